From an optimization exercise on the open Yosys and OpenROAD flow, aimed at small area, a short achievable clock period and few clock cycles per item; shortcuts taken in it are not production practice.
At most, simulation tests tie the RTL to the original design; equivalence was not proved.
The runs stand in the order in which they began. Some may have run side by side, so a run need not build on the results above it, and the first need not be the original design.
Not every run is shown, and edits may drop behaviour that the tests do not exercise.
Only the layout flow was run in runs 3 and 6; the RTL was not checked for function there.
No activity file was given, so power comes from the tool's default toggle rates.

**flow/run.sh**
```bash
#!/bin/bash
# synth_recipe.tcl (not shown) runs the flow's synth.tcl, then flattens the netlist and writes it again
# the make line also repeats each setting of config.mk as NAME=value (left out here)
make -C /OpenROAD-flow-scripts/flow DESIGN_CONFIG=/design/flow/config.mk WORK_HOME=/design/flow/orfs CLKGATE_MAP_FILE= SYNTH_SCRIPT=/design/flow/synth_recipe.tcl finish
```
**flow/config.mk**
```make
export PLATFORM = sky130hd
export DESIGN_NAME = huf_codegen
export DESIGN_NICKNAME = huf_codegen
export VERILOG_FILES = /design/flow/design.v
export SDC_FILE = /design/flow/constraint.sdc
export NUM_CORES = 4
export LEC_CHECK = 0
export CAP_MARGIN = 20
export CORE_MARGIN = 2
export CORE_UTILIZATION = 40
export SLEW_MARGIN = 20
```
**flow/constraint.sdc**
```tcl
create_clock -name core_clock -period 25.0 [get_ports {clk}]
set_input_delay 5.0000 -clock core_clock [delete_from_list [all_inputs] [get_ports {clk}]]
set_output_delay 5.0000 -clock core_clock [all_outputs]
set_load 0.01 [all_outputs]
```
**flow/design.v**
```verilog
module huf_codegen #(
    parameter N  = 16,                  
    parameter FW = 16                   
) (
    input  wire                     clk,
    input  wire                     rst,         
    input  wire                     in_valid,
    output wire                     in_ready,
    input  wire [FW-1:0]            in_freq,
    output wire                     out_valid,
    input  wire                     out_ready,
    output wire [$clog2(N)-1:0]     out_sym,
    output wire [$clog2(N)-1:0]     out_len,
    output wire [N-2:0]             out_code
);
    localparam SW  = $clog2(N);         
    localparam KW  = FW + SW;           
    localparam [KW-1:0] INF = {KW{1'b1}};
    localparam CW  = N - 1;             
    reg            ph;                  
    reg [SW:0]     ld_cnt;              
    reg            ins_v;               
    reg [FW-1:0]   in_q;
    reg [N-1:0]    occ;                 
    reg [SW:0]     kc;                  
    reg [SW-1:0]   steps;               
    reg            mx, my;              
    reg [SW:0]     opend;               
    reg            drain;               
    reg [1:0]      oc;                  
    reg [SW-1:0]   osym;
    reg [SW-1:0]   o_len, s_len;
    reg [CW-1:0]   o_code, s_code;
    reg [KW-1:0]   key [0:N-1];
    reg [SW-1:0]   tg  [0:N-1];
    reg [SW-1:0]   ctag [0:N-1];
    reg [CW:0]     R    [0:N-1];
    wire accept   = in_valid && in_ready;
    wire last_st  = ph && (steps == 1);
    wire push     = (opend != 0) && !oc[1];
    wire pop      = oc[0] | oc[1];                  
    wire do_pop   = pop && out_ready;
    wire start    = !ph && ld_cnt[SW] &&
                    ((opend == 0) || ((opend == 1) && push));
    wire ins_nz   = (in_q != 0);
    wire [SW:0] kfin = kc + (ins_v && ins_nz);
    assign in_ready  = (!ph && !ld_cnt[SW]) || last_st;
    assign out_valid = pop;
    assign out_sym   = osym;
    assign out_len   = o_len;
    assign out_code  = o_code;
    wire [KW-1:0] sum = key[0] + key[1];
    wire [KW-1:0] V   = ph ? sum : (ins_nz ? {{SW{1'b0}}, in_q} : INF);
    wire [SW-1:0] vtag = ph ? tg[0] : (ld_cnt[SW-1:0] - 1'b1);
    reg  [N+1:0]  le;                   
    integer i;
    always @(*) begin
        for (i = 0; i < N; i = i + 1)
            le[i] = !occ[i] || (key[i] <= V);
        le[N]   = 1'b0;
        le[N+1] = 1'b0;
    end
    reg [KW-1:0]  key_n [0:N-1];
    reg [SW-1:0]  tg_n  [0:N-1];
    reg [KW-1:0]  k1, k2;
    reg [SW-1:0]  t1, t2;
    reg           l1;
    always @(*) begin
        for (i = 0; i < N; i = i + 1) begin
            k1 = (i + 1 < N) ? key[(i + 1) % N] : INF;
            t1 = (i + 1 < N) ? tg[(i + 1) % N]  : {SW{1'b0}};
            k2 = (i + 2 < N) ? key[(i + 2) % N] : INF;
            t2 = (i + 2 < N) ? tg[(i + 2) % N]  : {SW{1'b0}};
            key_n[i] = key[i];
            tg_n[i]  = tg[i];
            if (ph) begin
                l1 = (i == 0) ? 1'b1 : le[i + 1];
                if (le[i + 2]) begin
                    key_n[i] = k2;   tg_n[i] = t2;
                end else if (l1) begin
                    key_n[i] = V;    tg_n[i] = vtag;
                end else begin
                    key_n[i] = k1;   tg_n[i] = t1;
                end
            end else if (ins_v) begin
                if (le[i + 1]) begin
                    key_n[i] = k1;   tg_n[i] = t1;
                end else if (le[i]) begin
                    key_n[i] = V;    tg_n[i] = vtag;
                end
            end
        end
    end
    always @(posedge clk) begin
        for (i = 0; i < N; i = i + 1) begin
            key[i] <= key_n[i];
            tg[i]  <= tg_n[i];
        end
    end
    always @(posedge clk) begin
        for (i = 0; i < N; i = i + 1) begin
            if (start)
                ctag[i] <= i[SW-1:0];
            else if (ph && my && ctag[i] == tg[1])
                ctag[i] <= tg[0];
            if (ph) begin
                if ((mx && ctag[i] == tg[0]) || (my && ctag[i] == tg[1]))
                    R[i] <= {my && ctag[i] == tg[1],
                             R[i][CW] || (R[i][CW-1:0] == 0),
                             R[i][CW-1:1]};
            end else if (push) begin
                R[i] <= (i + 1 < N) ? R[(i + 1) % N] : {(CW+1){1'b0}};
            end
        end
    end
    reg [SW-1:0]  f_len;
    reg [CW-1:0]  f_code;
    reg [CW:0]    r0;
    always @(*) begin
        r0     = R[0];
        f_len  = 0;
        f_code = 0;
        for (i = CW; i >= 0; i = i - 1)
            if (r0[i]) begin
                f_len  = CW - i;
                f_code = r0 >> (i + 1);
            end
    end
    always @(posedge clk) begin
        in_q  <= in_freq;
        if (rst) begin
            ph     <= 1'b0;
            ld_cnt <= 0;
            ins_v  <= 1'b0;
            occ    <= {N{1'b0}};
            kc     <= 0;
            steps  <= 0;
            mx     <= 1'b0;
            my     <= 1'b0;
            opend  <= N;
            drain  <= 1'b1;
            oc     <= 2'b00;
            osym   <= 0;
        end else begin
            ins_v <= accept;
            if (ins_v && !ph) begin
                occ <= {1'b1, occ[N-1:1]};
                kc  <= kfin;
            end
            if (start) begin
                ph     <= 1'b1;
                ld_cnt <= accept;
                steps  <= (kfin >= 2) ? kfin - 1'b1 : 1'b1;
                mx     <= (kfin >= 1);
                my     <= (kfin >= 2);
            end else begin
                ld_cnt <= ld_cnt + accept;
                if (ph) begin
                    steps <= steps - 1'b1;
                    if (steps == 1) begin
                        ph    <= 1'b0;
                        occ   <= {N{1'b0}};
                        kc    <= 0;
                        opend <= N;
                        drain <= 1'b0;
                    end
                end
            end
            if (push)
                opend <= opend - 1'b1;
            if (do_pop)
                osym <= osym + 1'b1;
            if (push && !drain) begin
                if (oc == 2'b00 || (oc == 2'b01 && do_pop)) begin
                    o_len <= f_len;  o_code <= f_code;
                end else begin
                    s_len <= f_len;  s_code <= f_code;
                end
                if (!do_pop)
                    oc <= {oc[0], 1'b1};
            end else if (do_pop) begin
                o_len  <= s_len;
                o_code <= s_code;
                oc     <= {1'b0, oc[1]};
            end
        end
    end
endmodule
```
==> impl_results.md, run 1 <==
- Crit path max fanout: 164
- Max-Cap Viols: 0
- Core Box Area: 128000 um2
- CP startpoint: ph
- Setup crit end kind: primary output
- Total congestion overflow: 0
- Starting density of the core: 40.4%
- Worst EP arrival: 3.18 ns
- Reg2reg path depth: 22
- Setup WS post-layout: 16.82 ns
- Ant. Diodes: 0
- Post-CTS Hold Fix Bufs: 0
- WL/cell: 20.9 um
- Compound-gate portion of the synthesized area: 21.8%
- DRT iter0 DRCs: 3914
- Distinct cells, synth: 89
- CTS tree: done
- Via count: 40900
- Final core occ: 44.3%
- Final period util: 32.7%
- Post-route cell area: 56600 um2
- Unrepaired setup endpoints after global routing: false
- Vias/cell: 5.99
- Crit Path Class: flop to primary output
- Setup TNS: 0 ns
- Max frequency: 122 MHz
- Total chip power: 4.08 mW
- FP Rows: 131
- Final nets: 5436
- Hpwl dp: 98.9 mm
- Kind of start point of the critical path: flop
- Pre-CTS WS: 17.38 ns
- HP Start: drain
- Post-synth ARST share: 0%
- XOR/XNOR share of the synthesized area: 2.53%
- Mux contribution to synthesized area: 7.74%
- Max-slew violations: 0
- Gr usage total: 21.1%
- Die height: 363 um
- CP required: 20.00 ns
- Largest net degree at the start of global routing: 165
- Root buf cell: clkbuf_16
- Status: timing/DRC/antenna clean
- Clock latency (worst-skew pair): 0.72 ns
- Relative slew margins: 22.9%
- GP Congestion: 0.912
- Clock sinks: 804
- Leakage: 20.4 nW
- PostCTS Resize Cnt: 0
- Post-synthesis instance total: 5225
- Post-Place Cell Area: 53500 um2
- Proportion of layout cells with a drive suffix above 1: 11.8%
- H-Tree Depth: 3
- Hold depth: 1
- WHS: 0.462 ns
- Drt drc: 0
- Total routed wirelength: 143 mm
- Worst Tran Pin Value: 1.15 ns
- Top_reg_cell synth: edfxtp_1
- Min Tclk post-route: 8.18 ns
- Pwr dens: 72.0 nW/um2
- Synthesized flop and latch total: 804
- Count of final setup violators: 0
- TritonCTS buffer count: 93
- Met3 Routed Length: 7.13 mm
- Finished Layout Cells: 6821
- FF-to-FF Start: key[1][0]
- Largest family of logic cells by synthesized area: compound AO/OA/AOI/OAI gates
- CTS Buffer Depth: 3
- Vias in the first global route: 38900
- M1 WL: 64.5 mm
- First-pass GRT wire length: 225 mm
- Metal2 WL: 66.1 mm
- VDD IR-drop max: 50.3 uV
- EDFF count, synth: 654
- Die area: 132000 um2
- IO buf count: 44
- Setup Fix Bufs, Post-CTS: 0
- DR pass1 iterations: 8
- Ports: 45
- Clock Skews: 0.0210 ns
- Final hold viol count: 0
- Post-synth net total: 5583
- Ys Warns: 7
- DRT antenna net count: 0
- Synth Cell Area: 51700 um2
- Highest metal used: met5
- Area Growth Syn to Fin: 9.54%
- HP Class: flop to flop
- Avg Inst Size Synth: 9.89 um2
- Simple-gate area share of the yosys netlist: 11.8%
- Placed Instances: 6644
- Adder-Cell Fraction of Synth Area: 8.22%
- Seq/Total Area, Yosys: 43.8%
- Initial antenna violation count: 2
- Die W: 363 um
- Clock slew at reported path FFs: 0.06 ns
## synthesized netlist by cell type, types with 14 or more instances
| library cell | number | share of area, % |
|---|---|---|
| a211oi_1 | 188 | 2.7 |
| a211oi_2 | 22 | 0.53 |
| a21o_1 | 52 | 0.76 |
| a21oi_1 | 324 | 3.1 |
| a22oi_1 | 15 | 0.22 |
| a31o_2 | 21 | 0.36 |
| a31oi_1 | 74 | 0.90 |
| a32oi_1 | 14 | 0.24 |
| and2_1 | 30 | 0.36 |
| and3_1 | 20 | 0.24 |
| buf_1 | 21 | 0.15 |
| buf_2 | 68 | 0.66 |
| buf_4 | 21 | 0.31 |
| clkbuf_1 | 268 | 1.9 |
| dfxtp_1 | 150 | 5.8 |
| edfxtp_1 | 654 | 38 |
| ha_1 | 337 | 8.2 |
| inv_1 | 107 | 0.78 |
| mux2_2 | 268 | 5.8 |
| mux2i_1 | 97 | 1.9 |
| nand2_1 | 381 | 2.8 |
| nand2b_1 | 17 | 0.21 |
| nand3_1 | 81 | 0.78 |
| nand4_1 | 85 | 1.0 |
| nor2_1 | 536 | 3.9 |
| nor2b_1 | 38 | 0.46 |
| nor3_1 | 79 | 0.77 |
| nor4_1 | 58 | 0.70 |
| o211ai_1 | 86 | 1.2 |
| o21a_1 | 43 | 0.62 |
| o21ai_0 | 449 | 4.3 |
| o221ai_1 | 15 | 0.25 |
| o22ai_1 | 76 | 0.92 |
| o2bb2ai_1 | 80 | 1.4 |
| o311ai_0 | 19 | 0.32 |
| o32ai_1 | 91 | 1.5 |
| xnor2_1 | 96 | 1.6 |
| xor2_1 | 53 | 0.90 |
## kinds of logic after synthesis
family / count (synthesis)
AO/OA/AOI/OAI: 1703
AND/OR/NAND/NOR: 1368
flip-flops: 804
multiplexers: 366
buffers and inverters: 496
adder cells (fa/ha/maj): 339
XOR/XNOR: 149
## final timing paths
kind	endpoint	slack [ns]
worst max-delay path	in_ready	16.82
worst min-delay path	drain	0.46
worst max register to register	tg[10][0]	17.32
worst min register to register	drain	0.46
## per-layer routing
layer / track usage (%) / vias to the layer above
met4: 7.84 / 2
met2: 33.8 / 1126
li1: - / 19700
met1: 29.0 / 19700
met3: 2.69 / 261
met5: 0 / -
## where the power goes
part / internal [mW] / total, mW / leakage [nW] / switching, mW
logic: 0.323 / 0.695 / 11.1 / 0.372
registers: 1.76 / 2.00 / 7.87 / 0.241
clock network: 0.796 / 1.39 / 1.48 / 0.590
total: 2.87 / 4.08 / 20.4 / 1.20
## sequential cells by signal, indices dropped and copies added (netlist names), 5 cells and up
name,cells
R,256
ctag,64
in_q,16
kc,5
key,320
ld_cnt,5
o_code,15
occ,16
opend,5
s_code,15
tg,64
## worst max-delay path: stages, from the launching register on
cell	delay, ns
dfxtp_4	0.89
buf_12	0.67
o21ai_0	0.29
clkdlybuf4s50_1	0.54
## cell usage in the layout (no fill, tap or decap), types with 107 or more instances in the layout
master	n
mux2_2	268
ha_1	337
edfxtp_1	654
nand2_1	380
dfxtp_1	149
inv_1	107
nor2_1	535
o21ai_0	448
a21oi_1	322
a211oi_1	188
## area by class of cell
class,instances,area (um2)
clock buffers,133,2590
multi-input cells,3925,27200
well taps,1662,2080
repair buffers,144,1230
inverters,110,420
clock inverters,43,454
flip-flops and latches,804,22600
fillers,12100,71200
Testbench counts, summed over its fixed seeds: cycles 44,927, tables 1,600.
==> inputs of run 2 (changes only) <==
==> flow/design.v (replaced) <==
module huf_codegen #(
    parameter N  = 16,                  
    parameter FW = 16                   
) (
    input  wire                     clk,
    input  wire                     rst,         
    input  wire                     in_valid,
    output wire                     in_ready,
    input  wire [FW-1:0]            in_freq,
    output wire                     out_valid,
    input  wire                     out_ready,
    output wire [$clog2(N)-1:0]     out_sym,
    output wire [$clog2(N)-1:0]     out_len,
    output wire [N-2:0]             out_code
);
    localparam SW  = $clog2(N);         
    localparam KW  = FW + SW;           
    localparam CW  = N - 1;             
    localparam [KW-1:0] INF  = {KW{1'b1}};
    localparam [FW:0]   AINF = {1'b1, {FW{1'b0}}};
    localparam H1  = 8;                 
    integer i, ia, ib, j1, j2;
    reg  [FW-1:0] in_q;
    reg           ins_v;                
    reg  [SW:0]   ains;                 
    reg  [SW:0]   akc;                  
    reg  [N-1:0]  aocc;                 
    wire ins_go  = ins_v && !ains[SW];
    assign in_ready = !ins_v || !ains[SW];
    wire accept  = in_valid && in_ready;
    wire ins_nz  = (in_q != 0);
    reg  [FW:0]   akey [0:N-1];
    reg  [SW-1:0] atag [0:N-1];
    reg  [FW:0]   akey_n [0:N-1];
    reg  [SW-1:0] atag_n [0:N-1];
    reg  [N:0]    ale;
    wire [FW:0]   av   = ins_nz ? {1'b0, in_q} : AINF;
    wire [SW-1:0] avt  = ains[SW-1:0];
    wire          acomp = ains[SW] || (ins_v && ains == N - 1);
    wire [SW:0]   akfin = akc + (ins_go && ins_nz);
    reg  [KW-1:0] bkey [0:N-1];
    reg  [SW-1:0] btag [0:N-1];
    reg           bact;                 
    reg  [SW-1:0] bsteps;               
    reg  [SW-1:0] bm;                   
    reg           bmy;                  
    reg           bcur;                 
    reg           bufv [0:1];           
    reg           bufd [0:1];           
    reg  [SW-1:0] nm   [0:1];           
    reg  [SW-1:0] lgx  [0:1][0:CW-1];
    reg  [SW-1:0] lgy  [0:1][0:CW-1];
    reg           s1_v, s1_last, s1_buf;
    reg  [SW-1:0] s1_t;
    reg  [H1:0]   s1_r;                 
    wire          bnext = ~bcur;
    wire          bfree = !bufv[bnext] || (s1_v && s1_last && s1_buf == bnext);
    wire          bload = acomp && (!bact || bsteps == 1) && bfree;
    wire [KW-1:0] sum = bkey[0] + bkey[1];
    reg  [N+1:0]  ble;
    reg  [KW-1:0] bkey_n [0:N-1];
    reg  [SW-1:0] btag_n [0:N-1];
    always @(*) begin
        for (ia = 0; ia < N; ia = ia + 1)
            ale[ia] = !aocc[ia] || (akey[ia] <= av);
        ale[N] = 1'b0;
        for (ia = 0; ia < N; ia = ia + 1) begin
            akey_n[ia] = akey[ia];
            atag_n[ia] = atag[ia];
            if (ins_go) begin
                if (ale[ia + 1]) begin
                    akey_n[ia] = akey[(ia + 1) % N];
                    atag_n[ia] = atag[(ia + 1) % N];
                end else if (ale[ia]) begin
                    akey_n[ia] = av;
                    atag_n[ia] = avt;
                end
            end
        end
        ble = 0;
        for (ib = 2; ib < N; ib = ib + 1)
            ble[ib] = (bkey[ib] <= sum);
        ble[1] = 1'b1;
        for (ib = 0; ib < N; ib = ib + 1) begin
            if (bload) begin
                bkey_n[ib] = akey_n[ib][FW] ? INF : {{SW{1'b0}}, akey_n[ib][FW-1:0]};
                btag_n[ib] = atag_n[ib];
            end else if (ble[ib + 2]) begin
                bkey_n[ib] = (ib + 2 < N) ? bkey[(ib + 2) % N] : INF;
                btag_n[ib] = btag[(ib + 2) % N];
            end else if (ble[ib + 1]) begin
                bkey_n[ib] = sum;
                btag_n[ib] = btag[0];
            end else begin
                bkey_n[ib] = (ib + 1 < N) ? bkey[(ib + 1) % N] : INF;
                btag_n[ib] = btag[(ib + 1) % N];
            end
        end
    end
    always @(posedge clk) begin
        for (i = 0; i < N; i = i + 1) begin
            akey[i] <= akey_n[i];
            atag[i] <= atag_n[i];
            bkey[i] <= bkey_n[i];
            btag[i] <= btag_n[i];
        end
        if (ins_go || !ins_v)
            in_q <= in_freq;
        if (bact) begin
            lgx[bcur][bm] <= btag[0];
            lgy[bcur][bm] <= bmy ? btag[1] : btag[0];
        end
    end
    reg  [1:0]    oc;                   
    reg  [SW-1:0] osym;                 
    reg  [SW-1:0] isym;                 
    reg           obuf;                 
    reg  [SW-1:0] o_len, s_len;
    reg  [CW-1:0] o_code, s_code;
    wire pop    = (oc != 0) && out_ready;
    wire [1:0] ocnt = {1'b0, oc[0]} + {1'b0, oc[1]};
    wire issue  = bufd[obuf] && ((ocnt - pop + s1_v) <= 1);
    reg  [SW-1:0] t1;
    reg  [CW:0]   r1;
    reg           h1, h2;
    always @(*) begin
        t1 = isym;
        r1 = {1'b1, {CW{1'b0}}};
        for (j1 = 0; j1 < H1; j1 = j1 + 1) begin
            h1 = (j1 < nm[obuf]) && (t1 == lgx[obuf][j1] || t1 == lgy[obuf][j1]);
            if (h1) begin
                r1 = {t1 != lgx[obuf][j1], r1[CW:1]};
                t1 = lgx[obuf][j1];
            end
        end
    end
    reg  [SW-1:0] t2;
    reg  [CW:0]   r2;
    reg  [SW-1:0] f_len;
    reg  [CW-1:0] f_code;
    always @(*) begin
        t2 = s1_t;
        r2 = {s1_r, {(CW-H1){1'b0}}};
        for (j2 = H1; j2 < CW; j2 = j2 + 1) begin
            h2 = (j2 < nm[s1_buf]) && (t2 == lgx[s1_buf][j2] || t2 == lgy[s1_buf][j2]);
            if (h2) begin
                r2 = {t2 != lgx[s1_buf][j2], r2[CW:1]};
                t2 = lgx[s1_buf][j2];
            end
        end
        f_len  = 0;
        f_code = 0;
        for (j2 = CW; j2 >= 0; j2 = j2 - 1)
            if (r2[j2]) begin
                f_len  = CW - j2;
                f_code = r2 >> (j2 + 1);
            end
    end
    assign out_valid = oc[0];
    assign out_sym   = osym;
    assign out_len   = o_len;
    assign out_code  = o_code;
    always @(posedge clk) begin
        s1_t <= t1;
        s1_r <= r1[CW:CW-H1];
        if (rst) begin
            ins_v  <= 1'b0;
            ains   <= 0;
            akc    <= 0;
            aocc   <= 0;
            bact   <= 1'b0;
            bsteps <= 0;
            bm     <= 0;
            bmy    <= 1'b0;
            bcur   <= 1'b1;
            bufv[0] <= 1'b0; bufv[1] <= 1'b0;
            bufd[0] <= 1'b0; bufd[1] <= 1'b0;
            s1_v   <= 1'b0;
            s1_last <= 1'b0;
            s1_buf <= 1'b0;
            oc     <= 2'b00;
            osym   <= 0;
            isym   <= 0;
            obuf   <= 1'b0;
        end else begin
            ins_v <= accept || (ins_v && !ins_go);
            if (bload) begin
                ains <= 0;
                akc  <= 0;
                aocc <= 0;
            end else if (ins_go) begin
                ains <= ains + 1'b1;
                akc  <= akfin;
                aocc <= {1'b1, aocc[N-1:1]};
            end
            if (bact) begin
                bsteps <= bsteps - 1'b1;
                bm     <= bm + 1'b1;
                if (bsteps == 1) begin
                    bact       <= 1'b0;
                    bufd[bcur] <= 1'b1;
                end
            end
            if (s1_v && s1_last) begin
                bufv[s1_buf] <= 1'b0;
                bufd[s1_buf] <= 1'b0;
            end
            if (bload) begin
                bact        <= 1'b1;
                bcur        <= bnext;
                bufv[bnext] <= 1'b1;
                bm          <= 0;
                bsteps      <= (akfin >= 2) ? akfin - 1'b1 : 1'b1;
                bmy         <= (akfin >= 2);
                nm[bnext]   <= (akfin >= 2) ? akfin - 1'b1 : akfin;
            end
            s1_v <= issue;
            if (issue) begin
                s1_buf  <= obuf;
                s1_last <= (isym == N - 1);
                isym    <= isym + 1'b1;
                if (isym == N - 1)
                    obuf <= ~obuf;
            end
            if (pop)
                osym <= osym + 1'b1;
            if (s1_v) begin
                if (!oc[0] || (!oc[1] && pop)) begin
                    o_len <= f_len;  o_code <= f_code;
                end else begin
                    s_len <= f_len;  s_code <= f_code;
                end
                if (!pop)
                    oc <= {oc[0], 1'b1};
            end else if (pop) begin
                o_len  <= s_len;
                o_code <= s_code;
                oc     <= {1'b0, oc[1]};
            end
        end
    end
endmodule
==> run 2 against run 1 <==
Against the previous run:
- first-iteration DRC count increased by 23%
- sequential power up 3%
- design area grew 30%
- synthesized area grew 28%
- power is 27% higher
- clock-buffer cell count increased by 24
- non-clock buffer count is 83 higher
- critical path type is now flop to flop
- largest cell class unchanged
- largest power group unchanged
==> impl_results.md, run 2 <==
- Clock slew at reported path FFs: 0.07 ns
- Most common cell after layout, fill and taps aside: a21oi_1
- Post-synth net total: 8113
- DR pass1 iterations: 7
- Largest net degree at the start of global routing: 189
- Clock Skews: 0.0557 ns
- Post-synth ARST share: 0%
- Yosys top cell by area: dfxtp_1
- Max FFs per register: 317
- Largest regs: bkey x317, akey x272
- WHS: 0.454 ns
- Distinct cells, synth: 112
- Via count: 56700
- VDD IR-drop max: 76.5 uV
- Die area: 169000 um2
- Ant. Diodes: 0
- Setup Fix Bufs, Post-CTS: 0
- Most frequent cells in the layout: 826 x a21oi_1, 825 x nor2_1, 782 x dfxtp_1
- Pwr dens: 70.6 nW/um2
- Initial antenna violation count: 2
- Max-slew violations: 0
- Vias in the first global route: 54600
- Seq/Total Area, Yosys: 37.6%
- Final period util: 43.8%
- Leakage: 27.4 nW
- DRT iter0 DRCs: 4833
- Gr usage total: 25.7%
- Worst Tran Pin Value: 1.11 ns
- Setup TNS: 0 ns
- Die height: 411 um
- FP Rows: 149
- Post-CTS Hold Fix Bufs: 0
- Synth Cell Area: 66100 um2
- DRT antenna net count: 0
- CP required: 25.62 ns
- Unrepaired setup endpoints after global routing: false
- Total congestion overflow: 0
- Final hold viol count: 0
- WL/cell: 23.2 um
- Worst EP arrival: 11.56 ns
- EDFF count, synth: 306
- Total routed wirelength: 224 mm
- Die W: 411 um
- CTS tree: done
- Top_reg_cell synth: dfxtp_1
- Relative slew margins: 25.8%
- Crit path max fanout: 22
- Top-area cell type share of the netlist area: 23.7%
- Final core occ: 44.6%
- GP Congestion: 0.938
- Finished Layout Cells: 9650
- Post-synth top cells: 830 x a21oi_1, 826 x nor2_1, 784 x dfxtp_1
- H-Tree Depth: 3
- CTS Buffer Depth: 3
- Max frequency: 91.4 MHz
- Vias/cell: 5.88
- Kind of start point of the critical path: flop
- Clock sinks: 1090
- Hpwl dp: 169 mm
- Root buf cell: clkbuf_16
- Final nets: 7973
- Synthesized flop and latch total: 1090
- Status: timing/DRC/antenna clean
- Ys Warns: 9
- Clock latency (worst-skew pair): 0.79 ns
- Avg Inst Size Synth: 8.82 um2
- TritonCTS buffer count: 119
- Setup crit end kind: flop
- Setup WS post-layout: 14.06 ns
- Count of final setup violators: 0
- Drt drc: 0
- Pre-CTS WS: 14.22 ns
- Placed Instances: 9418
- Area Growth Syn to Fin: 11.1%
- Proportion of layout cells with a drive suffix above 1: 8.52%
- HP Class: flop to flop
- Max-Cap Viols: 0
- First-pass GRT wire length: 337 mm
- Top reg by flops: bkey
- Post-synthesis instance total: 7494
- Ports: 45
- IO buf count: 44
- Crit Path Class: flop to flop
- Most common cell in the netlist: a21oi_1
- Synth area leaders: dfxtp_1 24%, edfxtp_1 14%, ha_1 11%, mux2i_1 6.9%, a21oi_1 6.3%
- Min Tclk post-route: 10.94 ns
- Core Box Area: 165000 um2
- Starting density of the core: 40.2%
- PostCTS Resize Cnt: 0
[run 2: cell types whose count changed after synthesis, moves of 117 or more]
| cell | previous run | this run |
|---|---|---|
| a21oi_1 | 324 | 830 |
| clkbuf_1 | 268 | 385 |
| dfxtp_1 | 150 | 784 |
| edfxtp_1 | 654 | 306 |
| ha_1 | 337 | 597 |
| mux2_2 | 268 | 132 |
| mux2i_1 | 97 | 459 |
| nor2_1 | 536 | 826 |
| o21ai_0 | 449 | 637 |
| o22ai_1 | 76 | 241 |
[run 2: worst paths after layout]
check | startpoint | endpoint | slack, ns | cells after the start
max | obuf | s1_r[5] | 14.06 | 26
min | aocc[15] | aocc[14] | 0.45 | 2
max reg2reg | obuf | s1_r[5] | 14.06 | 26
min reg2reg | aocc[15] | aocc[14] | 0.45 | 2
[run 2: power by group]
part	switching, mW	total, mW	leakage (nW)	internal (mW)
Combinational	0.725	1.21	16.2	0.482
Sequential	0.114	2.05	9.09	1.94
Clock	0.795	1.93	2.12	1.13
Total	1.63	5.18	27.4	3.55
[run 2: layout make-up]
type | count | area [um2]
Inverter | 120 | 450
Sequential cell | 1090 | 24900
Fill cell | 15900 | 91200
Tap cell | 2189 | 2740
Timing Repair Buffer | 227 | 1900
Clock inverter | 71 | 953
Clock buffer | 157 | 3340
Multi-Input combinational cell | 5796 | 39200
[run 2: cell families (layout without fill, tap and decap cells)]
| family | after synthesis | in the layout | share of synthesized area [%] |
|---|---|---|---|
| and+or+nand+nor | 2063 | 2063 | 14.3 |
| AOI/OAI and AO/OA | 2349 | 2349 | 21.2 |
| adders and majority gates | 599 | 599 | 11.4 |
| buffers and inverters | 608 | 575 | 3.58 |
| xor gates and xnor gates | 180 | 180 | 2.40 |
| DFF | 1090 | 1090 | 37.6 |
| muxes | 605 | 605 | 9.54 |
[run 2: stage by stage]
| stage | area [um2] | power (mW) |
|---|---|---|
| after floorplan | 66100 | 2.85 |
| after global placement | 69000 | 3.21 |
| after detailed placement | 69000 | 3.26 |
| after CTS | 73300 | 5.18 |
| after global routing | 73400 | 5.43 |
| final | 73400 | 5.18 |
[run 2: metal layers]
metal | vias to the layer above | track usage, % | routed length (um)
li1 | 27300 | - | -
met2 | 1834 | 39.5 | 96600
met1 | 27200 | 36.9 | 105000
met3 | 400 | 2.39 | 12600
met4 | 2 | 10.7 | 9500
met5 | - | 0 | 12
[run 2: worst max-delay path: stages (launching register included)]
cell and delay [ns]:
dfxtp_4 0.58, mux2i_4 0.41, xnor2_1 0.13, or4_1 0.69
a21oi_2 0.76, o21ai_1 0.34, xor2_1 0.24, nor4_1 0.35
mux2i_1 0.20, o31ai_4 0.50, mux2i_1 0.47, o31a_4 0.33
mux2i_1 0.33, and3_4 0.25, a21o_1 0.57, mux2i_4 0.35
nand4_2 0.26, nor2_2 0.34, nor2_1 0.09, or4b_1 0.54
and4_1 0.31, nor2_1 0.89, mux2i_1 0.28, a211oi_1 0.09
a21oi_2 0.87, mux2i_1 0.26, mux2_2 0.33
Testbench counts for the RTL of run 2, summed over its fixed seeds: cycles 25,872, tables 1,600.
==> inputs of run 3 (changes only) <==
==> flow/design.v (replaced) <==
module huf_codegen #(
    parameter N  = 16,                  
    parameter FW = 16                   
) (
    input  wire                     clk,
    input  wire                     rst,         
    input  wire                     in_valid,
    output wire                     in_ready,
    input  wire [FW-1:0]            in_freq,
    output wire                     out_valid,
    input  wire                     out_ready,
    output wire [$clog2(N)-1:0]     out_sym,
    output wire [$clog2(N)-1:0]     out_len,
    output wire [N-2:0]             out_code
);
    localparam SW  = $clog2(N);         
    localparam KW  = FW + SW;           
    localparam CW  = N - 1;             
    localparam [KW-1:0] INF  = {KW{1'b1}};
    localparam [FW:0]   AINF = {1'b1, {FW{1'b0}}};
    localparam H1  = 5;                 
    localparam H2  = 10;                
    integer i, ia, ib, j1, j2, j3;
    function automatic f_le(input [KW-1:0] a, input [KW-1:0] b);
        reg [31:0] g, e;
        integer l, k;
        begin
            g = 32'b0;
            e = {32{1'b1}};
            g[KW-1:0] = ~a & b;
            e[KW-1:0] = ~(a ^ b);
            for (l = 1; l < 32; l = 2 * l)
                for (k = 0; k + l < 32; k = k + 2 * l) begin
                    g[k] = g[k + l] | (e[k + l] & g[k]);
                    e[k] = e[k + l] & e[k];
                end
            f_le = g[0] | e[0];
        end
    endfunction
    function automatic [KW-1:0] f_add(input [KW-1:0] a, input [KW-1:0] b);
        reg [KW-1:0] g, p;
        integer l, k, j;
        begin
            g = a & b;
            p = a ^ b;
            for (l = 1; l < KW; l = 2 * l)
                for (k = 0; k < KW; k = k + 1)
                    if (k & l) begin
                        j = (k & ~(2 * l - 1)) + l - 1;
                        g[k] = g[k] | (p[k] & g[j]);
                        p[k] = p[k] & p[j];
                    end
            f_add = (a ^ b) ^ {g[KW-2:0], 1'b0};
        end
    endfunction
    reg  [FW-1:0] in_q;
    reg           ins_v;                
    reg  [SW:0]   ains;                 
    reg  [SW:0]   akc;                  
    reg  [N-1:0]  aocc;                 
    wire ins_go  = ins_v && !ains[SW];
    assign in_ready = !ins_v || !ains[SW];
    wire accept  = in_valid && in_ready;
    wire ins_nz  = (in_q != 0);
    reg  [FW:0]   akey [0:N-1];
    reg  [SW-1:0] atag [0:N-1];
    reg  [FW:0]   akey_n [0:N-1];
    reg  [SW-1:0] atag_n [0:N-1];
    reg  [N:0]    ale;
    wire [FW:0]   av   = ins_nz ? {1'b0, in_q} : AINF;
    wire [SW-1:0] avt  = ains[SW-1:0];
    wire          acomp = ains[SW] || (ins_v && ains == N - 1);
    wire [SW:0]   akfin = akc + (ins_go && ins_nz);
    reg  [KW-1:0] bkey [0:N-1];
    reg  [SW-1:0] btag [0:N-1];
    reg  [KW-1:0] bsum;                 
    reg           bact;                 
    reg  [SW-1:0] bsteps;               
    reg  [SW-1:0] bm;                   
    reg           bmy;                  
    reg  [SW-1:0] bnm;                  
    reg           bcur;                 
    reg           bufv [0:1];           
    reg           bufd [0:1];           
    reg  [SW-1:0] nm   [0:1];           
    reg  [SW-1:0] lgx  [0:1][0:CW-1];
    reg  [SW-1:0] lgy  [0:1][0:CW-1];
    reg  [SW-1:0] isym;                 
    reg           obuf;                 
    wire          bnext = ~bcur;
    wire          bfree = !bufv[bnext];
    wire          bload = acomp && (!bact || bsteps == 1) && bfree;
    wire [KW-1:0] a12  = f_add({{(SW-1){1'b0}}, akey[1]}, {{(SW-1){1'b0}}, akey[2]});
    wire [KW-1:0] a1v  = f_add({{(SW-1){1'b0}}, akey[1]}, {{(SW-1){1'b0}}, av});
    wire [KW-1:0] a01  = f_add({{(SW-1){1'b0}}, akey[0]}, {{(SW-1){1'b0}}, akey[1]});
    wire [KW-1:0] b23  = f_add(bkey[2], bkey[3]);
    wire [KW-1:0] b2s  = f_add(bkey[2], bsum);
    reg  [N+1:0]  ble;
    reg  [KW-1:0] bkey_n [0:N-1];
    reg  [SW-1:0] btag_n [0:N-1];
    reg  [KW-1:0] bsum_n;
    always @(*) begin
        for (ia = 0; ia < N; ia = ia + 1)
            ale[ia] = !aocc[ia] || f_le({{(SW-1){1'b0}}, akey[ia]}, {{(SW-1){1'b0}}, av});
        ale[N] = 1'b0;
        for (ia = 0; ia < N; ia = ia + 1) begin
            akey_n[ia] = akey[ia];
            atag_n[ia] = atag[ia];
            if (ins_go) begin
                if (ale[ia + 1]) begin
                    akey_n[ia] = akey[(ia + 1) % N];
                    atag_n[ia] = atag[(ia + 1) % N];
                end else if (ale[ia]) begin
                    akey_n[ia] = av;
                    atag_n[ia] = avt;
                end
            end
        end
        ble = 0;
        for (ib = 2; ib < N; ib = ib + 1)
            ble[ib] = f_le(bkey[ib], bsum);
        ble[1] = 1'b1;
        for (ib = 0; ib < N; ib = ib + 1) begin
            if (bload) begin
                bkey_n[ib] = akey_n[ib][FW] ? INF : {{SW{1'b0}}, akey_n[ib][FW-1:0]};
                btag_n[ib] = atag_n[ib];
            end else if (ble[ib + 2]) begin
                bkey_n[ib] = (ib + 2 < N) ? bkey[(ib + 2) % N] : INF;
                btag_n[ib] = btag[(ib + 2) % N];
            end else if (ble[ib + 1]) begin
                bkey_n[ib] = bsum;
                btag_n[ib] = btag[0];
            end else begin
                bkey_n[ib] = (ib + 1 < N) ? bkey[(ib + 1) % N] : INF;
                btag_n[ib] = btag[(ib + 1) % N];
            end
        end
        if (bload)
            bsum_n = !ins_go ? a01 : (ale[2] ? a12 : a1v);
        else
            bsum_n = ble[3] ? b23 : b2s;
    end
    always @(posedge clk) begin
        for (i = 0; i < N; i = i + 1) begin
            akey[i] <= akey_n[i];
            atag[i] <= atag_n[i];
            bkey[i] <= bkey_n[i];
            btag[i] <= btag_n[i];
        end
        bsum <= bsum_n;
        if (ins_go || !ins_v)
            in_q <= in_freq;
        if (bact) begin
            lgx[bcur][bm] <= btag[0];
            lgy[bcur][bm] <= bmy ? btag[1] : btag[0];
        end
        if (bact && bsteps == 1)
            nm[bcur] <= bnm;
    end
    reg  [2:0]    oc;                   
    reg  [SW-1:0] osym;                 
    reg  [SW-1:0] q_len  [0:2];
    reg  [CW-1:0] q_code [0:2];
    reg           s1_v, s1_buf;
    reg  [SW-1:0] s1_t;
    reg  [H1:0]   s1_r;                 
    reg           s2_v, s2_buf;
    reg  [SW-1:0] s2_t;
    reg  [H2:0]   s2_r;                 
    wire pop    = oc[0] && out_ready;
    wire room   = !oc[0] ||
                  (!oc[1] && (out_ready || !(s1_v && s2_v))) ||
                  (!oc[2] && oc[1] && ((!s1_v && !s2_v) || (out_ready && !(s1_v && s2_v)))) ||
                  (oc[2] && out_ready && !s1_v && !s2_v);
    wire issue  = bufd[obuf] && room;
    reg  [SW-1:0] t1, t2, t3;
    reg  [CW:0]   r1, r2, r3;
    reg           h1, h2, h3;
    reg  [SW-1:0] f_len;
    reg  [CW-1:0] f_code;
    always @(*) begin
        t1 = isym;
        r1 = {1'b1, {CW{1'b0}}};
        for (j1 = 0; j1 < H1; j1 = j1 + 1) begin
            h1 = (j1 < nm[obuf]) && (t1 == lgx[obuf][j1] || t1 == lgy[obuf][j1]);
            if (h1) begin
                r1 = {t1 != lgx[obuf][j1], r1[CW:1]};
                t1 = lgx[obuf][j1];
            end
        end
    end
    always @(*) begin
        t2 = s1_t;
        r2 = {s1_r, {(CW-H1){1'b0}}};
        for (j2 = H1; j2 < H2; j2 = j2 + 1) begin
            h2 = (j2 < nm[s1_buf]) && (t2 == lgx[s1_buf][j2] || t2 == lgy[s1_buf][j2]);
            if (h2) begin
                r2 = {t2 != lgx[s1_buf][j2], r2[CW:1]};
                t2 = lgx[s1_buf][j2];
            end
        end
    end
    always @(*) begin
        t3 = s2_t;
        r3 = {s2_r, {(CW-H2){1'b0}}};
        for (j3 = H2; j3 < CW; j3 = j3 + 1) begin
            h3 = (j3 < nm[s2_buf]) && (t3 == lgx[s2_buf][j3] || t3 == lgy[s2_buf][j3]);
            if (h3) begin
                r3 = {t3 != lgx[s2_buf][j3], r3[CW:1]};
                t3 = lgx[s2_buf][j3];
            end
        end
        f_len  = 0;
        f_code = 0;
        for (j3 = CW; j3 >= 0; j3 = j3 - 1)
            if (r3[j3]) begin
                f_len  = CW - j3;
                f_code = r3 >> (j3 + 1);
            end
    end
    assign out_valid = oc[0];
    assign out_sym   = osym;
    assign out_len   = q_len[0];
    assign out_code  = q_code[0];
    always @(posedge clk) begin
        s1_t   <= t1;
        s1_r   <= r1[CW:CW-H1];
        s1_buf <= obuf;
        s2_t   <= t2;
        s2_r   <= r2[CW:CW-H2];
        s2_buf <= s1_buf;
        for (i = 0; i < 3; i = i + 1) begin
            if (pop ? (s2_v && oc[i] && (i == 2 || !oc[i + 1]))
                    : (s2_v && !oc[i] && (i == 0 || oc[i - 1]))) begin
                q_len[i]  <= f_len;
                q_code[i] <= f_code;
            end else if (pop && i < 2) begin
                q_len[i]  <= q_len[(i + 1) % 3];
                q_code[i] <= q_code[(i + 1) % 3];
            end
        end
        if (rst) begin
            ins_v  <= 1'b0;
            ains   <= 0;
            akc    <= 0;
            aocc   <= 0;
            bact   <= 1'b0;
            bsteps <= 0;
            bm     <= 0;
            bmy    <= 1'b0;
            bnm    <= 0;
            bcur   <= 1'b1;
            bufv[0] <= 1'b0; bufv[1] <= 1'b0;
            bufd[0] <= 1'b0; bufd[1] <= 1'b0;
            s1_v   <= 1'b0;
            s2_v   <= 1'b0;
            oc     <= 3'b000;
            osym   <= 0;
            isym   <= 0;
            obuf   <= 1'b0;
        end else begin
            ins_v <= accept || (ins_v && !ins_go);
            if (bload) begin
                ains <= 0;
                akc  <= 0;
                aocc <= 0;
            end else if (ins_go) begin
                ains <= ains + 1'b1;
                akc  <= akfin;
                aocc <= {1'b1, aocc[N-1:1]};
            end
            if (bact) begin
                bsteps <= bsteps - 1'b1;
                bm     <= bm + 1'b1;
                if (bsteps == 1) begin
                    bact       <= 1'b0;
                    bufd[bcur] <= 1'b1;
                end
            end
            if (bload) begin
                bact        <= 1'b1;
                bcur        <= bnext;
                bufv[bnext] <= 1'b1;
                bm          <= 0;
                bsteps      <= (akfin >= 2) ? akfin - 1'b1 : 1'b1;
                bmy         <= (akfin >= 2);
                bnm         <= (akfin >= 2) ? akfin - 1'b1 : akfin;
            end
            s1_v <= issue;
            s2_v <= s1_v;
            if (issue) begin
                isym <= isym + 1'b1;
                if (isym == N - 1) begin
                    obuf         <= ~obuf;
                    bufv[obuf]   <= 1'b0;
                    bufd[obuf]   <= 1'b0;
                end
            end
            if (pop)
                osym <= osym + 1'b1;
            if (s2_v && !pop)
                oc <= {oc[1:0], 1'b1};
            else if (!s2_v && pop)
                oc <= {1'b0, oc[2:1]};
        end
    end
endmodule
==> flow/flow/run.sh (new file) <==
#!/bin/bash
# Standard layout, with repair_timing aiming for extra setup slack so that the
# resizer sizes and buffers the critical paths (the SDC is unchanged).
set -euo pipefail
bash standard.sh SETUP_SLACK_MARGIN=18.5 finish > make_finish.log 2>&1
==> flow/standard.sh (new file) <==
#!/bin/bash
# synth_recipe.tcl (not shown) runs the flow's synth.tcl, then flattens the netlist and writes it again
# the make line also repeats each setting of config.mk as NAME=value (left out here)
make -C /OpenROAD-flow-scripts/flow DESIGN_CONFIG=/design/flow/config.mk WORK_HOME=/design/flow/orfs CLKGATE_MAP_FILE= SYNTH_SCRIPT=/design/flow/synth_recipe.tcl "${@:-finish}"
removed: flow/run.sh
==> run 3 against run 2 <==
Against the previous run:
- die area up 3.3%
- still clean
- clock skew shrank 0.022 ns
- worst hold slack got worse by 0.0067 ns
- global-route usage down 4.5 points
- final cell count grew 1.2%
- sequential cell count rose by 16
- power fell by 12%
- clock-buffer cell count up 20
- design area increased by 5.6%
- synthesized cell count is 0.17% lower
- critical endpoint is now s2_r[3]
- synthesized area grew 3.3%
- sequential share of layout area fell by 0.68 points
==> impl_results.md, run 3 <==
- XOR/XNOR share of the synthesized area: 2.42%
- Most common cell after layout, fill and taps aside: dfxtp_1
- Post-synth top cells: 747 x dfxtp_1, 669 x inv_1, 650 x ha_1
- Initial antenna violation count: 4
- Die height: 417 um
- CTS Buffer Depth: 3
- Simple-gate area share of the yosys netlist: 9.81%
- Final hold viol count: 0
- Compound-gate portion of the synthesized area: 20.8%
- HP Class: flop to flop
- Drt drc: 0
- Area Growth Syn to Fin: 13.5%
- Ports: 45
- Cell Int Power: 3.33 mW
- Post-synthesis instance total: 7481
- Via count: 54500
- Most frequent CP cell: buf_6
- Most common cell in the netlist: dfxtp_1
- DRT iter0 DRCs: 3628
- GP Congestion: 0.877
- Kind of start point of the critical path: flop
- P_sw: 1.21 mW
- Worst Tran Pin Value: 1.03 ns
- IO buf count: 44
- Combinational Power Share: 12.6%
- Ant. Diodes: 0
- Min Tclk post-route: 6.49 ns
- DRT antenna net count: 0
- Total congestion overflow: 0
- Post-synth ARST share: 0%
- Root buf cell: clkbuf_16
- Top_reg_cell synth: dfxtp_1
- Area occupied by multi-input gates: 39500 um2
- Relative slew margins: 31.5%
- CTS tree: done
- Status: timing/DRC/antenna clean
- DR pass1 iterations: 6
- Ys Warns: 13
- Max-Cap Viols: 0
- Crit path max fanout: 8
- Crit path largest cell delay: 0.54 ns
- Largest net degree at the start of global routing: 178
- Vias/cell: 5.58
- Post-route cell area: 77600 um2
- Setup TNS: 0 ns
- Max frequency: 154 MHz
- Gr usage total: 21.3%
- Clock power share: 42.7%
- Mux contribution to synthesized area: 10.2%
- Fillers: 16100
- Total routed wirelength: 191 mm
- Leakage: 34.6 nW
- EDFF count, synth: 359
- Starting density of the core: 40.3%
- Post-synth net total: 8177
- Proportion of layout cells with a drive suffix above 1: 12.6%
- Setup crit end kind: flop
- First-pass GRT wire length: 301 mm
- Max-slew violations: 0
- Pwr dens: 58.5 nW/um2
- Largest family of logic cells by synthesized area: compound AO/OA/AOI/OAI gates
- Synth area leaders: dfxtp_1 22%, edfxtp_1 16%, ha_1 12%, mux2i_1 6.2%, o21ai_0 4.6%
- Distinct cells, synth: 105
- Hpwl dp: 134 mm
- Clock latency (worst-skew pair): 0.79 ns
- Adder-Cell Fraction of Synth Area: 12.7%
- Clock sinks: 1106
- VDD IR-drop max: 72.1 uV
- FP Rows: 151
- Synthesized flop and latch total: 1106
- Final period util: 26.0%
- WHS: 0.448 ns
- Post-CTS Hold Fix Bufs: 0
- Top-area cell type share of the netlist area: 21.9%
- Sw frac: 26.6%
- Unrepaired setup endpoints after global routing: true
- Yosys top cell by area: dfxtp_1
- H-Tree Depth: 4
- Flop pwr share: 44.7%
- Clock Skews: 0.0333 ns
- Top reg by flops: bkey
- Clock slew at reported path FFs: 0.06 ns
- CP required: 25.68 ns
- Seq/Total Area, Yosys: 37.7%
- Seq. cell area: 25800 um2
- Largest regs: bkey x277, akey x272
- WL/cell: 19.6 um
- Core Box Area: 169000 um2
- Count of final setup violators: 0
- Final nets: 8145
- Vias in the first global route: 54800
- Die W: 417 um
- Most frequent cells in the layout: 738 x dfxtp_1, 668 x inv_1, 650 x ha_1
- Max FFs per register: 277
- Synth Cell Area: 68300 um2
- Worst EP arrival: 7.17 ns
- Slowest cell on the critical path: or4_4
- Post-Place Cell Area: 70800 um2
- Crit Path Class: flop to flop
- Die area: 174000 um2
- TritonCTS buffer count: 131
- Avg Inst Size Synth: 9.13 um2
## run 3: cell types whose count changed after synthesis, sizes merged, moves of 76 or more
cell / delta
a21oi: -312
inv: +551
mux2: +97
nand4: -118
nor2: -440
nor3: -76
o21a: +306
## run 3: path summary, 6_finish.rpt
path              depth (start not counted)        from         end  slack (ns)
setup / recovery                         28      s1_buf     s2_r[3]       18.51
hold / removal                            2  akey[8][9]  akey[7][9]        0.45
setup reg to reg                         28      s1_buf     s2_r[3]       18.51
hold reg to reg                           2  akey[8][9]  akey[7][9]        0.45
## run 3: worst max-delay path, delay by kind of cell (launching register included)
kind	cells	cell delay, ns
AND/OR/NAND/NOR	6	2.01
AO/OA/AOI/OAI	7	1.36
multiplexers	5	1.15
buffers and inverters	7	1.08
XOR/XNOR	3	0.43
flip-flops	1	0.35
## run 3: layer usage
layer / wire (um) / track usage [%] / up-vias
li1: - / - / 26700
met1: 86900 / 27.7 / 26300
met2: 92600 / 37.1 / 1178
met3: 7700 / 2.84 / 291
met4: 3930 / 5.04 / 2
met5: 13 / 0 / -
## run 3: cells by family after synthesis
logic type / after synthesis
flip-flops: 1106
adder cells (fa/ha/maj): 676
XOR/XNOR: 189
multiplexers: 660
buffers and inverters: 1135
AO/OA/AOI/OAI: 2271
AND/OR/NAND/NOR: 1444
## run 3: per-stage QoR
stage | total power [mW] | setup slack [ns] | utilization (%) | instances
CTS | 4.57 | 18.46 | 45.1 | 9707
detailed placement | 2.63 | 15.87 | 41.8 | 9405
finish | 4.53 | 18.51 | 45.8 | 9769
global route | 4.74 | 18.31 | 45.8 | 9769
global placement | 2.61 | 15.60 | 41.8 | 9405
floorplan | 2.47 | 18.53 | - | 7481
## run 3: what timing repair did
action                                  CTS  global route
gates resized for setup                 176           128
gates cloned                              9             7
pin swaps                                23            39
endpoints found under the setup margin  107           126
setup buffers                            58            55
## run 3: power by group through the flow
stage | clock network (mW) | registers, mW | logic (mW)
6_report | 1.94 | 2.03 | 0.571
5_1_grt | 2.05 | 2.04 | 0.656
4_1_cts | 1.98 | 2.03 | 0.570
3_5_place_dp | 0 | 2.07 | 0.562
3_3_place_gp | 0 | 2.06 | 0.548
2_1_floorplan | 0 | 2.05 | 0.426
## run 3: area by class of cell
class | instances | area share, %
inverters | 670 | 3.25
repair buffers | 295 | 3.48
flip-flops and latches | 1106 | 33.2
well taps | 2218 | 3.58
clock inverters | 58 | 0.887
multi-input cells | 5245 | 50.9
clock buffers | 177 | 4.70
==> inputs of run 4 (changes only) <==
--- a/flow/design.v
+++ b/flow/design.v
@@ -22,35 +22,13 @@
     localparam H2  = 10;                
     integer i, ia, ib, j1, j2, j3;
     function automatic f_le(input [KW-1:0] a, input [KW-1:0] b);
-        reg [31:0] g, e;
-        integer l, k;
+        reg c;
+        integer k;
         begin
-            g = 32'b0;
-            e = {32{1'b1}};
-            g[KW-1:0] = ~a & b;
-            e[KW-1:0] = ~(a ^ b);
-            for (l = 1; l < 32; l = 2 * l)
-                for (k = 0; k + l < 32; k = k + 2 * l) begin
-                    g[k] = g[k + l] | (e[k + l] & g[k]);
-                    e[k] = e[k + l] & e[k];
-                end
-            f_le = g[0] | e[0];
-        end
-    endfunction
-    function automatic [KW-1:0] f_add(input [KW-1:0] a, input [KW-1:0] b);
-        reg [KW-1:0] g, p;
-        integer l, k, j;
-        begin
-            g = a & b;
-            p = a ^ b;
-            for (l = 1; l < KW; l = 2 * l)
-                for (k = 0; k < KW; k = k + 1)
-                    if (k & l) begin
-                        j = (k & ~(2 * l - 1)) + l - 1;
-                        g[k] = g[k] | (p[k] & g[j]);
-                        p[k] = p[k] & p[j];
-                    end
-            f_add = (a ^ b) ^ {g[KW-2:0], 1'b0};
+            c = 1'b0;
+            for (k = 0; k < KW; k = k + 1)
+                c = (~b[k] & a[k]) | ((~b[k] | a[k]) & c);
+            f_le = ~c;
         end
     endfunction
     reg  [FW-1:0] in_q;
@@ -90,11 +68,11 @@
     wire          bnext = ~bcur;
     wire          bfree = !bufv[bnext];
     wire          bload = acomp && (!bact || bsteps == 1) && bfree;
-    wire [KW-1:0] a12  = f_add({{(SW-1){1'b0}}, akey[1]}, {{(SW-1){1'b0}}, akey[2]});
-    wire [KW-1:0] a1v  = f_add({{(SW-1){1'b0}}, akey[1]}, {{(SW-1){1'b0}}, av});
-    wire [KW-1:0] a01  = f_add({{(SW-1){1'b0}}, akey[0]}, {{(SW-1){1'b0}}, akey[1]});
-    wire [KW-1:0] b23  = f_add(bkey[2], bkey[3]);
-    wire [KW-1:0] b2s  = f_add(bkey[2], bsum);
+    wire [KW-1:0] a12  = {{(SW-1){1'b0}}, akey[1]} + {{(SW-1){1'b0}}, akey[2]};
+    wire [KW-1:0] a1v  = {{(SW-1){1'b0}}, akey[1]} + {{(SW-1){1'b0}}, av};
+    wire [KW-1:0] a01  = {{(SW-1){1'b0}}, akey[0]} + {{(SW-1){1'b0}}, akey[1]};
+    wire [KW-1:0] b23  = bkey[2] + bkey[3];
+    wire [KW-1:0] b2s  = bkey[2] + bsum;
     reg  [N+1:0]  ble;
     reg  [KW-1:0] bkey_n [0:N-1];
     reg  [SW-1:0] btag_n [0:N-1];
@@ -136,9 +114,10 @@
             end
         end
         if (bload)
-            bsum_n = !ins_go ? a01 : (ale[2] ? a12 : a1v);
+            bsum_n = ({KW{!ins_go}} & a01) | ({KW{ins_go && ale[2]}} & a12) |
+                     ({KW{ins_go && !ale[2]}} & a1v);
         else
-            bsum_n = ble[3] ? b23 : b2s;
+            bsum_n = ({KW{ble[3]}} & b23) | ({KW{!ble[3]}} & b2s);
     end
     always @(posedge clk) begin
         for (i = 0; i < N; i = i + 1) begin
--- a/flow/config.mk
+++ b/flow/config.mk
@@ -7,5 +7,5 @@
 export LEC_CHECK = 0
 export CAP_MARGIN = 20
 export CORE_MARGIN = 2
-export CORE_UTILIZATION = 40
+export CORE_UTILIZATION = 65
 export SLEW_MARGIN = 20
==> run 4 against run 3 <==
Against the previous run:
- die area is 41% lower
- sequential cell count stayed put
- combinational power is 12% higher
==> impl_results.md, run 4 <==
- Largest net degree at the start of global routing: 77
- Crit path max fanout: 1
- Vias/cell: 6.70
- Post-synthesis instance total: 7237
- EDFF count, synth: 359
- Min Tclk post-route: 6.46 ns
- Final core occ: 74.8%
- CTS Buffer Depth: 3
- Cell Int Power: 3.23 mW
- Count of final setup violators: 0
- Seq/Total Area, Yosys: 39.5%
- Distinct cells, synth: 118
- Clock sinks: 1106
- CTS tree: done
- Clock power share: 39.5%
- Area Growth Syn to Fin: 14.6%
- Total congestion overflow: 0
- DR pass1 iterations: 11
- Kind of start point of the critical path: flop
- Synth area leaders: dfxtp_1 23%, edfxtp_1 17%, mux2i_1 5.9%, a21oi_1 4.1%, maj3_1 3.4%
- P_sw: 1.22 mW
- Starting density of the core: 65.3%
- Top reg by flops: bkey
- Worst path cell trace: dlygate4sd2_1
- Fillers: 7199
- Ports: 45
- Synthesized flop and latch total: 1106
- DRT iter0 DRCs: 7134
- Most frequent cells in the layout: 740 x dfxtp_1, 552 x nand2_1, 514 x nor2_1
- Proportion of layout cells with a drive suffix above 1: 15.0%
- Number of stages on the worst setup path: 1
- Crit path max-delay family: flip-flops
- Total routed wirelength: 203 mm
- Post-synth top cells: 747 x dfxtp_1, 564 x nand2_1, 535 x nor2_1
- Worst Tran Pin Value: 1.09 ns
- FP Rows: 116
- Die area: 103000 um2
- Via count: 58000
- Max-Cap Viols: 0
- Ant. Diodes: 0
- Yosys top cell by area: dfxtp_1
- Max frequency: 155 MHz
- Avg Inst Size Synth: 8.99 um2
- Pwr dens: 59.7 nW/um2
- Die height: 320 um
- Sw frac: 27.4%
- Most common cell in the netlist: dfxtp_1
- VDD IR-drop max: 88.8 uV
- Most common cell after layout, fill and taps aside: dfxtp_1
- HP Class: flop to flop
- Max-slew violations: 0
- DRT antenna net count: 0
- Ys Warns: 13
- Reg2reg path depth: 24
- Clock latency (worst-skew pair): 0.74 ns
- Synth Cell Area: 65100 um2
- Hpwl dp: 134 mm
- Post-CTS Hold Fix Bufs: 0
- Drt drc: 0
- Final nets: 7461
- Vias in the first global route: 54600
- Setup TNS: 0 ns
- Crit path largest cell delay: 0.41 ns
- WL/cell: 23.4 um
- Top_reg_cell synth: dfxtp_1
- Leakage: 30.6 nW
- Post-synth net total: 7441
- Core Box Area: 99700 um2
- Setup crit end kind: primary output
- GP Congestion: 0.906
- Max FFs per register: 277
- Final period util: 25.9%
- IO buf count: 44
- Worst EP arrival: 1.46 ns
- Post-synth ARST share: 0%
- Hold depth: 2
- Flop pwr share: 46.2%
- Final hold viol count: 0
- First-pass GRT wire length: 306 mm
- Initial antenna violation count: 1
- Combinational Power Share: 14.3%
- CP required: 20.00 ns
- Die W: 320 um
- Crit Path Class: flop to primary output
- Relative slew margins: 27.1%
- Clock slew at reported path FFs: 0.06 ns
- Top-area cell type share of the netlist area: 23.0%
- Largest regs: bkey x277, akey x272
- Root buf cell: clkbuf_16
- Gr usage total: 37.1%
- H-Tree Depth: 3
- TritonCTS buffer count: 114
- Slowest cell on the critical path: edfxtp_1
- Worst Path Buf+Inv: 1
- Clock Skews: 0.0565 ns
- Unrepaired setup endpoints after global routing: true
- Status: timing/DRC/antenna clean
-- run 4: cell types whose count changed after synthesis, sizes merged, moves of 45 or more --
cell    previous run  this run
mux2             233       128
nor2             388       537
inv              670       442
o211ai            43       101
o21a             339        21
a222oi            16        86
a22oi             50        95
maj3               0       237
nor2b             36        94
buf               75       151
a221oi            21        71
o21ai            662       444
ha               650       178
a21o             103        47
-- run 4: layout make-up --
type / count / area [um2] / area share, %
multi-input cells: 5133 / 37300 / 49.9
flip-flops and latches: 1106 / 25800 / 34.5
repair buffers: 449 / 4390 / 5.88
clock buffers: 161 / 3290 / 4.41
inverters: 452 / 1720 / 2.30
well taps: 1298 / 1620 / 2.18
clock inverters: 50 / 564 / 0.756
repair inverters: 1 / 6.26 / 0.00839
-- run 4: power by group through the flow --
stage / Sequential (mW) / Combinational [mW] / Clock [mW]
after global placement: 2.08 / 0.569 / 0
final: 2.06 / 0.639 / 1.76
after global routing: 2.07 / 0.698 / 1.83
after floorplan: 2.06 / 0.456 / 0
after CTS: 2.05 / 0.607 / 1.76
after detailed placement: 2.09 / 0.587 / 0
-- run 4: cells by family after synthesis --
group / after synthesis / share of synthesized area [%]
simple gates: 1688 / 11.9
compound gates: 2283 / 23.9
xor+xnor: 207 / 2.79
fa+ha+maj: 421 / 7.28
flops: 1106 / 39.5
mux: 515 / 8.21
buf+inv: 1017 / 6.43
-- run 4: metrics by stage --
stage | hold WS, ns | cells | worst slack, ns | instance area [um2] | total power [mW]
after floorplan | 0.326 | 7237 | 18.50 | 65100 | 2.52
after global placement | 0.421 | 8162 | 15.73 | 65900 | 2.65
after detailed placement | 0.428 | 8162 | 15.67 | 65900 | 2.67
after CTS | 0.440 | 8503 | 18.30 | 72200 | 4.42
after global routing | 0.465 | 8650 | 18.34 | 74600 | 4.60
final | 0.437 | 8650 | 18.54 | 74600 | 4.45
-- run 4: path summary, 6_finish.rpt --
check | startpoint | endpoint | slack [ns]
hold reg to reg | atag[0][2] | atag[0][2] | 0.44
hold / removal | atag[0][2] | atag[0][2] | 0.44
setup / recovery | q_code[0][2] | out_code[2] | 18.54
setup reg to reg | s1_buf | s2_r[1] | 18.54
-- run 4: layer usage --
metal | share of wire [%] | track usage (%) | wire length [um] | vias to the layer above
li1 | - | - | - | 26800
met1 | 43 | 52.8 | 87100 | 27800
met2 | 45 | 58.6 | 90300 | 2941
met3 | 8.7 | 4.65 | 17600 | 474
met4 | 3.7 | 12.6 | 7570 | 0
met5 | 0 | 0 | 0 | -
-- run 4: repair_timing --
item	CTS	global route
pin swaps	48	164
gates resized for setup	280	275
setup buffers	103	126
gates cloned	27	21
endpoints found under the setup margin	596	570
Testbench counts for the RTL of run 4, summed over its fixed seeds: cycles 25,880, tables 1,600.
==> inputs of run 5 (changes only) <==
--- a/flow/config.mk
+++ b/flow/config.mk
@@ -8,4 +8,6 @@
 export CAP_MARGIN = 20
 export CORE_MARGIN = 2
 export CORE_UTILIZATION = 65
+export CTS_BUF_LIST = sky130_fd_sc_hd__clkbuf_8
+export CTS_CLUSTER_SIZE = 30
 export SLEW_MARGIN = 20
==> run 5 against run 4 <==
Against the previous run:
- critical path depth increased by 2
- power fell by 3.5%
- clock power decreased by 9%
- largest cell class unchanged
- highest routed layer unchanged
==> impl_results.md, run 5 <==
- Status: timing/DRC/antenna clean
- Yosys top cell by area: dfxtp_1
- Leakage: 30.8 nW
- Total congestion overflow: 0
- Pwr dens: 57.6 nW/um2
- Setup TNS: 0 ns
- Compound-gate portion of the synthesized area: 23.9%
- Gr usage total: 37.3%
- Post-CTS Hold Fix Bufs: 0
- Post-synth top cells: 747 x dfxtp_1, 564 x nand2_1, 535 x nor2_1
- WL/cell: 23.1 um
- Die W: 320 um
- Drt drc: 0
- Combinational Power Share: 14.8%
- Starting density of the core: 65.3%
- Root buf cell: clkbuf_8
- Total routed wirelength: 203 mm
- Synth area leaders: dfxtp_1 23%, edfxtp_1 17%, mux2i_1 5.9%, a21oi_1 4.1%, maj3_1 3.4%
- HP Class: flop to flop
- Vias in the first global route: 54900
- Synth Cell Area: 65100 um2
- Clock slew at reported path FFs: 0.07 ns
- Mux contribution to synthesized area: 8.21%
- Worst EP arrival: 1.54 ns
- Hold Crit Endpoint: atag[0][2]
- Ports: 45
- Largest family of logic cells by synthesized area: compound AO/OA/AOI/OAI gates
- Cell Int Power: 3.08 mW
- Max-slew violations: 0
- Clock power share: 37.4%
- Pre-CTS WS: 15.67 ns
- Clock Skews: 0.0399 ns
- Unrepaired setup endpoints after global routing: true
- Clock latency (worst-skew pair): 0.88 ns
- Initial antenna violation count: 3
- Hold depth: 2
- Relative slew margins: 26.5%
- Top_reg_cell synth: dfxtp_1
- Most common cell in the netlist: dfxtp_1
- Most frequent cells in the layout: 737 x dfxtp_1, 551 x nand2_1, 511 x nor2_1
- Largest net degree at the start of global routing: 77
- Count of final setup violators: 0
- Kind of start point of the critical path: flop
- Top-area cell type share of the netlist area: 23.0%
- IO buf count: 44
- DRT antenna net count: 0
- Ys Warns: 13
- FF-to-FF End: q_code[0][5]
- Max FFs per register: 277
- H-Tree Depth: 4
- Clock sinks: 1106
- Avg Inst Size Synth: 8.99 um2
- FP Rows: 116
- Hpwl dp: 134 mm
- First-pass GRT wire length: 307 mm
- Synthesized flop and latch total: 1106
- Die height: 320 um
- Sw frac: 28.4%
- Most common cell after layout, fill and taps aside: dfxtp_1
- Post-synthesis instance total: 7237
- P_sw: 1.22 mW
- Max frequency: 153 MHz
- Min Tclk post-route: 6.54 ns
- Setup crit end kind: primary output
- Final nets: 7545
- Area Growth Syn to Fin: 14.6%
- FF-to-FF Start: s2_buf
- DR pass1 iterations: 10
- Max-Cap Viols: 0
- Post-synth net total: 7441
- Crit path max fanout: 2
- DRT iter0 DRCs: 6875
- Vias/cell: 6.61
- Via count: 58100
- Flop pwr share: 47.8%
- HP Start: atag[0][2]
- Worst Tran Pin Value: 1.10 ns
- CTS tree: done
- Final period util: 26.2%
- Reg2Reg Setup Slack: 18.48 ns
- Seq/Total Area, Yosys: 39.5%
- CP required: 20.00 ns
- CTS Buffer Depth: 3
- Setup WS post-layout: 18.46 ns
- Core Box Area: 99700 um2
- Post-synth ARST share: 0%
- Die area: 103000 um2
- Crit Path Class: flop to primary output
- GP Congestion: 0.906
- EDFF count, synth: 359
- Top reg by flops: bkey
- Reg2reg path depth: 28
- Final hold viol count: 0
- Adder-Cell Fraction of Synth Area: 7.28%
- TritonCTS buffer count: 182
- Largest regs: bkey x277, akey x272
- XOR/XNOR share of the synthesized area: 2.79%
- Simple-gate area share of the yosys netlist: 11.9%
- Proportion of layout cells with a drive suffix above 1: 16.5%
- Distinct cells, synth: 118
- VDD IR-drop max: 59.3 uV
-- run 5: cell type report --
class                           count  area [um2]
Antenna cell                        2        5.00
Clock buffer                      220        3030
Clock inverter                    112         628
Fill cell                        7302       25100
Inverter                          452        1720
Multi-Input combinational cell   5133       37400
Sequential cell                  1106       25800
Tap cell                         1298        1620
Timing Repair Buffer              465        4470
Timing Repair inverter              1        6.26
-- run 5: metrics by stage --
step / total power, mW / cell area, um2 / utilization [%] / std cells / hold WS (ns)
after floorplan: 2.52 / 65100 / - / 7237 / 0.326
after global placement: 2.65 / 65900 / 66.1 / 8162 / 0.421
after detailed placement: 2.67 / 65900 / 66.1 / 8162 / 0.428
after CTS: 4.27 / 72000 / 72.2 / 8638 / 0.440
after global routing: 4.46 / 74600 / 74.8 / 8789 / 0.465
final: 4.30 / 74600 / 74.8 / 8789 / 0.437
-- run 5: what timing repair did --
item | CTS | global route
gates resized for setup | 348 | 294
pin swaps | 60 | 162
setup endpoints to repair | 596 | 510
setup buffers | 117 | 129
cloned | 27 | 20
-- run 5: routing by layer --
layer / track usage (%) / share of wire (%) / wire length, um / up-vias
met5: 0 / 0 / 0 / -
met4: 13.6 / 3.6 / 7350 / 0
met3: 5.54 / 9.6 / 19600 / 517
met2: 58.6 / 44 / 89900 / 3100
met1: 52.4 / 42 / 86200 / 27600
li1: - / - / - / 26900
-- run 5: how the worst max path moves through the flow --
stage,start,to,slack [ns],depth (start not counted)
3_5_place_dp,s2_buf,q_code[0][5],15.67,22
2_1_floorplan,out_ready,bufd[1],18.50,10
4_1_cts,ains[4],in_ready,18.41,3
3_3_place_gp,s2_buf,q_code[0][5],15.73,22
6_report,ins_v,in_ready,18.46,3
5_1_grt,s2_buf,q_code[1][5],18.33,26
-- run 5: power groups by stage --
stage / logic (mW) / registers, mW / clock network (mW)
floorplan: 0.456 / 2.06 / 0
global placement: 0.569 / 2.08 / 0
detailed placement: 0.587 / 2.09 / 0
CTS: 0.604 / 2.05 / 1.61
global route: 0.696 / 2.07 / 1.69
finish: 0.635 / 2.06 / 1.61
-- run 5: logic make-up after synthesis --
| group | after synthesis |
|---|---|
| compound gates | 2283 |
| simple gates | 1688 |
| flops | 1106 |
| buf+inv | 1017 |
| mux | 515 |
| fa+ha+maj | 421 |
| xor+xnor | 207 |
-- run 5: critical path: stages, from the launching register on --
cell and delay (ns):
dfxtp_4 0.36, nand2_4 0.05, buf_12 0.14, buf_6 0.11
==> inputs of run 6 (changes only) <==
--- a/flow/design.v
+++ b/flow/design.v
@@ -36,9 +36,10 @@
     reg  [SW:0]   ains;                 
     reg  [SW:0]   akc;                  
     reg  [N-1:0]  aocc;                 
+    reg           in_rdy;               
     wire ins_go  = ins_v && !ains[SW];
-    assign in_ready = !ins_v || !ains[SW];
-    wire accept  = in_valid && in_ready;
+    assign in_ready = in_rdy;
+    wire accept  = in_valid && in_rdy;
     wire ins_nz  = (in_q != 0);
     reg  [FW:0]   akey [0:N-1];
     reg  [SW-1:0] atag [0:N-1];
@@ -147,6 +148,8 @@
     reg  [SW-1:0] s2_t;
     reg  [H2:0]   s2_r;                 
     wire pop    = oc[0] && out_ready;
+    reg  [SW-1:0] ql_p [0:2], ql_h [0:2];
+    reg  [CW-1:0] qc_p [0:2], qc_h [0:2];
     wire room   = !oc[0] ||
                   (!oc[1] && (out_ready || !(s1_v && s2_v))) ||
                   (!oc[2] && oc[1] && ((!s1_v && !s2_v) || (out_ready && !(s1_v && s2_v)))) ||
@@ -162,10 +165,10 @@
         r1 = {1'b1, {CW{1'b0}}};
         for (j1 = 0; j1 < H1; j1 = j1 + 1) begin
             h1 = (j1 < nm[obuf]) && (t1 == lgx[obuf][j1] || t1 == lgy[obuf][j1]);
-            if (h1) begin
+            if (h1)
                 r1 = {t1 != lgx[obuf][j1], r1[CW:1]};
+            if ((j1 < nm[obuf]) && t1 == lgy[obuf][j1])
                 t1 = lgx[obuf][j1];
-            end
         end
     end
     always @(*) begin
@@ -173,10 +176,10 @@
         r2 = {s1_r, {(CW-H1){1'b0}}};
         for (j2 = H1; j2 < H2; j2 = j2 + 1) begin
             h2 = (j2 < nm[s1_buf]) && (t2 == lgx[s1_buf][j2] || t2 == lgy[s1_buf][j2]);
-            if (h2) begin
+            if (h2)
                 r2 = {t2 != lgx[s1_buf][j2], r2[CW:1]};
+            if ((j2 < nm[s1_buf]) && t2 == lgy[s1_buf][j2])
                 t2 = lgx[s1_buf][j2];
-            end
         end
     end
     always @(*) begin
@@ -184,10 +187,10 @@
         r3 = {s2_r, {(CW-H2){1'b0}}};
         for (j3 = H2; j3 < CW; j3 = j3 + 1) begin
             h3 = (j3 < nm[s2_buf]) && (t3 == lgx[s2_buf][j3] || t3 == lgy[s2_buf][j3]);
-            if (h3) begin
+            if (h3)
                 r3 = {t3 != lgx[s2_buf][j3], r3[CW:1]};
+            if ((j3 < nm[s2_buf]) && t3 == lgy[s2_buf][j3])
                 t3 = lgx[s2_buf][j3];
-            end
         end
         f_len  = 0;
         f_code = 0;
@@ -196,6 +199,25 @@
                 f_len  = CW - j3;
                 f_code = r3 >> (j3 + 1);
             end
+        for (j3 = 0; j3 < 3; j3 = j3 + 1) begin
+            ql_h[j3] = q_len[j3];
+            qc_h[j3] = q_code[j3];
+            if (s2_v && !oc[j3] && (j3 == 0 || oc[(j3 + 2) % 3])) begin
+                ql_h[j3] = f_len;
+                qc_h[j3] = f_code;
+            end
+            ql_p[j3] = ql_h[j3];
+            qc_p[j3] = qc_h[j3];
+            if (oc[0]) begin
+                if (s2_v && oc[j3] && (j3 == 2 || !oc[(j3 + 1) % 3])) begin
+                    ql_p[j3] = f_len;
+                    qc_p[j3] = f_code;
+                end else if (j3 < 2) begin
+                    ql_p[j3] = q_len[(j3 + 1) % 3];
+                    qc_p[j3] = q_code[(j3 + 1) % 3];
+                end
+            end
+        end
     end
     assign out_valid = oc[0];
     assign out_sym   = osym;
@@ -209,17 +231,12 @@
         s2_r   <= r2[CW:CW-H2];
         s2_buf <= s1_buf;
         for (i = 0; i < 3; i = i + 1) begin
-            if (pop ? (s2_v && oc[i] && (i == 2 || !oc[i + 1]))
-                    : (s2_v && !oc[i] && (i == 0 || oc[i - 1]))) begin
-                q_len[i]  <= f_len;
-                q_code[i] <= f_code;
-            end else if (pop && i < 2) begin
-                q_len[i]  <= q_len[(i + 1) % 3];
-                q_code[i] <= q_code[(i + 1) % 3];
-            end
+            q_len[i]  <= out_ready ? ql_p[i] : ql_h[i];
+            q_code[i] <= out_ready ? qc_p[i] : qc_h[i];
         end
         if (rst) begin
             ins_v  <= 1'b0;
+            in_rdy <= 1'b1;
             ains   <= 0;
             akc    <= 0;
             aocc   <= 0;
@@ -238,7 +255,9 @@
             isym   <= 0;
             obuf   <= 1'b0;
         end else begin
-            ins_v <= accept || (ins_v && !ins_go);
+            ins_v  <= accept || (ins_v && !ins_go);
+            in_rdy <= !(accept || (ins_v && !ins_go)) ||
+                      !(bload ? 1'b0 : (ains[SW] || (ins_go && ains == N - 1)));
             if (bload) begin
                 ains <= 0;
                 akc  <= 0;
==> flow/flow/run.sh (replaced) <==
#!/bin/bash
set -euo pipefail
bash standard.sh SETUP_SLACK_MARGIN=18.5 TNS_END_PERCENT=0 finish > make_finish.log 2>&1
--- a/flow/config.mk
+++ b/flow/config.mk
@@ -8,6 +8,4 @@
 export CAP_MARGIN = 20
 export CORE_MARGIN = 2
 export CORE_UTILIZATION = 65
-export CTS_BUF_LIST = sky130_fd_sc_hd__clkbuf_8
-export CTS_CLUSTER_SIZE = 30
 export SLEW_MARGIN = 20
==> run 6 against run 5 <==
Against the previous run:
- still clean
- clock-buffer cell count down 47
- sequential cell count increased by 1
- worst setup slack got worse by 0.60 ns
- wire length fell by 8.3%
- sequential share of layout area is 1.7 points higher
- power increased by 3.2%
- register-to-register slack worse by 0.62 ns
- clock skew is 0.020 ns higher
- final cell count shrank 6.4%
==> impl_results.md, run 6 <==
- Top reg by flops: bkey
- Clock latency (worst-skew pair): 0.74 ns
- Max frequency: 140 MHz
- Crit path max fanout: 19
- Busiest grt layer: met2
- Hpwl dp: 124 mm
- Post-synth net total: 7207
- Most frequent CP cell: maj3_1
- Setup crit end kind: flop
- FP Rows: 114
- Top_reg_cell synth: dfxtp_1
- Kind of start point of the critical path: flop
- Met2 usage: 56.1%
- Yosys top cell by area: dfxtp_1
- Most common cell in the netlist: dfxtp_1
- Max-Cap Viols: 0
- WL/cell: 22.6 um
- Top-area cell type share of the netlist area: 25.6%
- Crit Path Class: flop to flop
- Ports: 45
- Worst EP arrival: 7.72 ns
- Avg Inst Size Synth: 8.99 um2
- Leakage: 26.6 nW
- Post-synth top cells: 805 x dfxtp_1, 613 x nand2_1, 578 x a21oi_1
- Area Growth Syn to Fin: 10.5%
- Drt drc: 0
- Worst path cell trace: buf_12 > nor2b_1 > maj3_1 > maj3_1 > maj3_1 > maj3_2 > maj3_1 > maj3_1 > maj3_1 > maj3_1 > maj3_2 > maj3_1 > maj3_1 > maj3_1 > maj3_2 > maj3_1 > o21a_2 > nor2_4 > a222oi_1 > buf_4 > a221oi_2
- Root buf cell: clkbuf_16
- DRT antenna net count: 0
- Seq/Total Area, Yosys: 40.0%
- Pwr dens: 63.8 nW/um2
- Clock sinks: 1107
- TritonCTS buffer count: 117
- Clock slew at reported path FFs: 0.06 ns
- CTS tree: done
- First-pass GRT wire length: 290 mm
- DR pass1 iterations: 8
- Synth area leaders: dfxtp_1 26%, edfxtp_1 14%, mux2i_1 5.5%, a21oi_1 4.6%, maj3_1 4.3%
- Gr usage total: 36.3%
- Setup TNS: 0 ns
- Worst Tran Pin Value: 1.15 ns
- GP Congestion: 0.898
- Initial antenna violation count: 0
- Met3 Track Usage GR: 5.07%
- Vias/cell: 6.55
- Die area: 99300 um2
- Synthesized flop and latch total: 1107
- Setup WS post-layout: 17.86 ns
- Synth Cell Area: 62900 um2
- Vias in the first global route: 51400
- Total routed wirelength: 186 mm
- Pre-CTS WS: 16.41 ns
- Most frequent cells in the layout: 799 x dfxtp_1, 601 x nand2_1, 563 x a21oi_1
- Ys Warns: 15
- DRT iter0 DRCs: 6205
- Die height: 315 um
- VDD IR-drop max: 70.5 uV
- Max-slew violations: 0
- Count of final setup violators: 0
- Min Tclk post-route: 7.14 ns
- CP required: 25.58 ns
- Crit path max-delay family: adder cells
- Distinct cells, synth: 115
- Reg2Reg Setup Slack: 17.86 ns
- WHS: 0.448 ns
- Clock Skews: 0.0594 ns
- Largest regs: bkey x277, akey x272
- IO buf count: 44
- HP Class: flop to flop
- EDFF count, synth: 302
- Final hold viol count: 0
- Post-synthesis instance total: 7002
- Die W: 315 um
- Post-CTS Hold Fix Bufs: 0
- Via count: 53800
- Worst Path Buf+Inv: 2
- Slowest cell on the critical path: nor2_4
- Status: timing/DRC/antenna clean
- Relative slew margins: 23.4%
- Final period util: 28.6%
- Max FFs per register: 277
- H-Tree Depth: 3
- Core Box Area: 96300 um2
- Total congestion overflow: 0
- Unrepaired setup endpoints after global routing: true
- Met1 usage: 52.7%
- Final core occ: 72.2%
- Crit path largest cell delay: 0.41 ns
- Starting density of the core: 65.4%
- Proportion of layout cells with a drive suffix above 1: 12.1%
- Most common cell after layout, fill and taps aside: dfxtp_1
- CTS Buffer Depth: 3
- Final nets: 7052
- Post-synth ARST share: 0%
- Largest net degree at the start of global routing: 201
## run 6: cell count changes after synthesis, moves of 56 or more
cell,change
inv_1,-158
o22ai_1,+92
a222oi_1,-65
clkbuf_1,-65
dfxtp_1,+58
edfxtp_1,-57
maj3_2,+56
o21ai_0,+56
## run 6: worst paths after layout
kind | start | to | depth (start not counted)
worst max-delay path | in_q[0] | btag[3][1] | 21
worst min-delay path | q_code[2][6] | q_code[2][6] | 2
worst max register to register | in_q[0] | btag[3][1] | 21
worst min register to register | q_code[2][6] | q_code[2][6] | 2
## run 6: worst reg2reg max path, cell delays in order, from the launching register on
cell	delay (ns)
edfxtp_1	0.39
buf_12	0.19
nor2b_1	0.07
maj3_1	0.35
maj3_1	0.36
maj3_1	0.37
maj3_2	0.32
maj3_1	0.36
maj3_1	0.36
maj3_1	0.37
maj3_1	0.37
maj3_2	0.33
maj3_1	0.36
maj3_1	0.37
maj3_1	0.38
maj3_2	0.32
maj3_1	0.36
o21a_2	0.28
nor2_4	0.41
a222oi_1	0.17
buf_4	0.21
a221oi_2	0.30
## run 6: where the power goes
part / internal (mW) / switching, mW
registers: 1.94 / 0.0906
logic: 0.255 / 0.335
clock network: 1.06 / 0.757
total: 3.26 / 1.18
## run 6: final cells by class
type	count	area, um2
Tap cell	1276	1600
Antenna cell	1	2.50
Fill cell	7271	26700
Timing Repair Buffer	261	2590
Multi-Input combinational cell	5062	35000
Sequential cell	1107	25200
Clock inverter	47	644
Inverter	298	1140
Clock buffer	173	3390
## run 6: logic make-up (layout without fill, tap and decap cells)
logic type                 Yosys count  in the layout  share of synthesized area [%]
AOI/OAI and AO/OA                 2212           2215                           22.5
and+or+nand+nor                   1685           1689                           12.0
DFF                               1107           1107                           40.0
buffers and inverters              842            779                           6.29
adders and majority gates          526            528                           9.32
muxes                              437            437                           7.14
xor gates and xnor gates           193            193                           2.69
other                                0              1                              0
## run 6: what timing repair did
action / CTS / global route
cloned: 24 / 0
hold endpoints to repair: 0 / 0
pin swaps: 40 / 21
setup buffers: 46 / 19
resized for setup: 206 / 46
setup endpoints to repair: 822 / 819
## run 6: per-layer routing
layer | vias up | routed length [um]
met3 | 331 | 17000
met5 | - | 0
li1 | 25300 | -
met1 | 25600 | 82500
met4 | 0 | 4780
met2 | 2577 | 81900
## run 6: metrics by stage
stage / instance area, um2 / total power [mW] / std cells
floorplan: 63100 / 2.49 / 7002
global placement: 63500 / 2.61 / 7914
detailed placement: 63500 / 2.63 / 7914
CTS: 69100 / 4.43 / 8204
global route: 69500 / 4.59 / 8224
finish: 69500 / 4.44 / 8225
==> inputs of run 7 (changes only) <==
==> flow/design.v: back to that of run 4 <==
--- a/flow/config.mk
+++ b/flow/config.mk
@@ -8,4 +8,6 @@
 export CAP_MARGIN = 20
 export CORE_MARGIN = 2
 export CORE_UTILIZATION = 65
+export CTS_BUF_LIST = sky130_fd_sc_hd__clkbuf_8
+export CTS_CLUSTER_SIZE = 30
 export SLEW_MARGIN = 20
==> run 7 against run 6 <==
Against the previous run:
- core utilization grew 1.1 points
- global-route usage is 0.32 points higher
- power down 3.7%
- clock power shrank 12%
- sequential share of layout area shrank 1.0 points
- largest cell class unchanged
- sequential power about the same
- via count increased by 7.0%
==> impl_results.md, run 7 <==
- Status: timing/DRC/antenna clean
- Count of final setup violators: 0
- TritonCTS buffer count: 180
- Kind of start point of the critical path: flop
- Clock sinks: 1106
- Root buf cell: clkbuf_8
- P_sw: 1.21 mW
- Max-slew violations: 0
- Gr usage total: 36.7%
- Die W: 320 um
- VDD IR-drop max: 60.7 uV
- Top-area cell type share of the netlist area: 23.0%
- Combinational Power Share: 14.7%
- Initial antenna violation count: 3
- Clock power share: 37.2%
- Max FFs per register: 277
- GP Congestion: 0.912
- Clock Skews: 0.0527 ns
- WHS: 0.439 ns
- Total congestion overflow: 0
- Leakage: 30.2 nW
- Most frequent cells in the layout: 741 x dfxtp_1, 553 x nand2_1, 519 x nor2_1
- Ys Warns: 13
- Top reg by flops: bkey
- Proportion of layout cells with a drive suffix above 1: 13.9%
- Worst path cell trace: nand2_4 > buf_12 > buf_6
- Synth area leaders: dfxtp_1 23%, edfxtp_1 17%, mux2i_1 5.9%, a21oi_1 4.1%, maj3_1 3.4%
- Max frequency: 152 MHz
- Post-synth ARST share: 0%
- Area Growth Syn to Fin: 12.4%
- Distinct cells, synth: 118
- WL/cell: 23.0 um
- Sw frac: 28.4%
- Final period util: 26.3%
- Most common cell in the netlist: dfxtp_1
- Post-CTS Hold Fix Bufs: 0
- CTS tree: done
- Synthesized flop and latch total: 1106
- DR pass1 iterations: 10
- Total chip power: 4.27 mW
- EDFF count, synth: 359
- Pwr dens: 58.4 nW/um2
- CP required: 20.00 ns
- Die height: 320 um
- Largest net degree at the start of global routing: 142
- IO buf count: 44
- Worst Tran Pin Value: 1.15 ns
- Ports: 45
- Vias in the first global route: 54300
- Setup crit end kind: primary output
- Drt drc: 0
- Seq/Total Area, Yosys: 39.5%
- Post-synth net total: 7441
- Core Box Area: 99700 um2
- Min Tclk post-route: 6.58 ns
- Via count: 57600
- Crit Path Class: flop to primary output
- Total routed wirelength: 200 mm
- Final hold viol count: 0
- Crit path max fanout: 2
- DRT iter0 DRCs: 7138
- Cell Int Power: 3.06 mW
- Relative slew margins: 20.8%
- Reg2Reg Setup Slack: 18.45 ns
- H-Tree Depth: 4
- Setup TNS: 0 ns
- Vias/cell: 6.63
- Final nets: 7447
- Post-synth top cells: 747 x dfxtp_1, 564 x nand2_1, 535 x nor2_1
- DRT antenna net count: 0
- Worst Path Buf+Inv: 2
- Crit path largest cell delay: 0.36 ns
- HP Class: flop to flop
- FP Rows: 116
- Post-synthesis instance total: 7237
- Worst EP arrival: 1.58 ns
- Starting density of the core: 65.3%
- Clock latency (worst-skew pair): 0.90 ns
- Die area: 103000 um2
- Clock slew at reported path FFs: 0.06 ns
- CTS Buffer Depth: 3
- Synth Cell Area: 65100 um2
- Avg Inst Size Synth: 8.99 um2
- Hpwl dp: 134 mm
- Yosys top cell by area: dfxtp_1
- Most common cell after layout, fill and taps aside: dfxtp_1
- Max-Cap Viols: 0
- Flop pwr share: 48.1%
- First-pass GRT wire length: 303 mm
- Unrepaired setup endpoints after global routing: true
- Top_reg_cell synth: dfxtp_1
- Crit path max-delay family: flip-flops
- Largest regs: bkey x277, akey x272
- Slowest cell on the critical path: dfxtp_4
[run 7: cell count changes after synthesis, moves of 41 or more]
| cell | previous run | this run |
|---|---|---|
| inv_1 | 279 | 437 |
| o22ai_1 | 279 | 187 |
| a222oi_1 | 21 | 86 |
| clkbuf_1 | 343 | 408 |
| dfxtp_1 | 805 | 747 |
| edfxtp_1 | 302 | 359 |
| maj3_2 | 70 | 14 |
| o21ai_0 | 445 | 389 |
| nand2_1 | 613 | 564 |
| o32ai_1 | 68 | 19 |
| maj3_1 | 270 | 223 |
| a21oi_1 | 578 | 532 |
| a22o_1 | 7 | 50 |
| nor3_1 | 75 | 116 |
[run 7: metal layers]
metal | part of all wire (%) | track usage, %
met5 | 0 | 0
met4 | 3.5 | 12.3
met3 | 9.0 | 5.83
met2 | 44 | 57.2
met1 | 43 | 51.9
[run 7: path summary, 6_finish.rpt]
path                   start          end  depth (start not counted)
setup reg to reg     in_q[0]  bkey[4][15]                         23
setup / recovery     ains[4]     in_ready                          3
hold reg to reg   atag[0][0]   atag[0][0]                          2
hold / removal    atag[0][0]   atag[0][0]                          2
[run 7: repair_timing]
action | CTS | global route
pin swaps | 19 | 80
gates resized for setup | 203 | 234
cloned | 14 | 26
setup buffers | 55 | 97
setup endpoints to repair | 562 | 584
[run 7: logic make-up after synthesis]
kind of cell,Yosys count,synth area share [%]
AOI/OAI and AO/OA,2283,23.9
and+or+nand+nor,1688,11.9
DFF,1106,39.5
buffers and inverters,1017,6.43
muxes,515,8.21
adders and majority gates,421,7.28
xor gates and xnor gates,207,2.79
[run 7: worst reg2reg max path, cell delays in order, from the launching register on]
cell and delay [ns]:
edfxtp_1 0.46, buf_6 0.15, clkbuf_16 0.15, nor2b_1 0.05, maj3_1 0.36, maj3_1 0.36
maj3_1 0.36, maj3_1 0.37, maj3_1 0.37, maj3_1 0.36, maj3_1 0.37, maj3_1 0.36
maj3_1 0.36, maj3_1 0.37, maj3_2 0.33, o21ai_1 0.11, a21oi_1 0.11, o21ai_2 0.23
buf_6 0.18, inv_1 0.11, a21o_1 0.19, a32o_2 0.34, nand2_4 0.19, o211ai_1 0.13
[run 7: metrics by stage]
step / area (um2) / worst slack (ns) / cells / utilization (%)
after floorplan: 65100 / 18.44 / 7237 / -
after global placement: 66000 / 15.47 / 8165 / 66.2
after detailed placement: 66000 / 15.41 / 8167 / 66.2
after CTS: 71000 / 18.38 / 8558 / 71.2
after global routing: 73100 / 18.34 / 8683 / 73.3
final: 73100 / 18.42 / 8685 / 73.4
[run 7: power by group through the flow]
stage	clock (mW)	combinational [mW]	sequential, mW
detailed placement	0	0.586	2.09
global placement	0	0.570	2.08
floorplan	0	0.456	2.06
global route	1.68	0.685	2.07
CTS	1.60	0.595	2.05
finish	1.59	0.626	2.06
[run 7: layout make-up]
cell class	count	area, um2
clock buffer	219	3010
clock inverter	103	589
multi-input combinational	5129	36800
fill	7490	26600
tap	1298	1620
timing repair buffer	374	3610
antenna	4	10.0
inverter	452	1710
sequential	1106	25800
Testbench counts for the RTL of run 7, summed over its fixed seeds: cycles 25,880, tables 1,600.
==> inputs of run 8 (changes only) <==
--- a/flow/design.v
+++ b/flow/design.v
@@ -20,7 +20,7 @@
     localparam [FW:0]   AINF = {1'b1, {FW{1'b0}}};
     localparam H1  = 5;                 
     localparam H2  = 10;                
-    integer i, ia, ib, j1, j2, j3;
+    integer i, ia, ib, iv, j1, j2, j3;
     function automatic f_le(input [KW-1:0] a, input [KW-1:0] b);
         reg c;
         integer k;
@@ -36,9 +36,10 @@
     reg  [SW:0]   ains;                 
     reg  [SW:0]   akc;                  
     reg  [N-1:0]  aocc;                 
+    reg           in_rdy;               
     wire ins_go  = ins_v && !ains[SW];
-    assign in_ready = !ins_v || !ains[SW];
-    wire accept  = in_valid && in_ready;
+    assign in_ready = in_rdy;
+    wire accept  = in_valid && in_rdy;
     wire ins_nz  = (in_q != 0);
     reg  [FW:0]   akey [0:N-1];
     reg  [SW-1:0] atag [0:N-1];
@@ -68,9 +69,9 @@
     wire          bnext = ~bcur;
     wire          bfree = !bufv[bnext];
     wire          bload = acomp && (!bact || bsteps == 1) && bfree;
+    wire          a_room = bload || !(ains[SW] || (ins_go && ains == N - 1));
     wire [KW-1:0] a12  = {{(SW-1){1'b0}}, akey[1]} + {{(SW-1){1'b0}}, akey[2]};
-    wire [KW-1:0] a1v  = {{(SW-1){1'b0}}, akey[1]} + {{(SW-1){1'b0}}, av};
-    wire [KW-1:0] a01  = {{(SW-1){1'b0}}, akey[0]} + {{(SW-1){1'b0}}, akey[1]};
+    wire [KW-1:0] a1v  = {{(SW-1){1'b0}}, akey[1]} + {{(SW-1){1'b0}}, ins_go ? av : akey[0]};
     wire [KW-1:0] b23  = bkey[2] + bkey[3];
     wire [KW-1:0] b2s  = bkey[2] + bsum;
     reg  [N+1:0]  ble;
@@ -114,8 +115,7 @@
             end
         end
         if (bload)
-            bsum_n = ({KW{!ins_go}} & a01) | ({KW{ins_go && ale[2]}} & a12) |
-                     ({KW{ins_go && !ale[2]}} & a1v);
+            bsum_n = ({KW{ins_go && ale[2]}} & a12) | ({KW{!(ins_go && ale[2])}} & a1v);
         else
             bsum_n = ({KW{ble[3]}} & b23) | ({KW{!ble[3]}} & b2s);
     end
@@ -147,11 +147,27 @@
     reg  [SW-1:0] s2_t;
     reg  [H2:0]   s2_r;                 
     wire pop    = oc[0] && out_ready;
-    wire room   = !oc[0] ||
-                  (!oc[1] && (out_ready || !(s1_v && s2_v))) ||
-                  (!oc[2] && oc[1] && ((!s1_v && !s2_v) || (out_ready && !(s1_v && s2_v)))) ||
-                  (oc[2] && out_ready && !s1_v && !s2_v);
-    wire issue  = bufd[obuf] && room;
+    reg  [SW-1:0] ql_p [0:2], ql_h [0:2];
+    reg  [CW-1:0] qc_p [0:2], qc_h [0:2];
+    wire room_r = !oc[0] || !oc[1] ||
+                  (!oc[2] && !(s1_v && s2_v)) ||
+                  (oc[2] && !s1_v && !s2_v);
+    wire room_n = !oc[0] ||
+                  (!oc[1] && !(s1_v && s2_v)) ||
+                  (!oc[2] && !s1_v && !s2_v);
+    wire issue_r = bufd[obuf] && room_r;
+    wire issue_n = bufd[obuf] && room_n;
+    wire last_i  = (isym == N - 1);
+    wire [2:0] oc_n = s2_v ? {oc[1:0], 1'b1} : oc;
+    wire [2:0] oc_r = !oc[0] ? oc_n : s2_v ? oc : {1'b0, oc[2:1]};
+    reg           bufv_b [0:1];
+    reg           bufd_b [0:1];
+    always @(*) begin
+        for (iv = 0; iv < 2; iv = iv + 1) begin
+            bufv_b[iv] = bufv[iv] || (bload && bnext == iv);
+            bufd_b[iv] = bufd[iv] || (bact && bsteps == 1 && bcur == iv);
+        end
+    end
     reg  [SW-1:0] t1, t2, t3;
     reg  [CW:0]   r1, r2, r3;
     reg           h1, h2, h3;
@@ -162,10 +178,10 @@
         r1 = {1'b1, {CW{1'b0}}};
         for (j1 = 0; j1 < H1; j1 = j1 + 1) begin
             h1 = (j1 < nm[obuf]) && (t1 == lgx[obuf][j1] || t1 == lgy[obuf][j1]);
-            if (h1) begin
+            if (h1)
                 r1 = {t1 != lgx[obuf][j1], r1[CW:1]};
+            if ((j1 < nm[obuf]) && t1 == lgy[obuf][j1])
                 t1 = lgx[obuf][j1];
-            end
         end
     end
     always @(*) begin
@@ -173,10 +189,10 @@
         r2 = {s1_r, {(CW-H1){1'b0}}};
         for (j2 = H1; j2 < H2; j2 = j2 + 1) begin
             h2 = (j2 < nm[s1_buf]) && (t2 == lgx[s1_buf][j2] || t2 == lgy[s1_buf][j2]);
-            if (h2) begin
+            if (h2)
                 r2 = {t2 != lgx[s1_buf][j2], r2[CW:1]};
+            if ((j2 < nm[s1_buf]) && t2 == lgy[s1_buf][j2])
                 t2 = lgx[s1_buf][j2];
-            end
         end
     end
     always @(*) begin
@@ -184,10 +200,10 @@
         r3 = {s2_r, {(CW-H2){1'b0}}};
         for (j3 = H2; j3 < CW; j3 = j3 + 1) begin
             h3 = (j3 < nm[s2_buf]) && (t3 == lgx[s2_buf][j3] || t3 == lgy[s2_buf][j3]);
-            if (h3) begin
+            if (h3)
                 r3 = {t3 != lgx[s2_buf][j3], r3[CW:1]};
+            if ((j3 < nm[s2_buf]) && t3 == lgy[s2_buf][j3])
                 t3 = lgx[s2_buf][j3];
-            end
         end
         f_len  = 0;
         f_code = 0;
@@ -196,6 +212,25 @@
                 f_len  = CW - j3;
                 f_code = r3 >> (j3 + 1);
             end
+        for (j3 = 0; j3 < 3; j3 = j3 + 1) begin
+            ql_h[j3] = q_len[j3];
+            qc_h[j3] = q_code[j3];
+            if (s2_v && !oc[j3] && (j3 == 0 || oc[(j3 + 2) % 3])) begin
+                ql_h[j3] = f_len;
+                qc_h[j3] = f_code;
+            end
+            ql_p[j3] = ql_h[j3];
+            qc_p[j3] = qc_h[j3];
+            if (oc[0]) begin
+                if (s2_v && oc[j3] && (j3 == 2 || !oc[(j3 + 1) % 3])) begin
+                    ql_p[j3] = f_len;
+                    qc_p[j3] = f_code;
+                end else if (j3 < 2) begin
+                    ql_p[j3] = q_len[(j3 + 1) % 3];
+                    qc_p[j3] = q_code[(j3 + 1) % 3];
+                end
+            end
+        end
     end
     assign out_valid = oc[0];
     assign out_sym   = osym;
@@ -209,17 +244,12 @@
         s2_r   <= r2[CW:CW-H2];
         s2_buf <= s1_buf;
         for (i = 0; i < 3; i = i + 1) begin
-            if (pop ? (s2_v && oc[i] && (i == 2 || !oc[i + 1]))
-                    : (s2_v && !oc[i] && (i == 0 || oc[i - 1]))) begin
-                q_len[i]  <= f_len;
-                q_code[i] <= f_code;
-            end else if (pop && i < 2) begin
-                q_len[i]  <= q_len[(i + 1) % 3];
-                q_code[i] <= q_code[(i + 1) % 3];
-            end
+            q_len[i]  <= out_ready ? ql_p[i] : ql_h[i];
+            q_code[i] <= out_ready ? qc_p[i] : qc_h[i];
         end
         if (rst) begin
             ins_v  <= 1'b0;
+            in_rdy <= 1'b1;
             ains   <= 0;
             akc    <= 0;
             aocc   <= 0;
@@ -238,7 +268,9 @@
             isym   <= 0;
             obuf   <= 1'b0;
         end else begin
-            ins_v <= accept || (ins_v && !ins_go);
+            ins_v  <= in_valid ? (in_rdy || (ins_v && !ins_go)) : (ins_v && !ins_go);
+            in_rdy <= in_valid ? (!(in_rdy || (ins_v && !ins_go)) || a_room)
+                               : (!(ins_v && !ins_go) || a_room);
             if (bload) begin
                 ains <= 0;
                 akc  <= 0;
@@ -251,36 +283,29 @@
             if (bact) begin
                 bsteps <= bsteps - 1'b1;
                 bm     <= bm + 1'b1;
-                if (bsteps == 1) begin
-                    bact       <= 1'b0;
-                    bufd[bcur] <= 1'b1;
-                end
+                if (bsteps == 1)
+                    bact <= 1'b0;
             end
             if (bload) begin
                 bact        <= 1'b1;
                 bcur        <= bnext;
-                bufv[bnext] <= 1'b1;
                 bm          <= 0;
                 bsteps      <= (akfin >= 2) ? akfin - 1'b1 : 1'b1;
                 bmy         <= (akfin >= 2);
                 bnm         <= (akfin >= 2) ? akfin - 1'b1 : akfin;
             end
-            s1_v <= issue;
+            s1_v <= out_ready ? issue_r : issue_n;
             s2_v <= s1_v;
-            if (issue) begin
-                isym <= isym + 1'b1;
-                if (isym == N - 1) begin
-                    obuf         <= ~obuf;
-                    bufv[obuf]   <= 1'b0;
-                    bufd[obuf]   <= 1'b0;
-                end
-            end
-            if (pop)
-                osym <= osym + 1'b1;
-            if (s2_v && !pop)
-                oc <= {oc[1:0], 1'b1};
-            else if (!s2_v && pop)
-                oc <= {1'b0, oc[2:1]};
+            isym <= out_ready ? isym + issue_r : isym + issue_n;
+            obuf <= out_ready ? obuf ^ (issue_r && last_i) : obuf ^ (issue_n && last_i);
+            for (i = 0; i < 2; i = i + 1) begin
+                bufv[i] <= out_ready ? bufv_b[i] && !(issue_r && last_i && obuf == i)
+                                     : bufv_b[i] && !(issue_n && last_i && obuf == i);
+                bufd[i] <= out_ready ? bufd_b[i] && !(issue_r && last_i && obuf == i)
+                                     : bufd_b[i] && !(issue_n && last_i && obuf == i);
+            end
+            osym <= out_ready ? osym + oc[0] : osym;
+            oc   <= out_ready ? oc_r : oc_n;
         end
     end
 endmodule
==> flow/flow/run.sh (replaced) <==
#!/bin/bash
set -euo pipefail
bash standard.sh SETUP_SLACK_MARGIN=18.55 TNS_END_PERCENT=0 finish > make_finish.log 2>&1
--- a/flow/config.mk
+++ b/flow/config.mk
@@ -8,6 +8,4 @@
 export CAP_MARGIN = 20
 export CORE_MARGIN = 2
 export CORE_UTILIZATION = 65
-export CTS_BUF_LIST = sky130_fd_sc_hd__clkbuf_8
-export CTS_CLUSTER_SIZE = 30
 export SLEW_MARGIN = 20
==> run 8 against run 7 <==
Against the previous run:
- still clean
- die area fell by 1.3%
- worst hold slack better by 0.0017 ns
- sequential cell count is the same
- maximum frequency down 1.6%
- worst setup slack worse by 0.11 ns
- clock skew down 0.024 ns
- clock-buffer cell count fell by 59
- via count up 1.8%
- combinational power down 4.0%
==> impl_results.md, run 8 <==
- Clock Skews: 0.0283 ns
- Pre-CTS WS: 16.91 ns
- Pwr dens: 64.0 nW/um2
- Status: timing/DRC/antenna clean
- Initial antenna violation count: 6
- Most common cell in the netlist: dfxtp_1
- Via count: 58600
- Worst EP arrival: 1.68 ns
- P_sw: 1.21 mW
- Largest net degree at the start of global routing: 125
- Synth Cell Area: 64300 um2
- Relative slew margins: 13.5%
- Largest regs: bkey x277, akey x272
- Min Tclk post-route: 6.68 ns
- Max-slew violations: 0
- H-Tree Depth: 3
- Vias/cell: 6.80
- Top reg by flops: bkey
- Fillers: 7574
- First-pass GRT wire length: 315 mm
- Ys Warns: 19
- GP Congestion: 0.931
- Unrepaired setup endpoints after global routing: true
- Starting density of the core: 65.5%
- CTS tree: done
- WHS: 0.440 ns
- Proportion of layout cells with a drive suffix above 1: 10.1%
- Area Growth Syn to Fin: 9.65%
- Max-Cap Viols: 0
- Flop pwr share: 45.5%
- Seq/Total Area, Yosys: 39.2%
- Root buf cell: clkbuf_16
- Total chip power: 4.51 mW
- Max frequency: 150 MHz
- DRT antenna net count: 0
- Die height: 318 um
- Kind of start point of the critical path: flop
- Gr usage total: 38.4%
- WL/cell: 23.5 um
- Worst Tran Pin Value: 1.29 ns
- Final hold viol count: 0
- Synth area leaders: dfxtp_1 25%, edfxtp_1 14%, mux2i_1 5.1%, a21oi_1 5.0%, nor2_1 3.7%
- Most common cell after layout, fill and taps aside: dfxtp_1
- Final period util: 26.7%
- VDD IR-drop max: 76.3 uV
- Clock sinks: 1106
- HP Class: flop to flop
- EDFF count, synth: 302
- Post-synth ARST share: 0%
- DR pass1 iterations: 8
- IO buf count: 44
- Combinational Power Share: 13.3%
- Avg Inst Size Synth: 8.62 um2
- Core Box Area: 98100 um2
- Crit path max-delay family: buffers and inverters
- Hpwl dp: 143 mm
- Yosys top cell by area: dfxtp_1
- Max FFs per register: 277
- Post-synthesis instance total: 7451
- Ports: 45
- Post-synth net total: 7606
- Total routed wirelength: 202 mm
- Clock power share: 41.1%
- Most frequent cells in the layout: 793 x dfxtp_1, 637 x a21oi_1, 629 x nor2_1
- Top_reg_cell synth: dfxtp_1
- CTS Buffer Depth: 3
- Final core occ: 71.8%
- Vias in the first global route: 55900
- Distinct cells, synth: 113
- Crit Path Class: flop to primary output
- Setup WS post-layout: 18.32 ns
- Final nets: 7394
- CP required: 20.00 ns
- Setup crit end kind: primary output
- Cell Int Power: 3.30 mW
- Die W: 318 um
- FP Rows: 115
- Slowest cell on the critical path: clkdlybuf4s50_1
- Ant. Diodes: 0
- TritonCTS buffer count: 116
- Worst Path Buf+Inv: 1
- Clock latency (worst-skew pair): 0.74 ns
- Leakage: 26.9 nW
- Die area: 101000 um2
- Top-area cell type share of the netlist area: 25.0%
- Synthesized flop and latch total: 1106
- Setup TNS: 0 ns
- Sw frac: 26.8%
- Crit path largest cell delay: 0.57 ns
- Count of final setup violators: 0
- Clock slew at reported path FFs: 0.06 ns
- Total congestion overflow: 0
- Post-synth top cells: 804 x dfxtp_1, 645 x a21oi_1, 641 x nor2_1
- Crit path max fanout: 2
- Worst path cell trace: clkdlybuf4s50_1
- DRT iter0 DRCs: 7710
- Drt drc: 0
-- run 8: changes by cell type after synthesis, moves of 57 or more --
cell | before | now
a222oi_1 | 86 | 20
inv_1 | 437 | 324
o22ai_1 | 187 | 294
o21ai_0 | 389 | 471
edfxtp_1 | 359 | 302
dfxtp_1 | 747 | 804
nor2_1 | 535 | 641
a21oi_1 | 532 | 645
nand2_1 | 564 | 627
-- run 8: logic make-up after synthesis --
group	count (synthesis)	synth area share, %
compound gates	2507	25.5
xor+xnor	179	2.45
fa+ha+maj	343	5.94
buf+inv	899	5.44
flops	1106	39.2
mux	474	7.73
simple gates	1943	13.8
-- run 8: worst paths after layout --
kind                startpoint           end  slack [ns]  cells past startpoint
hold reg to reg   q_code[2][1]  q_code[2][1]        0.44                      2
setup reg to reg          obuf       s1_r[1]       18.32                     22
setup / recovery  q_code[0][7]   out_code[7]       18.32                      1
hold / removal    q_code[2][1]  q_code[2][1]        0.44                      2
-- run 8: what timing repair did --
| item | in CTS | in global routing |
|---|---|---|
| hold endpoints to repair | 0 | 0 |
| gates resized for setup | 98 | 58 |
| pin swaps | 3 | 10 |
| setup endpoints to repair | 425 | 649 |
| hold buffers | 0 | 0 |
| setup buffers | 13 | 30 |
| gates cloned | 5 | 2 |
-- run 8: worst reg2reg max path, delay by kind of cell, from the launching register on --
family	cells	cell delay (ns)
buffers and inverters	4	1.02
and+or+nand+nor	6	1.82
xor gates and xnor gates	2	0.45
DFF	1	0.42
AOI/OAI and AO/OA	8	2.16
muxes	2	0.70
-- run 8: layer usage --
layer | vias up | wire [um] | track usage, %
met4 | 0 | 5290 | 11.8
met2 | 3133 | 88000 | 58.6
met3 | 395 | 21700 | 6.46
met1 | 28000 | 87400 | 55.8
li1 | 27100 | - | -
met5 | - | 0 | 0
-- run 8: cell type report --
class                           count  area, um2  area share (%)
Clock buffer                      160       3300            4.69
Clock inverter                     60        801            1.14
Inverter                          337       1290            1.83
Multi-Input combinational cell   5451      36300            51.6
Sequential cell                  1106      25200            35.7
Tap cell                         1287       1610            2.29
Timing Repair Buffer              227       1950            2.77
-- run 8: per-stage QoR --
stage,area (um2),cells
floorplan,64300,7451
global placement,65300,8358
detailed placement,65300,8358
CTS,69900,8596
global route,70500,8628
finish,70500,8628
-- run 8: power by group through the flow --
stage / Sequential, mW / Combinational (mW) / Clock [mW]
5_1_grt: 2.07 / 0.661 / 1.93
4_1_cts: 2.05 / 0.586 / 1.86
6_report: 2.05 / 0.601 / 1.86
3_3_place_gp: 2.08 / 0.563 / 0
2_1_floorplan: 2.06 / 0.443 / 0
3_5_place_dp: 2.09 / 0.579 / 0
Testbench counts for the RTL of run 8, summed over its fixed seeds: cycles 25,880, tables 1,600.
==> inputs of run 9 (changes only) <==
==> flow/design.v: back to that of run 4 <==
==> flow/flow/run.sh (replaced) <==
#!/bin/bash
set -euo pipefail
bash standard.sh SETUP_SLACK_MARGIN=18.5 TNS_END_PERCENT=0 finish > make_finish.log 2>&1
--- a/flow/config.mk
+++ b/flow/config.mk
@@ -7,5 +7,5 @@
 export LEC_CHECK = 0
 export CAP_MARGIN = 20
 export CORE_MARGIN = 2
-export CORE_UTILIZATION = 65
+export CORE_UTILIZATION = 60
 export SLEW_MARGIN = 20
==> run 9 against run 8 <==
Against the previous run:
- still clean on timing, DRC and antenna
- clock power fell by 5%
- register-to-register slack better by 0.09 ns
- synthesized cell count shrank 2.9%
- sequential share of layout area down 0.27 points
- power is 1.6% lower
- die area is 9.6% higher
- synthesized area grew 1.3%
- worst hold slack better by 0.0054 ns
- design area up 3.0%
- critical path type unchanged
- largest power group unchanged
==> impl_results.md, run 9 <==
- DRT iter0 DRCs: 6305
- Root buf cell: clkbuf_16
- Max frequency: 150 MHz
- DR pass1 iterations: 10
- Final nets: 7319
- Vias in the first global route: 52600
- Via count: 56000
- Worst Path Buf+Inv: 1
- Area occupied by multi-input gates: 36500 um2
- Hpwl dp: 137 mm
- Most frequent cells in the layout: 741 x dfxtp_1, 552 x nand2_1, 521 x nor2_1
- EDFF count, synth: 359
- Post-CTS Hold Fix Bufs: 0
- First-pass GRT wire length: 299 mm
- DRT antenna net count: 0
- Post-synth ARST share: 0%
- Placed Instances: 8275
- Max-slew violations: 0
- Yosys top cell by area: dfxtp_1
- Worst Tran Pin Value: 1.17 ns
- Most common cell in the netlist: dfxtp_1
- Setup crit end kind: primary output
- Pwr dens: 61.1 nW/um2
- Post-synth top cells: 747 x dfxtp_1, 564 x nand2_1, 535 x nor2_1
- Ys Warns: 13
- Post-synthesis instance total: 7237
- Total congestion overflow: 0
- Synth Cell Area: 65100 um2
- Met3 Routed Length: 15.8 mm
- Crit path max-delay family: buffers and inverters
- Drt drc: 0
- WL/cell: 22.9 um
- Final hold viol count: 0
- Kind of start point of the critical path: flop
- Die W: 333 um
- IO buf count: 44
- Setup TNS: 0 ns
- Final period util: 26.7%
- Slowest cell on the critical path: clkdlybuf4s50_1
- Max FFs per register: 277
- Vias/cell: 6.50
- Min Tclk post-route: 6.67 ns
- H-Tree Depth: 3
- Most common cell after layout, fill and taps aside: dfxtp_1
- Top-area cell type share of the netlist area: 23.0%
- HP Class: flop to flop
- TritonCTS buffer count: 118
- CTS Buffer Depth: 3
- Synthesized flop and latch total: 1106
- Crit Path Class: flop to primary output
- Pre-CTS WS: 15.37 ns
- Largest regs: bkey x277, akey x272
- Seq. cell area: 25800 um2
- Worst path cell trace: clkdlybuf4s50_1
- Crit path largest cell delay: 0.63 ns
- Leakage: 29.5 nW
- Top reg by flops: bkey
- Proportion of layout cells with a drive suffix above 1: 12.0%
- Status: timing/DRC/antenna clean
- Setup WS post-layout: 18.33 ns
- Crit path max fanout: 1
- WHS: 0.446 ns
- Max-Cap Viols: 0
- Die height: 333 um
- Top_reg_cell synth: dfxtp_1
- Ports: 45
- Count of final setup violators: 0
- Clock latency (worst-skew pair): 0.75 ns
- Unrepaired setup endpoints after global routing: true
- Core Box Area: 107000 um2
- Seq/Total Area, Yosys: 39.5%
- Fillers: 8693
- Total routed wirelength: 198 mm
- Clock Skews: 0.0554 ns
- Starting density of the core: 60.6%
- Gr usage total: 33.4%
- Synth area leaders: dfxtp_1 23%, edfxtp_1 17%, mux2i_1 5.9%, a21oi_1 4.1%, maj3_1 3.4%
- M1 WL: 89.1 mm
- VDD IR-drop max: 64.9 uV
- Clock slew at reported path FFs: 0.06 ns
- FP Rows: 120
- Finished Layout Cells: 8621
- Die area: 111000 um2
- Worst EP arrival: 1.67 ns
- Relative slew margins: 21.9%
- Highest metal used: met5
- Largest net degree at the start of global routing: 75
- Distinct cells, synth: 118
- Initial antenna violation count: 1
- CTS tree: done
- Avg Inst Size Synth: 8.99 um2
- Ant. Diodes: 0
- Area Growth Syn to Fin: 11.5%
- CP required: 20.00 ns
- Metal2 WL: 87.0 mm
- Clock sinks: 1106
- GP Congestion: 0.897
- Post-synth net total: 7441
[run 9: cell count changes in the layout (fill, tap and decap cells not counted), sizes merged, moves of 60 or more]
cell,delta
inv,+110
buf,+74
nand2,-61
o22ai,-106
a222oi,+66
nor2,-106
o21ai,-60
a21oi,-115
[run 9: where the power goes]
| group | internal [mW] | switching [mW] | total, mW |
|---|---|---|---|
| logic | 0.263 | 0.356 | 0.619 |
| clock network | 0.997 | 0.770 | 1.77 |
| registers | 1.96 | 0.0973 | 2.05 |
[run 9: logic make-up (layout without fill, tap and decap cells)]
| kind of cell | Yosys count | count (layout) | synth area share, % |
|---|---|---|---|
| compound gates | 2283 | 2291 | 23.9 |
| simple gates | 1688 | 1692 | 11.9 |
| flops | 1106 | 1106 | 39.5 |
| buf+inv | 1017 | 985 | 6.43 |
| mux | 515 | 516 | 8.21 |
| fa+ha+maj | 421 | 421 | 7.28 |
| xor+xnor | 207 | 207 | 2.79 |
[run 9: stage by stage]
stage                     total power [mW]  area (um2)  utilization (%)
after detailed placement              2.68       66100             61.6
after global placement                2.66       66100             61.6
after global routing                  4.60       72600             67.6
after CTS                             4.43       71000             66.2
final                                 4.44       72600             67.6
after floorplan                       2.52       65100                -
[run 9: area by class of cell]
type                       count  area share, %
multi-input combinational   5127           50.3
sequential                  1106           35.5
clock buffer                 150           4.49
timing repair buffer         310           4.01
tap                         1403           2.42
inverter                     452           2.37
clock inverter                73          0.915
[run 9: layer usage]
layer / global-route usage, % / vias to the layer above
met3: 4.14 / 354
li1: - / 26500
met5: 0 / -
met1: 49.1 / 26900
met4: 9.59 / 2
met2: 51.7 / 2297
[run 9: final timing paths]
kind,depth (start not counted),from,end,slack (ns)
max,1,q_len[0][1],out_len[1],18.33
min,2,atag[0][1],atag[0][1],0.45
max reg2reg,26,s2_buf,q_code[0][1],18.41
min reg2reg,2,atag[0][1],atag[0][1],0.45
[run 9: repair_timing]
item,4_1_cts,5_1_grt
cloned,5,23
resized for setup,132,166
setup endpoints to repair,595,592
pin swaps,12,49
setup buffers,37,58
Testbench counts for the RTL of run 9, summed over its fixed seeds: cycles 25,880, tables 1,600.
==> inputs of run 10 (changes only) <==
==> flow/design.v: back to that of run 8 <==
==> flow/flow/run.sh (replaced) <==
#!/bin/bash
set -euo pipefail
bash standard.sh SETUP_SLACK_MARGIN=18.55 TNS_END_PERCENT=20 finish > make_finish.log 2>&1
--- a/flow/config.mk
+++ b/flow/config.mk
@@ -8,4 +8,7 @@
 export CAP_MARGIN = 20
 export CORE_MARGIN = 2
 export CORE_UTILIZATION = 60
+export CTS_BUF_LIST = sky130_fd_sc_hd__clkbuf_16
+export CTS_CLUSTER_DIAMETER = 100
+export CTS_CLUSTER_SIZE = 14
 export SLEW_MARGIN = 20
==> run 10 against run 9 <==
Against the previous run:
- still clean on timing, DRC and antenna
- maximum frequency fell by 0.34%
- largest cell class unchanged
- first-iteration DRC count rose by 4.7%
- critical endpoint unchanged
- via count rose by 3.3%
- clock skew fell by 0.023 ns
==> impl_results.md, run 10 <==
- Final nets: 7398
- Finished Layout Cells: 8690
- CP required: 20.00 ns
- Ant. Diodes: 0
- HP Start: q_code[2][1]
- Most common cell in the netlist: dfxtp_1
- Max-Cap Viols: 0
- Total chip power: 3.99 mW
- Worst Path Buf+Inv: 1
- Top reg by flops: bkey
- DRT antenna net count: 0
- Post-synth top cells: 804 x dfxtp_1, 645 x a21oi_1, 641 x nor2_1
- Die area: 110000 um2
- Total congestion overflow: 0
- Avg Inst Size Synth: 8.62 um2
- Final hold viol count: 0
- Unrepaired setup endpoints after global routing: true
- Setup WS post-layout: 18.31 ns
- Synthesized flop and latch total: 1106
- Distinct cells, synth: 113
- Initial antenna violation count: 5
- Kind of start point of the critical path: flop
- VDD IR-drop max: 76.5 uV
- Top_reg_cell synth: dfxtp_1
- Clock sinks: 1106
- Core Box Area: 107000 um2
- EDFF count, synth: 302
- Fillers: 9030
- Ys Warns: 19
- Largest net degree at the start of global routing: 86
- Crit Path Class: flop to primary output
- GP Congestion: 0.920
- Drt drc: 0
- DR pass1 iterations: 8
- Starting density of the core: 60.3%
- Clock slew at reported path FFs: 0.06 ns
- Hpwl dp: 147 mm
- DRT iter0 DRCs: 6603
- Most common cell after layout, fill and taps aside: dfxtp_1
- Total routed wirelength: 206 mm
- Pwr dens: 57.5 nW/um2
- Pre-CTS WS: 17.00 ns
- WHS: 0.443 ns
- Top-area cell type share of the netlist area: 25.0%
- Via count: 57800
- Crit path max-delay family: buffers and inverters
- Post-synth ARST share: 0%
- Post-synthesis instance total: 7451
- Die height: 331 um
- Vias/cell: 6.65
- WL/cell: 23.7 um
- Max-slew violations: 0
- Gr usage total: 36.1%
- FP Rows: 120
- Setup crit end kind: primary output
- Die W: 331 um
- CTS Buffer Depth: 3
- Synth area leaders: dfxtp_1 25%, edfxtp_1 14%, mux2i_1 5.1%, a21oi_1 5.0%, nor2_1 3.7%
- Clock Skews: 0.0322 ns
- Leakage: 26.5 nW
- Relative slew margins: 23.1%
- Status: timing/DRC/antenna clean
- Root buf cell: clkbuf_16
- Setup TNS: 0 ns
- TritonCTS buffer count: 89
- Min Tclk post-route: 6.69 ns
- Yosys top cell by area: dfxtp_1
- Crit path max fanout: 2
- Largest regs: bkey x277, akey x272
- Area Growth Syn to Fin: 8.01%
- Max frequency: 149 MHz
- Crit path largest cell delay: 0.58 ns
- CTS tree: done
- Seq/Total Area, Yosys: 39.2%
- Most frequent cells in the layout: 792 x dfxtp_1, 635 x a21oi_1, 628 x nor2_1
- H-Tree Depth: 3
- Count of final setup violators: 0
- Placed Instances: 8483
- Ports: 45
- Worst path cell trace: clkdlybuf4s50_1
- Final period util: 26.8%
- Proportion of layout cells with a drive suffix above 1: 9.46%
- First-pass GRT wire length: 319 mm
- Clock latency (worst-skew pair): 0.71 ns
- FF-to-FF Start: bsum[1]
- Max FFs per register: 277
- HP Class: flop to flop
- Worst Tran Pin Value: 1.15 ns
- IO buf count: 44
- Worst EP arrival: 1.69 ns
- Slowest cell on the critical path: clkdlybuf4s50_1
- Synth Cell Area: 64300 um2
- Vias in the first global route: 54800
- CP startpoint: q_len[0][1]
- Post-synth net total: 7606
## run 10: cell types whose count changed after synthesis, moves of 63 or more
| cell | before | now |
|---|---|---|
| a21oi_1 | 532 | 645 |
| a222oi_1 | 86 | 20 |
| inv_1 | 437 | 324 |
| nand2_1 | 564 | 627 |
| nor2_1 | 535 | 641 |
| o21ai_0 | 389 | 471 |
| o22ai_1 | 187 | 294 |
## run 10: worst paths after layout
path	endpoint	slack, ns	cells past startpoint
max	out_len[1]	18.31	1
min	q_code[2][1]	0.44	2
max reg2reg	btag[2][1]	18.52	20
min reg2reg	q_code[2][1]	0.44	2
## run 10: stage by stage
stage	utilization (%)	area, um2
3_5_place_dp	61.4	65500
3_3_place_gp	61.4	65500
2_1_floorplan	-	64300
6_report	65.1	69400
5_1_grt	65.1	69400
4_1_cts	64.5	68700
## run 10: layer usage
layer  vias to the layer above  global-route usage [%]  share of wire [%]
li1                      27100                       -                  -
met1                     27800                    53.4                 45
met2                      2618                    55.2                 43
met3                       323                    4.64                8.9
met4                         0                    10.2                2.5
met5                         -                       0                  0
## run 10: final cells by class
class / instances / area (um2) / area share (%)
multi-input combinational: 5450 / 36400 / 52.4
tap: 1403 / 1760 / 2.53
clock inverter: 45 / 239 / 0.344
timing repair buffer: 259 / 2290 / 3.30
inverter: 337 / 1280 / 1.85
clock buffer: 90 / 2250 / 3.24
sequential: 1106 / 25200 / 36.3
## run 10: logic make-up (layout without fill, tap and decap cells)
| group | count (synthesis) | in the layout | synth area share (%) |
|---|---|---|---|
| AOI/OAI and AO/OA | 2507 | 2510 | 25.5 |
| buffers and inverters | 899 | 731 | 5.44 |
| and+or+nand+nor | 1943 | 1943 | 13.8 |
| DFF | 1106 | 1106 | 39.2 |
| xor gates and xnor gates | 179 | 179 | 2.45 |
| adders and majority gates | 343 | 343 | 5.94 |
| muxes | 474 | 475 | 7.73 |
## run 10: report_power, final
part           total [mW]  switching (mW)  internal (mW)
clock                1.32           0.675          0.649
combinational       0.610           0.349          0.261
sequential           2.05           0.105           1.95
total                3.99            1.13           2.86
## run 10: timing repair
item                       4_1_cts  5_1_grt
setup endpoints to repair      272      532
cloned                           5        3
setup buffers                   26       37
pin swaps                        6       12
hold buffers                     0        0
gates resized for setup         98       76
Testbench counts for the RTL of run 10, summed over its fixed seeds: cycles 25,880, tables 1,600.

==> re-timing with driven ports <==
No port has a modelled driver above. Below, the same layouts with a new extraction and two added sets of constraints. Step 1: set_driving_cell puts a clkbuf_16 on clk and a buf_2 on each other input, an assumption about the parent block. Step 2 moves the port delays by t, midway between the first and last clock arrival at a register: inputs arrive t later, outputs are due t later. That takes back most of the time a late clock gives input paths. Three values: no drivers, after step 1, after step 2; two values: the first two.
run | t (ns) | setup slack, ns | worst data-port slew with drivers (ns)
run 1 | 0.774 | 16.817 / 16.750 / 17.322 | 0.07
run 2 | 0.828 | 14.060 / 14.060 / 14.060 | 0.05
run 3 | 0.847 | 18.512 / 18.462 / 18.109 | 0.08
run 4 | 0.788 | 18.535 / 18.460 / 17.987 | 0.10
run 5 | 0.930 | 18.457 / 18.387 / 17.671 | 0.09
run 6 | 0.784 | 17.861 / 17.861 / 17.238 | 0.05
run 7 | 0.943 | 18.423 / 18.350 / 17.697 | 0.05
run 8 | 0.801 | 18.316 / 18.240 / 17.602 | 0.04
run 9 | 0.791 | 18.333 / 18.260 / 17.764 | 0.10
run 10 | 0.766 | 18.310 / 18.234 / 17.752 | 0.04
After both steps setup and hold are still met in every run listed. For run 5, which loses most, drivers alone change the setup slack by -0.070 ns; drivers and shift together by -0.786 ns.
